What follows belongs to an exercise in optimizing a design on an open flow for small area and few clock cycles; a production flow would make more cautious choices.
Where RTL was checked, it was by simulation tests only, not by an equivalence proof against the original.
Order is by start time. A run may have started before the one above it ended, and the first run may already hold edits.
Not every run is shown, and edits may drop behaviour that the tests do not exercise.
The RTL of run 5 was laid out without a check of its function.
Power figures rest on the tool's default switching activity, not on a simulated workload.

[flow/config.mk]
export PLATFORM = sky130hd
export DESIGN_NAME = pals2_rsc
export DESIGN_NICKNAME = pals2_rsc
export VERILOG_FILES = /design/flow/design.v
export SDC_FILE = /design/flow/constraint.sdc
export NUM_CORES = 4
export LEC_CHECK = 0
export CAP_MARGIN = 20
export CORE_MARGIN = 2
export CORE_UTILIZATION = 40
export PLACE_DENSITY = 0.6
export SLEW_MARGIN = 20
[flow/constraint.sdc]
create_clock -name core_clock -period 5.0 [get_ports {clk}]
set_input_delay 1.0000 -clock core_clock [delete_from_list [all_inputs] [get_ports {clk}]]
set_output_delay 1.0000 -clock core_clock [all_outputs]
set_load 0.01 [all_outputs]
[flow/design.v]
module pals2_rsc #(
  parameter [6:0] DEV_ADDR7    = 7'h2A,
  parameter [7:0] A_CMD        = 8'h00,
  parameter [7:0] A_PROX_CFG   = 8'h01,
  parameter [7:0] A_IRED_CFG   = 8'h02,
  parameter [7:0] A_ALS_CFG    = 8'h03,
  parameter [7:0] A_ALS_COMP   = 8'h04,
  parameter [7:0] A_INT_CFG    = 8'h05,
  parameter [7:0] MEAS_BASE    = 8'h10,
  parameter [7:0] A_PTH_TOP_H  = 8'h20,
  parameter [7:0] A_PTH_TOP_L  = 8'h21,
  parameter [7:0] A_PTH_BOT_H  = 8'h22,
  parameter [7:0] A_PTH_BOT_L  = 8'h23,
  parameter [7:0] A_ATH_TOP_H  = 8'h24,
  parameter [7:0] A_ATH_TOP_L  = 8'h25,
  parameter [7:0] A_ATH_BOT_H  = 8'h26,
  parameter [7:0] A_ATH_BOT_L  = 8'h27,
  parameter [7:0] CMD_PERIODIC = 8'h01,
  parameter [7:0] CMD_ONDEMAND = 8'h02,
  parameter [7:0] PINT_MASK    = 8'h03,
  parameter [7:0] AINT_MASK    = 8'h0C,
  parameter [1:0] GAIN_CODE_200   = 2'd0,
  parameter [1:0] GAIN_CODE_800   = 2'd1,
  parameter [1:0] GAIN_CODE_3200  = 2'd2,
  parameter [1:0] GAIN_CODE_25600 = 2'd3
) (
  input             clk,
  input             rst,           
  input             cmd_valid,
  input      [63:0] cmd_word,
  output reg        cmd_ready,
  output reg        rsp_valid,
  output reg  [3:0] rsp_flags,
  output reg [15:0] rsp_data,
  output reg        bus_req,
  output reg        bus_we,
  output      [6:0] bus_dev,
  output reg  [7:0] bus_addr,
  output reg  [7:0] bus_wdata,
  output reg  [3:0] bus_len,
  input             bus_done,
  input             bus_ack,
  input      [79:0] bus_rdata,
  input      [31:0] ms_now
);
  localparam [7:0] OP_BEGIN        = 8'h01;
  localparam [7:0] OP_SET_PROX_RATE= 8'h10;
  localparam [7:0] OP_SET_INT_PERS = 8'h11;
  localparam [7:0] OP_POFFS_EN     = 8'h12;
  localparam [7:0] OP_POFFS_DIS    = 8'h13;
  localparam [7:0] OP_PINT_EN      = 8'h14;
  localparam [7:0] OP_PINT_DIS     = 8'h15;
  localparam [7:0] OP_AINT_EN      = 8'h16;
  localparam [7:0] OP_AINT_DIS     = 8'h17;
  localparam [7:0] OP_CCOMP_EN     = 8'h18;
  localparam [7:0] OP_SET_GAIN     = 8'h19;
  localparam [7:0] OP_SET_ALS_RATE = 8'h1A;
  localparam [7:0] OP_UPDATE       = 8'h20;
  localparam [7:0] OP_GET_PROX     = 8'h21;
  localparam [7:0] OP_GET_ALS      = 8'h22;
  localparam [7:0] OP_GET_BLUE1    = 8'h23;
  localparam [7:0] OP_GET_BLUE2    = 8'h24;
  localparam [7:0] OP_OD_PROX      = 8'h28;
  localparam [7:0] OP_OD_ALS       = 8'h29;
  localparam [7:0] OP_GET_GF       = 8'h30;
  localparam [7:0] OP_RD_SH_PROX   = 8'h31;
  localparam [7:0] OP_RD_SH_IRED   = 8'h32;
  localparam [7:0] OP_RD_SH_ALS    = 8'h33;
  localparam [7:0] OP_RD_SH_INT    = 8'h34;
  localparam [7:0] OP_GET_STATUS   = 8'h35;
  localparam F_BUS = 0, F_TMO = 1, F_ILL = 2, F_INV = 3;
  localparam [1:0] HS_IDLE = 2'd0, HS_TRIG = 2'd1, HS_READY = 2'd2, HS_TMO = 2'd3;
  localparam [2:0] S_IDLE = 3'd0, S_DECODE = 3'd1, S_EXEC = 3'd2,
                   S_WAIT = 3'd3, S_RESP = 3'd4;
  assign bus_dev = DEV_ADDR7;
  reg  [7:0] sh_prox, sh_ired, sh_als, sh_int;
  reg  [1:0] gf_sel;
  reg        cc_mode;
  reg [15:0] c_prox, c_als, c_blue1, c_blue2;
  reg  [1:0] hs_state;
  reg [31:0] t0;
  reg  [3:0] sticky;
  reg [15:0] result;
  reg  [2:0] state;
  reg [63:0] cw;
  reg  [2:0] step;
  reg  [3:0] flags;
  wire  [7:0] opc  = cw[7:0];
  wire [15:0] op_a = cw[31:16];
  wire [15:0] op_b = cw[47:32];
  reg legal, uses_a, uses_b, uses_p;
  always @(*) begin
    uses_a = 1'b0;
    uses_b = 1'b0;
    uses_p = 1'b0;
    legal  = 1'b1;
    case (opc)
      OP_SET_PROX_RATE, OP_SET_INT_PERS, OP_SET_GAIN, OP_SET_ALS_RATE:
        uses_a = 1'b1;
      OP_PINT_EN, OP_AINT_EN: begin
        uses_a = 1'b1;
        uses_b = 1'b1;
      end
      OP_CCOMP_EN:
        uses_p = 1'b1;
      OP_BEGIN, OP_POFFS_EN, OP_POFFS_DIS, OP_PINT_DIS, OP_AINT_DIS,
      OP_UPDATE, OP_GET_PROX, OP_GET_ALS, OP_GET_BLUE1, OP_GET_BLUE2,
      OP_OD_PROX, OP_OD_ALS, OP_GET_GF, OP_RD_SH_PROX, OP_RD_SH_IRED,
      OP_RD_SH_ALS, OP_RD_SH_INT, OP_GET_STATUS: ;
      default:
        legal = 1'b0;
    endcase
    if (cw[15:8] != 8'h00 || cw[63:48] != 16'h0000)
      legal = 1'b0;
    if (!uses_b && op_b != 16'h0000)
      legal = 1'b0;
    if (!uses_a && !uses_p && op_a != 16'h0000)
      legal = 1'b0;
    if (uses_p && op_a[15:1] != 15'h0000)
      legal = 1'b0;
  end
  wire invalid = (opc == OP_SET_PROX_RATE || opc == OP_SET_INT_PERS ||
                  opc == OP_SET_ALS_RATE) && op_a == 16'h0000;
  function [3:0] msb_index;
    input [15:0] v;
    integer i;
    begin
      msb_index = 4'd0;
      for (i = 0; i < 16; i = i + 1)
        if (v[i])
          msb_index = i[3:0];
    end
  endfunction
  wire  [3:0] prate_code = (op_a >= 16'd256) ? 4'd8 : msb_index(op_a);
  wire  [2:0] pers_code  = (op_a >= 16'd128) ? 3'd7 : msb_index(op_a);
  wire  [2:0] arate_code = (op_a >= 16'd8)   ? 3'd7 : op_a[2:0] - 3'd1;
  reg   [1:0] gain_sel;
  always @(*) begin
    case (op_a)
      16'd800:   gain_sel = 2'd1;
      16'd3200:  gain_sel = 2'd2;
      16'd25600: gain_sel = 2'd3;
      default:   gain_sel = 2'd0;
    endcase
  end
  reg   [1:0] gain_code;
  always @(*) begin
    case (gain_sel)
      2'd0: gain_code = GAIN_CODE_200;
      2'd1: gain_code = GAIN_CODE_800;
      2'd2: gain_code = GAIN_CODE_3200;
      default: gain_code = GAIN_CODE_25600;
    endcase
  end
  reg  [15:0] gf_x100;
  always @(*) begin
    case (gf_sel)
      2'd0: gf_x100 = 16'd8179;
      2'd1: gf_x100 = 16'd2217;
      2'd2: gf_x100 = 16'd602;
      default: gf_x100 = 16'd75;
    endcase
  end
  wire  [7:0] prox_rate_new = (sh_prox & ~8'h07) | {4'h0, prate_code};
  wire  [7:0] int_pers_new  = (sh_int & ~8'hE0) | {pers_code, 5'h00};
  wire  [7:0] prox_offs_en  = sh_prox | 8'h08;
  wire  [7:0] prox_offs_dis = sh_prox & ~8'h08;
  wire  [7:0] int_pint_en   = sh_int | PINT_MASK;
  wire  [7:0] int_pint_dis  = sh_int & ~PINT_MASK;
  wire  [7:0] int_aint_en   = sh_int | AINT_MASK;     
  wire  [7:0] als_gain_new  = (sh_als & ~8'h18) | {3'h0, gain_code, 3'h0};
  wire  [7:0] als_rate_new  = (sh_als & ~8'h07) | {5'h00, arate_code};
  wire  [7:0] th_a_hi = 8'h00;
  wire  [7:0] th_a_lo = op_a[7:0];
  wire  [7:0] th_b_hi = 8'h00;
  wire  [7:0] th_b_lo = op_b[7:0];
  wire [15:0] status = {7'h00, hs_state, gf_sel, cc_mode, sticky};
  wire [31:0] elapsed = ms_now - t0;
  always @(posedge clk) begin
    if (rst) begin
      state     <= S_IDLE;
      cw        <= 64'h0;
      step      <= 3'd0;
      flags     <= 4'h0;
      cmd_ready <= 1'b1;
      rsp_valid <= 1'b0;
      rsp_flags <= 4'h0;
      rsp_data  <= 16'h0000;
      bus_req   <= 1'b0;
      bus_we    <= 1'b0;
      bus_addr  <= 8'h00;
      bus_wdata <= 8'h00;
      bus_len   <= 4'd0;
      sh_prox   <= 8'h00;
      sh_ired   <= 8'h00;
      sh_als    <= 8'h00;
      sh_int    <= 8'h00;
      gf_sel    <= 2'd0;
      cc_mode   <= 1'b0;
      c_prox    <= 16'h0000;
      c_als     <= 16'h0000;
      c_blue1   <= 16'h0000;
      c_blue2   <= 16'h0000;
      hs_state  <= HS_IDLE;
      t0        <= 32'h0;
      sticky    <= 4'h0;
      result    <= 16'h0000;
    end else begin
      case (state)
        S_IDLE: begin
          if (cmd_valid) begin
            cw        <= cmd_word;
            cmd_ready <= 1'b0;
            rsp_valid <= 1'b0;
            flags     <= 4'h0;
            step      <= 3'd0;
            state     <= S_DECODE;
          end
        end
        S_DECODE: begin
          if (!legal) begin
            flags[F_ILL] <= 1'b1;
            state        <= S_RESP;
          end else if (invalid) begin
            flags[F_INV] <= 1'b1;
            state        <= S_RESP;
          end else begin
            state <= S_EXEC;
          end
        end
        S_EXEC: begin
          state <= S_WAIT;
          case (opc)
            OP_BEGIN: begin
              bus_we    <= 1'b1;
              bus_wdata <= 8'h00;
              case (step)
                3'd0: begin bus_addr <= A_PROX_CFG; sh_prox <= 8'h00; end
                3'd1: begin bus_addr <= A_IRED_CFG; sh_ired <= 8'h00; end
                3'd2: begin bus_addr <= A_ALS_CFG; sh_als <= 8'h00; gf_sel <= 2'd0; end
                3'd3: bus_addr <= A_ALS_COMP;
                default: begin bus_addr <= A_CMD; bus_wdata <= CMD_PERIODIC; end
              endcase
            end
            OP_SET_PROX_RATE: begin
              sh_prox <= prox_rate_new;
              bus_we <= 1'b1; bus_addr <= A_PROX_CFG; bus_wdata <= prox_rate_new;
            end
            OP_SET_INT_PERS: begin
              sh_int <= int_pers_new;
              bus_we <= 1'b1; bus_addr <= A_INT_CFG; bus_wdata <= int_pers_new;
            end
            OP_POFFS_EN: begin
              sh_prox <= prox_offs_en;
              bus_we <= 1'b1; bus_addr <= A_PROX_CFG; bus_wdata <= prox_offs_en;
            end
            OP_POFFS_DIS: begin
              sh_prox <= prox_offs_dis;
              bus_we <= 1'b1; bus_addr <= A_PROX_CFG; bus_wdata <= prox_offs_dis;
            end
            OP_PINT_EN: begin
              bus_we <= 1'b1;
              case (step)
                3'd0: begin sh_int <= int_pint_en; bus_addr <= A_INT_CFG; bus_wdata <= int_pint_en; end
                3'd1: begin bus_addr <= A_PTH_TOP_H; bus_wdata <= th_a_hi; end
                3'd2: begin bus_addr <= A_PTH_TOP_L; bus_wdata <= th_a_lo; end
                3'd3: begin bus_addr <= A_PTH_BOT_H; bus_wdata <= th_b_hi; end
                default: begin bus_addr <= A_PTH_BOT_L; bus_wdata <= th_b_lo; end
              endcase
            end
            OP_PINT_DIS: begin
              sh_int <= int_pint_dis;
              bus_we <= 1'b1; bus_addr <= A_INT_CFG; bus_wdata <= int_pint_dis;
            end
            OP_AINT_EN: begin
              bus_we <= 1'b1;
              case (step)
                3'd0: begin sh_int <= int_aint_en; bus_addr <= A_INT_CFG; bus_wdata <= int_aint_en; end
                3'd1: begin bus_addr <= A_ATH_TOP_H; bus_wdata <= th_a_hi; end
                3'd2: begin bus_addr <= A_ATH_TOP_L; bus_wdata <= th_a_lo; end
                3'd3: begin bus_addr <= A_ATH_BOT_H; bus_wdata <= th_b_hi; end
                default: begin bus_addr <= A_ATH_BOT_L; bus_wdata <= th_b_lo; end
              endcase
            end
            OP_AINT_DIS: begin
              sh_int <= int_aint_en;
              bus_we <= 1'b1; bus_addr <= A_INT_CFG; bus_wdata <= int_aint_en;
            end
            OP_CCOMP_EN: begin
              cc_mode <= 1'b1;
              bus_we <= 1'b1; bus_addr <= A_ALS_COMP; bus_wdata <= {6'h00, op_a[0], 1'b1};
            end
            OP_SET_GAIN: begin
              gf_sel <= gain_sel;
              sh_als <= als_gain_new;
              bus_we <= 1'b1; bus_addr <= A_ALS_CFG; bus_wdata <= als_gain_new;
            end
            OP_SET_ALS_RATE: begin
              sh_als <= als_rate_new;
              bus_we <= 1'b1; bus_addr <= A_ALS_CFG; bus_wdata <= als_rate_new;
            end
            OP_UPDATE: begin
              bus_we <= 1'b0; bus_addr <= MEAS_BASE; bus_len <= cc_mode ? 4'd10 : 4'd4;
            end
            OP_OD_PROX, OP_OD_ALS: begin
              case (step)
                3'd0: begin
                  hs_state <= HS_TRIG;
                  bus_we <= 1'b1; bus_addr <= A_CMD; bus_wdata <= CMD_ONDEMAND;
                end
                3'd1: begin
                  bus_we <= 1'b0; bus_addr <= A_CMD; bus_len <= 4'd1;
                end
                default: begin
                  bus_we <= 1'b0; bus_len <= 4'd2;
                  bus_addr <= (opc == OP_OD_PROX) ? MEAS_BASE : MEAS_BASE + 8'd2;
                end
              endcase
            end
            default: begin
              state <= S_RESP;
              case (opc)
                OP_GET_PROX:    result <= c_prox;
                OP_GET_ALS:     result <= c_als;
                OP_GET_BLUE1:   result <= c_blue1;
                OP_GET_BLUE2:   result <= c_blue2;
                OP_GET_GF:      result <= gf_x100;
                OP_RD_SH_PROX:  result <= {8'h00, sh_prox};
                OP_RD_SH_IRED:  result <= {8'h00, sh_ired};
                OP_RD_SH_ALS:   result <= {8'h00, sh_als};
                OP_RD_SH_INT:   result <= {8'h00, sh_int};
                OP_GET_STATUS:  result <= status;
                default: ;
              endcase
            end
          endcase
          if (opc != OP_GET_PROX && opc != OP_GET_ALS && opc != OP_GET_BLUE1 &&
              opc != OP_GET_BLUE2 && opc != OP_GET_GF && opc != OP_RD_SH_PROX &&
              opc != OP_RD_SH_IRED && opc != OP_RD_SH_ALS && opc != OP_RD_SH_INT &&
              opc != OP_GET_STATUS)
            bus_req <= 1'b1;
        end
        S_WAIT: begin
          if (bus_done) begin
            bus_req <= 1'b0;
            if (!bus_ack)
              flags[F_BUS] <= 1'b1;
            state <= S_RESP;
            case (opc)
              OP_BEGIN, OP_PINT_EN, OP_AINT_EN: begin
                if (step != 3'd4) begin
                  step  <= step + 3'd1;
                  state <= S_EXEC;
                end
              end
              OP_UPDATE: begin
                if (bus_ack) begin
                  c_prox <= {bus_rdata[7:0], bus_rdata[15:8]};
                  c_als  <= {bus_rdata[23:16], bus_rdata[31:24]};
                  if (cc_mode) begin
                    c_blue1 <= {bus_rdata[55:48], bus_rdata[63:56]};
                    c_blue2 <= {bus_rdata[71:64], bus_rdata[79:72]};
                  end
                end
              end
              OP_OD_PROX, OP_OD_ALS: begin
                case (step)
                  3'd0: begin
                    t0    <= ms_now;
                    step  <= 3'd1;
                    state <= S_EXEC;
                  end
                  3'd1: begin
                    state <= S_EXEC;
                    if (bus_ack && bus_rdata[6]) begin
                      hs_state <= HS_READY;
                      step     <= 3'd2;
                    end else if (elapsed > 32'd1000) begin
                      hs_state     <= HS_TMO;
                      flags[F_TMO] <= 1'b1;
                      step         <= 3'd2;
                    end
                  end
                  default: begin
                    if (bus_ack)
                      result <= {bus_rdata[7:0], bus_rdata[15:8]};
                  end
                endcase
              end
              default: ;
            endcase
          end
        end
        S_RESP: begin
          rsp_valid <= 1'b1;
          rsp_flags <= flags;
          rsp_data  <= result;
          sticky    <= sticky | flags;
          cmd_ready <= 1'b1;
          state     <= S_IDLE;
        end
        default: state <= S_IDLE;
      endcase
    end
  end
endmodule
[flow/run.sh]
#!/bin/bash
# synth_recipe.tcl (not shown) runs the flow's synth.tcl, then flattens the netlist and writes it again
# the make line also repeats each setting of config.mk as NAME=value (left out here)
make -C /OpenROAD-flow-scripts/flow DESIGN_CONFIG=/design/flow/config.mk WORK_HOME=/design/flow/orfs CLKGATE_MAP_FILE= SYNTH_SCRIPT=/design/flow/synth_recipe.tcl finish
==> summary.md, run 1 <==
| Metric | Value |
|---|---|
| Status | `finished clean` |
| Crit path required time | `around 5.4 ns` |
| Sequential cell area fraction in the yosys report | `0.394` |
| Core area | `0.0324 mm2` |
| Syn avg cell area | `about 7.4 um2` |
| Fin util | `0.514` |
| CTS root buf | `clkbuf_16` |
| Clk slew on worst S/H paths | `0.06 ns` |
| # IOs | `~230` |
| GRT overflow | `0` |
| Layout area overhead | `27.2%` |
| DRT iter0 DRCs | `around 1100` |
| Most common cell after layout, fill and taps aside | `nand2_1` |
| Final Hold Viols | `0` |
| Tot GR Track Use | `0.244` |
| Number of synthesized flops with an enable pin | `0` |
| Fraction of layout cells with a size suffix above 1 | `0.0560` |
| Gpl congestion | `0.958` |
| Hold-fix buffer count after cts | `0` |
| Number of global-route vias before repair | `between 10000 and 15000` |
| Min Tclk post-route | `4.45 ns` |
| VDD IR max | `between 0.2 and 0.3 mV` |
| Post-DRT Antenna Nets | `0` |
| Most frequent cells in the layout | `nand2_1, dfxtp_1, a21oi_1` |
| Initial antenna violation count | `0` |
| Placed inst area | `about 0.016 mm2` |
| Largest net degree at the start of global routing | `between 90 and 100` |
| FFs w/ async S/R, synth | `0` |
| Pwr dens | `311 mW/mm2` |
| Post-CTS sizing | `0` |
| Final Skew | `around 0.035 ns` |
| Slew Limit Headroom | `0.246` |
| Yosys warns | `1` |
| Top FF cell, synth | `dfxtp_1` |
| Mapped Area | `0.0131 mm2` |
| Fin area | `0.0166 mm2` |
| Initial Util | `0.404` |
| Routed vias/inst | `about 5.4` |
| Standard-cell rows | `66` |
| Via count | `roughly 13000` |
| Worst-path maximum fanout | `3` |
| Antenna Diode Count | `0` |
| Postcts setup bufs | `0` |
| Max-slew violation count | `0` |
| DP HPWL | `30800 um` |
| CTS buffer count | `30` |
| WS Path Type | `in -> reg` |
| Arr. time, crit path | `around 4.9 ns` |
| # Max-Cap Violations | `0` |
| DRC viols | `0` |
| Crit start category | `input port` |
| Final WL | `between 40000 and 50000 um` |
| RSZ-0062 raised after global routing | `false` |
| CTS sink cnt | `257` |
| IO Port Bufs | `a little over 200` |
| Worst-Margin Slew | `1.12 ns` |
| DIE AREA | `approximately 0.034 mm2` |
| H-tree Lvls | `1` |
| 1st-pass router iterations | `6` |
| CTS tree | `built` |
| Die Ht | `around 180 um` |
| Clock Tree Buf Depth | `3` |
| Synthesis-stage register bit count | `roughly 260` |
| WHS | `between 0.4 and 0.5 ns` |
| Final setup vio count | `0` |
| Total power | `5160 uW` |
| Clk Latency, worst-skew pair | `between 0.5 and 0.6 ns` |
| Die X | `~180 um` |
| Mapped Cells | `about 1800` |
| Hold crit path type | `reg -> reg` |
| Final Cycle Share | `0.890` |
| Nets | `about 2100` |
| Post-synthesis cell type count | `73` |
| FMAX | `225 MHz` |
| Global-route wire length before repair | `between 60000 and 70000 um` |
| Pleak | `between 0.005 and 0.006 uW` |
| WL per Instance | `17.8 um` |
| Worst setup EP type | `flip-flop` |
-- layer usage --
layer	vias up	routed length, um	GRT usage
met5	-	0	0
met3	69	3020	0.0431
met2	455	18200	0.371
met1	5921	20100	0.349
met4	0	1120	0.0797
li1	6500	-	-
-- state kept, by name, indices dropped and copies added, names as in the netlist, 2 cells and up, named ones only --
signal,flops
step,3
t0,32
c_als,16
sh_prox,4
rsp_data,16
state,3
c_blue2,16
sticky,4
c_prox,16
bus_addr,5
flags,4
c_blue1,16
bus_len,4
sh_als,8
rsp_flags,4
result,16
gf_sel,2
bus_wdata,8
sh_int,5
hs_state,2
cw,64
-- cells in the mapped netlist (4+ instances only) --
cell	instances	area (um2)
nand2_1	437	1640
dfxtp_1	257	5140
a21oi_1	246	1230
nor2_1	135	507
clkbuf_1	101	379
inv_1	60	225
o21ai_0	52	260
ha_1	40	500
nor3_1	33	165
a211oi_1	27	203
nand3_1	26	130
nand4_1	25	156
nor4_1	21	131
a22o_1	20	175
o211ai_1	19	143
a221oi_1	14	123
a222oi_1	14	140
a22oi_1	14	105
a21o_1	13	97.6
mux2i_1	13	130
nand2b_1	11	68.8
a311oi_1	10	87.6
and2_1	10	62.6
buf_4	10	75.1
o21bai_1	10	75.1
and3_1	9	56.3
o21a_1	9	67.6
a2111oi_0	8	70.1
nor2b_1	8	50.1
xor2_1	8	70.1
or2_2	7	43.8
xnor2_1	7	61.3
a31oi_1	6	37.5
o31ai_1	6	45.0
or3_1	5	31.3
nor4b_1	4	35.0
o22a_1	4	35.0
-- power by group --
group / switching, uW / leakage, uW / internal, uW
Combinational: 337 / 0.00317 / 265
Clock: 920 / 0.000536 / 1510
Sequential: 43.5 / 0.00208 / 2090
-- cell families after synthesis --
family,synth area share
other,0.000574
AND/OR/NAND/NOR,0.246
flip-flops,0.394
XOR/XNOR,0.0101
AO/OA/AOI/OAI,0.245
multiplexers,0.0108
adder cells (fa/ha/maj),0.0398
buffers and inverters,0.0543
-- layout make-up --
| class | count | area [um2] |
|---|---|---|
| repair buffers | 241 | 2320 |
| multi-input cells | 1331 | 7270 |
| fillers | 3214 | 15700 |
| flip-flops and latches | 257 | 5140 |
| clock buffers | 42 | 856 |
| clock inverters | 14 | 250 |
| well taps | 442 | 553 |
| inverters | 61 | 229 |
-- per-stage QoR --
| step | setup TNS [ns] | setup slack, ns | instances |
|---|---|---|---|
| detailed placement | -0.0241 | -0.0206 | 2332 |
| global route | 0 | 0.344 | 2388 |
| CTS | 0 | 0.584 | 2388 |
| global placement | 0 | 0.00231 | 2332 |
| finish | 0 | 0.549 | 2388 |
| floorplan | 0 | 0.839 | 1766 |
-- critical path: stages --
cell,delay (ns)
clkdlybuf4s50_1,0.43
inv_1,0.07
ha_1,0.15
inv_1,0.05
fa_1,0.40
a21o_1,0.23
a221o_1,0.35
a221oi_1,0.42
nor2_1,0.14
mux2i_1,0.14
a2111o_1,0.31
or4_4,0.43
nor4_4,0.25
buf_4,0.18
and2_1,0.22
a311oi_1,0.11
-- path summary, 6_finish.rpt --
check	from	endpoint	slack, ns	cells after the start
hold reg to reg	rsp_flags[2]	rsp_flags[2]	0.45	2
hold / removal	rsp_flags[2]	rsp_flags[2]	0.45	2
setup / recovery	ms_now[0]	hs_state[1]	0.55	16
setup reg to reg	t0[0]	hs_state[1]	1.15	14
Testbench counts, summed over its fixed seeds: cycles 38,423.
==> run 2: changes to the inputs <==
==> flow/design.v (replaced) <==
module pals2_rsc (
  input             clk,
  input             rst,           
  input             cmd_valid,
  input      [63:0] cmd_word,
  output            cmd_ready,
  output            rsp_valid,
  output reg  [3:0] rsp_flags,
  output reg [15:0] rsp_data,
  output            bus_req,
  output            bus_we,
  output      [6:0] bus_dev,
  output      [7:0] bus_addr,
  output reg  [7:0] bus_wdata,
  output      [3:0] bus_len,
  input             bus_done,
  input             bus_ack,
  input      [79:0] bus_rdata,
  input      [31:0] ms_now
);
  localparam [2:0] S_IDLE0 = 3'b000,    
                   S_IDLE1 = 3'b001,    
                   S_ZERO  = 3'b010,    
                   S_SEQ   = 3'b100,    
                   S_LAST  = 3'b101,    
                   S_ODT   = 3'b110,    
                   S_ODP   = 3'b111;    
  reg  [2:0] st;
  reg  [3:0] sh_prox;                   
  reg  [2:0] als_rate;                  
  reg  [1:0] gf_sel;
  reg  [2:0] int_pers;                  
  reg        int_ai;                    
  reg        int_pi;                    
  reg        cc_mode;
  reg [15:0] c_prox, c_als, c_blue1, c_blue2;
  reg        v_pa, v_bl;                
  reg  [1:0] hs_state;
  reg [31:0] t0;                        
  reg  [3:0] sticky;
  reg  [5:0] addr;                      
  reg        sel;                       
  wire [7:0] sh_prox8 = {4'h0, sh_prox};
  wire [7:0] sh_als8  = {3'h0, gf_sel, als_rate};
  wire [7:0] sh_int8  = {int_pers, 1'b0, int_ai, int_ai, int_pi, int_pi};
  assign bus_req   = st[2];
  assign cmd_ready = ~st[2] & ~st[1];
  assign rsp_valid = ~st[2] & ~st[1] & st[0];
  assign bus_dev   = 7'h2A;
  assign bus_addr  = {2'b00, addr};
  assign bus_we    = (st == S_SEQ) | (st == S_ODT) | ((st == S_LAST) & ~addr[4]);
  assign bus_len   = (st == S_ODP) ? {2'b00, addr[4], ~addr[4]} : (cc_mode ? 4'd10 : 4'd4);
  always @(*) begin
    if (addr[5])
      bus_wdata = addr[0] ? (addr[1] ? t0[15:8] : t0[7:0]) : 8'h00;
    else case (addr[2:0])
      3'd0: bus_wdata = (st == S_ODT) ? 8'h02 : 8'h01;
      3'd1: bus_wdata = sh_prox8;
      3'd3: bus_wdata = sh_als8;
      3'd4: bus_wdata = {6'h00, t0[0], st == S_LAST};
      3'd5: bus_wdata = sh_int8;
      default: bus_wdata = 8'h00;
    endcase
  end
  wire  [7:0] opc = cmd_word[7:0];
  wire [15:0] A   = cmd_word[31:16];
  wire [15:0] B   = cmd_word[47:32];
  wire res_zero = (cmd_word[15:8] == 8'h00) && (cmd_word[63:48] == 16'h0000);
  wire a_zero   = (A == 16'h0000);
  wire b_zero   = (B == 16'h0000);
  reg legal;
  always @(*) begin
    case (opc)
      8'h10, 8'h11, 8'h19, 8'h1A: legal = b_zero;
      8'h14, 8'h16:               legal = 1'b1;
      8'h18:                      legal = b_zero && (A[15:1] == 15'h0000);
      8'h01, 8'h12, 8'h13, 8'h15, 8'h17, 8'h20, 8'h21, 8'h22, 8'h23, 8'h24,
      8'h28, 8'h29, 8'h30, 8'h31, 8'h32, 8'h33, 8'h34, 8'h35:
                                  legal = a_zero && b_zero;
      default:                    legal = 1'b0;
    endcase
    legal = legal && res_zero;
  end
  wire invalid = (opc == 8'h10 || opc == 8'h11 || opc == 8'h1A) && a_zero;
  reg [2:0] msb7;
  always @(*) begin
    casez (A[6:0])
      7'b1??????: msb7 = 3'd6;
      7'b01?????: msb7 = 3'd5;
      7'b001????: msb7 = 3'd4;
      7'b0001???: msb7 = 3'd3;
      7'b00001??: msb7 = 3'd2;
      7'b000001?: msb7 = 3'd1;
      default:    msb7 = 3'd0;
    endcase
  end
  wire       a_ge128   = |A[15:7];
  wire       a_ge256   = |A[15:8];
  wire [2:0] prate     = A[7] ? 3'd7 : msb7;
  wire [2:0] pers      = a_ge128 ? 3'd7 : msb7;
  wire [2:0] arate     = (|A[15:3]) ? 3'd7 : A[2:0] - 3'd1;
  reg  [1:0] gain_sel;
  always @(*) begin
    case (A)
      16'd800:   gain_sel = 2'd1;
      16'd3200:  gain_sel = 2'd2;
      16'd25600: gain_sel = 2'd3;
      default:   gain_sel = 2'd0;
    endcase
  end
  reg [15:0] gf_x100;
  always @(*) begin
    case (gf_sel)
      2'd0: gf_x100 = 16'd8179;
      2'd1: gf_x100 = 16'd2217;
      2'd2: gf_x100 = 16'd602;
      default: gf_x100 = 16'd75;
    endcase
  end
  wire [15:0] status  = {7'h00, hs_state, gf_sel, cc_mode, sticky};
  wire [31:0] elapsed = ms_now - t0;
  wire        tmo     = elapsed > 32'd1000;
  wire accept = cmd_ready & cmd_valid;
  wire done   = st[2] & bus_done;
  always @(posedge clk) begin
    if (accept) begin
      t0[15:0] <= {B[7:0], A[7:0]};
      sel      <= opc[1] | opc[0];
    end else if (done && st == S_ODT)
      t0[15:0] <= ms_now[15:0];
    if (done && st == S_ODT)
      t0[31:16] <= ms_now[31:16];
    if (done && st == S_LAST && addr[4] && bus_ack) begin
      c_prox <= {bus_rdata[7:0], bus_rdata[15:8]};
      c_als  <= {bus_rdata[23:16], bus_rdata[31:24]};
      if (cc_mode) begin
        c_blue1 <= {bus_rdata[55:48], bus_rdata[63:56]};
        c_blue2 <= {bus_rdata[71:64], bus_rdata[79:72]};
      end
    end
    if (accept)
      rsp_flags <= {legal & invalid, ~legal, 2'b00};
    else if (done) begin
      if (!bus_ack)
        rsp_flags[0] <= 1'b1;
      if (st == S_ODP && !addr[4] && !(bus_ack && bus_rdata[6]) && tmo)
        rsp_flags[1] <= 1'b1;
    end
    if (accept) begin
      case (opc)
        8'h01, 8'h10, 8'h12, 8'h13:  addr <= 6'h01;
        8'h11, 8'h14, 8'h15, 8'h16, 8'h17: addr <= 6'h05;
        8'h18:                       addr <= 6'h04;
        8'h19, 8'h1A:                addr <= 6'h03;
        8'h20:                       addr <= 6'h10;
        default:                     addr <= 6'h00;
      endcase
    end else if (done) begin
      case (st)
        S_SEQ: begin
          if (!addr[5] && addr[2] && addr[0])
            addr <= {3'b100, sel, 2'b00};
          else if (!addr[5] && addr[2])
            addr <= 6'h00;
          else
            addr[2:0] <= addr[2:0] + 3'd1;
        end
        S_ODP: begin
          if (bus_ack && bus_rdata[6] || tmo)
            addr <= {4'b0100, sel, 1'b0};
        end
        default: ;
      endcase
    end
  end
  always @(posedge clk) begin
    if (rst) begin
      st       <= S_IDLE0;
      sh_prox  <= 4'h0;
      als_rate <= 3'd0;
      gf_sel   <= 2'd0;
      int_pers <= 3'd0;
      int_ai   <= 1'b0;
      int_pi   <= 1'b0;
      cc_mode  <= 1'b0;
      v_pa     <= 1'b0;
      v_bl     <= 1'b0;
      hs_state <= 2'd0;
      sticky   <= 4'h0;
      rsp_data <= 16'h0000;
    end else begin
      if (accept) begin
        sticky[3:2] <= sticky[3:2] | {legal & invalid, ~legal};
        st <= S_ZERO;
        if (legal && !invalid) begin
          case (opc)
            8'h01: begin
              sh_prox <= 4'h0; als_rate <= 3'd0; gf_sel <= 2'd0;
              st <= S_SEQ;
            end
            8'h10: begin
              sh_prox[2:0] <= a_ge256 ? 3'd0 : prate;
              if (a_ge256) sh_prox[3] <= 1'b1;
              st <= S_LAST;
            end
            8'h11: begin int_pers <= pers; st <= S_LAST; end
            8'h12: begin sh_prox[3] <= 1'b1; st <= S_LAST; end
            8'h13: begin sh_prox[3] <= 1'b0; st <= S_LAST; end
            8'h14: begin int_pi <= 1'b1; st <= S_SEQ; end
            8'h15: begin int_pi <= 1'b0; st <= S_LAST; end
            8'h16: begin int_ai <= 1'b1; st <= S_SEQ; end
            8'h17: begin int_ai <= 1'b1; st <= S_LAST; end
            8'h18: begin cc_mode <= 1'b1; st <= S_LAST; end
            8'h19: begin gf_sel <= gain_sel; st <= S_LAST; end
            8'h1A: begin als_rate <= arate; st <= S_LAST; end
            8'h20: st <= S_LAST;
            8'h28, 8'h29: begin hs_state <= 2'd1; st <= S_ODT; end
            8'h21: rsp_data <= v_pa ? c_prox : 16'h0000;
            8'h22: rsp_data <= v_pa ? c_als : 16'h0000;
            8'h23: rsp_data <= v_bl ? c_blue1 : 16'h0000;
            8'h24: rsp_data <= v_bl ? c_blue2 : 16'h0000;
            8'h30: rsp_data <= gf_x100;
            8'h31: rsp_data <= {8'h00, sh_prox8};
            8'h32: rsp_data <= 16'h0000;
            8'h33: rsp_data <= {8'h00, sh_als8};
            8'h34: rsp_data <= {8'h00, sh_int8};
            8'h35: rsp_data <= status;
            default: ;
          endcase
        end
      end else if (st == S_ZERO) begin
        st <= S_IDLE1;
      end else if (done) begin
        if (!bus_ack)
          sticky[0] <= 1'b1;
        case (st)
          S_SEQ: begin
            if ((!addr[5] && addr[2] && !addr[0]) || (addr[5] && addr[1:0] == 2'd2))
              st <= S_LAST;
          end
          S_LAST: begin
            st <= S_IDLE1;
            if (addr[4] && bus_ack) begin
              v_pa <= 1'b1;
              if (cc_mode) v_bl <= 1'b1;
            end
          end
          S_ODT: st <= S_ODP;
          default: begin  
            if (addr[4]) begin
              st <= S_IDLE1;
              if (bus_ack)
                rsp_data <= {bus_rdata[7:0], bus_rdata[15:8]};
            end else if (bus_ack && bus_rdata[6]) begin
              hs_state <= 2'd2;
            end else if (tmo) begin
              hs_state  <= 2'd3;
              sticky[1] <= 1'b1;
            end
          end
        endcase
      end
    end
  end
endmodule
==> run 2 against run 1 <==
- routed wire length fell by 32%
- combinational power barely moved
- setup slack improved by 0.040 ns
- first-iteration DRC count fell by 43%
- clock skew fell by 0.025 ns
- maximum frequency rose by 0.90%
- non-clock buffer count fell by 22
- die area fell by 27%
- sequential power fell by 36%
- still clean
- final cell count fell by 34%
- register-to-register slack got worse by 0.06 ns
- core utilization rose by 1.4 points
==> summary.md, run 2 <==
| Metric | Value |
|---|---|
| Status | `finished clean (unchanged)` |
| Total power | `3240 uW (was 5160 uW)` |
| Most frequent cells after synthesis | `nand2_1, nor2_1, edfxtp_1 (was nand2_1, dfxtp_1, a21oi_1)` |
| Most common cell after layout, fill and taps aside | `clkdlybuf4s50_1 (was nand2_1)` |
| Hold crit path type | `reg -> reg (unchanged)` |
| Max stage delay cell, worst path | `a2111oi_0 (was clkdlybuf4s50_1)` |
| Setup TNS | `0 ns (unchanged)` |
| Slew Limit Headroom | `0.340 (was 0.246)` |
| CTS root buf | `clkbuf_16 (unchanged)` |
| Number of synthesized flops with an enable pin | `104 (was 0)` |
| WS Path Type | `in -> reg (unchanged)` |
| CTS sink cnt | `148 (was 257)` |
| Crit path cell chain | `clkdlybuf4s50_1 -> inv_1 -> ha_1 -> inv_1 -> fa_1 -> xor2_1 -> nor3b_1 -> o22ai_1 -> a2111oi_0 -> buf_4 -> a21oi_1 -> a41oi_1 -> o2111ai_2 -> nor4_4 -> a21boi_1 (was clkdlybuf4s50_1 -> inv_1 -> ha_1 -> inv_1 -> fa_1 -> a21o_1 -> a221o_1 -> a221oi_1 -> nor2_1 -> mux2i_1 -> a2111o_1 -> or4_4 -> nor4_4 -> buf_4 -> and2_1 -> a311oi_1)` |
| Final WL | `28800 um (was 42400 um)` |
| Worst-Margin Slew | `0.987 ns (was 1.12 ns)` |
| DRT iter0 DRCs | `604 (was 1051)` |
| Max reg flops | `32 (was 64)` |
| Standard-cell rows | `56 (was 66)` |
| Crit path required time | `5.16 ns (was 5.44 ns)` |
| CP Buf/Inv Count | `4 (unchanged)` |
| FMAX | `227 MHz (was 225 MHz)` |
| # IOs | `232 (unchanged)` |
| # Max-Cap Violations | `0 (unchanged)` |
| DIE AREA | `0.0248 mm2 (was 0.0341 mm2)` |
| Worst path max stage delay | `0.50 ns (was 0.43 ns)` |
| CP delay by family, top | `compound AO/OA/AOI/OAI gates (unchanged)` |
| Top cell type's share of synthesized area | `0.332 (was 0.394)` |
| Most used cell, CP | `inv_1 (unchanged)` |
| Postcts setup bufs | `0 (unchanged)` |
| Post-synthesis cell type count | `82 (was 73)` |
| Cell taking the most area after synthesis | `edfxtp_1 (was dfxtp_1)` |
| VDD IR max | `0.163 mV (was 0.254 mV)` |
| CTS tree | `built (unchanged)` |
| Cell with the most instances after synthesis | `nand2_1 (unchanged)` |
| Layout area overhead | `30.4% (was 27.2%)` |
| Yosys warns | `1 (unchanged)` |
| Sequential cell area fraction in the yosys report | `0.425 (was 0.394)` |
| Crit start category | `input port (unchanged)` |
| Placed inst area | `0.0117 mm2 (was 0.0155 mm2)` |
| Number of global-route vias before repair | `8346 (was 12200)` |
| Pwr dens | `263 mW/mm2 (was 311 mW/mm2)` |
| Initial Util | `0.405 (was 0.404)` |
| Syn avg cell area | `8.92 um2 (was 7.44 um2)` |
| H-tree Lvls | `4 (was 1)` |
| Arr. time, crit path | `4.57 ns (was 4.89 ns)` |
| Mapped Cells | `1056 (was 1758)` |
| Pleak | `0.00448 uW (was 0.00579 uW)` |
| FFs w/ async S/R, synth | `0 (unchanged)` |
| Global-route wire length before repair | `44600 um (was 66600 um)` |
| Final Hold Viols | `0 (unchanged)` |
| Gpl congestion | `0.917 (was 0.958)` |
| Clk slew on worst S/H paths | `0.07 ns (was 0.06 ns)` |
| DRC viols | `0 (unchanged)` |
| Clock Tree Buf Depth | `2 (was 3)` |
| Mapped Area | `0.00942 mm2 (was 0.0131 mm2)` |
| Top area cells in the synthesized netlist | `edfxtp_1, dfxtp_1, nand2_1 (was dfxtp_1, nand2_1, a21oi_1)` |
| Post-DRT Antenna Nets | `0 (unchanged)` |
| 1st-pass router iterations | `5 (was 6)` |
| Most flop-heavy register | `t0 (was cw)` |
| GRT overflow | `0 (unchanged)` |
| Final setup vio count | `0 (unchanged)` |
| Final Skew | `0.00969 ns (was 0.0350 ns)` |
| Tot GR Track Use | `0.234 (was 0.244)` |
| Final Cycle Share | `0.882 (was 0.890)` |
| IO Port Bufs | `205 (unchanged)` |
| Worst-path maximum fanout | `4 (was 3)` |
| CTS buffer count | `17 (was 30)` |
| WL per Instance | `18.4 um (was 17.8 um)` |
| DP HPWL | `22100 um (was 30800 um)` |
| Die X | `157 um (was 185 um)` |
| Die Ht | `157 um (was 185 um)` |
| Fin area | `0.0123 mm2 (was 0.0166 mm2)` |
| Via count | `8613 (was 12900)` |
| Hold-fix buffer count after cts | `0 (unchanged)` |
| Post-CTS sizing | `0 (unchanged)` |
| Most frequent cells in the layout | `clkdlybuf4s50_1, nand2_1, nor2_1 (was nand2_1, dfxtp_1, a21oi_1)` |
| Clk Latency, worst-skew pair | `0.43 ns (was 0.59 ns)` |
| Core area | `0.0233 mm2 (was 0.0324 mm2)` |
| Fraction of layout cells with a size suffix above 1 | `0.0569 (was 0.0560)` |
| Routed vias/inst | `5.50 (was 5.42)` |
| Largest net degree at the start of global routing | `37 (was 93)` |
| Max-slew violation count | `0 (unchanged)` |
| Worst setup EP type | `flip-flop (unchanged)` |
| Synthesis-stage register bit count | `148 (was 257)` |
| Top FF cell, synth | `edfxtp_1 (was dfxtp_1)` |
| Min Tclk post-route | `4.41 ns (was 4.45 ns)` |
| RSZ-0062 raised after global routing | `false (unchanged)` |
| Initial antenna violation count | `0 (unchanged)` |
| Antenna Diode Count | `0 (unchanged)` |
| Nets | `1458 (was 2144)` |
run 2: metal layers:
metal  up-vias  share of wire  GRT usage
li1       4238              -          -
met1      4045           0.44      0.306
met4         0          0.017     0.0662
met5         -              0          0
met3        37          0.078     0.0578
met2       293           0.47      0.387
run 2: area by class of cell:
type	count	area, um2
fill	2246	11000
multi-input combinational	789	4920
sequential	148	4000
timing repair buffer	219	2150
clock buffer	17	425
tap	319	399
inverter	60	225
clock inverter	15	155
run 2: worst paths after layout:
| check | start | endpoint | slack (ns) | cells past startpoint |
|---|---|---|---|---|
| hold reg to reg | rsp_flags[1] | rsp_flags[1] | 0.45 | 2 |
| setup reg to reg | t0[0] | addr[1] | 1.09 | 13 |
| setup / recovery | ms_now[0] | addr[1] | 0.59 | 15 |
| hold / removal | rsp_flags[1] | rsp_flags[1] | 0.45 | 2 |
run 2: report_power, final:
group,switching (uW),total (uW),internal (uW)
combinational,318,605,286
clock,603,1270,667
sequential,27.4,1360,1330
total,949,3240,2290
run 2: worst register-to-register path, delay by kind of cell, from the launching register on:
| family | cells | cell delay [ns] |
|---|---|---|
| compound gates | 6 | 1.38 |
| xor+xnor | 1 | 0.17 |
| fa+ha+maj | 2 | 0.65 |
| buf+inv | 2 | 0.25 |
| flops | 1 | 0.49 |
| simple gates | 2 | 0.71 |
run 2: cell families after synthesis:
| group | share of synthesized area |
|---|---|
| AND/OR/NAND/NOR | 0.206 |
| AO/OA/AOI/OAI | 0.207 |
| flip-flops | 0.425 |
| buffers and inverters | 0.0581 |
| adder cells (fa/ha/maj) | 0.0566 |
| multiplexers | 0.0310 |
| XOR/XNOR | 0.0149 |
| other | 0.000797 |
run 2: metrics by stage:
stage | cells | setup slack, ns | utilization | hold slack [ns]
floorplan | 1064 | 0.522 | - | 0.438
global placement | 1535 | 0.170 | 0.503 | 0.439
global route | 1567 | 0.306 | 0.528 | 0.490
finish | 1567 | 0.589 | 0.528 | 0.447
detailed placement | 1535 | 0.174 | 0.503 | 0.444
CTS | 1567 | 0.598 | 0.528 | 0.454
Testbench counts for the RTL of run 2, summed over its fixed seeds: cycles 22,592.
==> run 3: changes to the inputs <==
--- a/flow/design.v
+++ b/flow/design.v
@@ -118,8 +118,18 @@
     endcase
   end
   wire [15:0] status  = {7'h00, hs_state, gf_sel, cc_mode, sticky};
-  wire [31:0] elapsed = ms_now - t0;
-  wire        tmo     = elapsed > 32'd1000;
+  wire  [9:0] el_lo;
+  wire        el_b;
+  assign {el_b, el_lo} = {1'b0, ms_now[9:0]} - {1'b0, t0[9:0]};
+  reg  [21:0] t0_carry;                 
+  integer k;
+  always @(*) begin
+    t0_carry[0] = 1'b1;
+    for (k = 1; k < 22; k = k + 1)
+      t0_carry[k] = t0_carry[k-1] & t0[k+9];
+  end
+  wire        hi_same = (ms_now[31:10] == (t0[31:10] ^ ({22{el_b}} & t0_carry)));
+  wire        tmo     = !hi_same || (&el_lo[9:5] && (el_lo[4] || (el_lo[3] && |el_lo[2:0])));
   wire accept = cmd_ready & cmd_valid;
   wire done   = st[2] & bus_done;
   always @(posedge clk) begin
==> run 3 against run 2 <==
- setup slack worse by 0.26 ns
- non-clock buffer count is 17 higher
- count of clock-buffer cells in the layout stayed put
- global-route usage is 0.15 points higher
- critical path depth is 2 higher
- final cell count is 11% lower
- die area is 9.3% lower
- critical path type unchanged
- largest power group unchanged
==> summary.md, run 3 <==
| Metric | Value |
|---|---|
| Status | `finished clean (unchanged)` |
| VDD IR max | `0.242 mV (was 0.163 mV)` |
| FFs w/ async S/R, synth | `0 (unchanged)` |
| Worst-path maximum fanout | `3 (was 4)` |
| Placed inst area | `0.0110 mm2 (was 0.0117 mm2)` |
| Slew Limit Headroom | `0.376 (was 0.340)` |
| Layout area overhead | `36.0% (was 30.4%)` |
| Worst-Margin Slew | `0.931 ns (was 0.987 ns)` |
| Initial antenna violation count | `0 (unchanged)` |
| Via count | `7791 (was 8613)` |
| Sw Pwr | `876 uW (was 949 uW)` |
| WHS | `0.455 ns (was 0.447 ns)` |
| Setup TNS | `0 ns (unchanged)` |
| FMAX | `214 MHz (was 227 MHz)` |
| Routed vias/inst | `5.59 (was 5.50)` |
| Clk pwr share | `0.416 (was 0.393)` |
| Die X | `150 um (was 157 um)` |
| Final setup vio count | `0 (unchanged)` |
| Crit start category | `input port (unchanged)` |
| Syn avg cell area | `9.56 um2 (was 8.92 um2)` |
| Top cell type's share of synthesized area | `0.367 (was 0.332)` |
| Post-synthesis cell type count | `80 (was 82)` |
| Final Non-Filler Cells | `1394 (was 1567)` |
| Sequential cell area fraction in the yosys report | `0.470 (was 0.425)` |
| Clock Tree Buf Depth | `2 (unchanged)` |
| Mapped Cells | `891 (was 1056)` |
| Yosys warns | `1 (unchanged)` |
| Cell with the most instances after synthesis | `nand2_1 (unchanged)` |
| Die Ht | `150 um (was 157 um)` |
| WS Path Type | `in -> reg (unchanged)` |
| Setup WS post-layout | `0.325 ns (was 0.589 ns)` |
| Top FF cell, synth | `edfxtp_1 (unchanged)` |
| Pwr dens | `270 mW/mm2 (was 263 mW/mm2)` |
| Max reg flops | `32 (unchanged)` |
| DP HPWL | `20000 um (was 22100 um)` |
| Nets | `1309 (was 1458)` |
| Largest net degree at the start of global routing | `35 (was 37)` |
| Initial Util | `0.406 (was 0.405)` |
| Most common cell after layout, fill and taps aside | `clkdlybuf4s50_1 (unchanged)` |
| Number of global-route vias before repair | `7485 (was 8346)` |
| WL per Instance | `19.0 um (was 18.4 um)` |
| Gpl congestion | `0.915 (was 0.917)` |
| 1st-pass router iterations | `6 (was 5)` |
| CTS buffer count | `17 (unchanged)` |
| Post-DRT Antenna Nets | `0 (unchanged)` |
| Mapped Area | `0.00852 mm2 (was 0.00942 mm2)` |
| RSZ-0062 raised after global routing | `false (unchanged)` |
| Antenna Diode Count | `0 (unchanged)` |
| Most flop-heavy register | `t0 (unchanged)` |
| DRT iter0 DRCs | `590 (was 604)` |
| DIE AREA | `0.0225 mm2 (was 0.0248 mm2)` |
| Most frequent cells in the layout | `clkdlybuf4s50_1, nand2_1, edfxtp_1 (was clkdlybuf4s50_1, nand2_1, nor2_1)` |
| Fraction of layout cells with a size suffix above 1 | `0.0849 (was 0.0569)` |
| Hold crit path type | `reg -> reg (unchanged)` |
| Final Cycle Share | `0.935 (was 0.882)` |
| Synthesis-stage register bit count | `148 (unchanged)` |
| Global-route wire length before repair | `40700 um (was 44600 um)` |
| GRT overflow | `0 (unchanged)` |
| Comb power frac | `0.150 (was 0.187)` |
| Share of power burned in registers | `0.434 (was 0.420)` |
| Hold-fix buffer count after cts | `0 (unchanged)` |
| Final Skew | `0.0105 ns (was 0.00969 ns)` |
| DRC viols | `0 (unchanged)` |
| Fin area | `0.0116 mm2 (was 0.0123 mm2)` |
| Top area cells in the synthesized netlist | `edfxtp_1, dfxtp_1, nand2_1 (unchanged)` |
| CTS sink cnt | `148 (unchanged)` |
| Core area | `0.0210 mm2 (was 0.0233 mm2)` |
| # IOs | `232 (unchanged)` |
| Final WL | `26500 um (was 28800 um)` |
| Cells after DPL | `1362 (was 1535)` |
| Clk slew on worst S/H paths | `0.07 ns (about the same)` |
| Postcts setup bufs | `0 (unchanged)` |
| Tot GR Track Use | `0.236 (was 0.234)` |
| Standard-cell rows | `53 (was 56)` |
| Pre-CTS setup slack | `-0.0791 ns (was 0.174 ns)` |
| Worst setup EP type | `flip-flop (unchanged)` |
| Internal power | `2250 uW (was 2290 uW)` |
| CTS root buf | `clkbuf_16 (unchanged)` |
| Crit path required time | `5.17 ns (was 5.16 ns)` |
| Most frequent cells after synthesis | `nand2_1, edfxtp_1, nor2_1 (was nand2_1, nor2_1, edfxtp_1)` |
| Cell taking the most area after synthesis | `edfxtp_1 (unchanged)` |
| Min Tclk post-route | `4.67 ns (was 4.41 ns)` |
| Clk Latency, worst-skew pair | `0.44 ns (was 0.43 ns)` |
| Max-slew violation count | `0 (unchanged)` |
| # Max-Cap Violations | `0 (unchanged)` |
| Post-CTS sizing | `0 (unchanged)` |
| Switching Fraction | `0.280 (was 0.293)` |
| Arr. time, crit path | `4.84 ns (was 4.57 ns)` |
| CTS tree | `built (unchanged)` |
| Final Hold Viols | `0 (unchanged)` |
| H-tree Lvls | `4 (unchanged)` |
| Pleak | `0.00401 uW (was 0.00448 uW)` |
| IO Port Bufs | `205 (unchanged)` |
| Number of synthesized flops with an enable pin | `104 (unchanged)` |
==> run 3: cell count changes after synthesis, moves of 10 or more <==
| cell | delta |
|---|---|
| nand2_1 | -15 |
| a21oi_1 | -12 |
| nor2_1 | -42 |
| xnor2_1 | +12 |
| inv_1 | -22 |
| mux2i_1 | -13 |
| ha_1 | -20 |
| buf_2 | -10 |
| o21ai_0 | -13 |
| or3_1 | +11 |
| a31oi_1 | -14 |
==> run 3: per-layer routing <==
metal,up-vias,track usage,part of all wire
li1,3751,-,-
met1,3700,0.324,0.45
met2,302,0.378,0.47
met3,38,0.0457,0.064
met4,0,0.0703,0.022
met5,-,0,0
==> run 3: final cells by class <==
class | instances | area (um2)
fillers | 1968 | 9370
multi-input cells | 664 | 4200
repair buffers | 236 | 2280
clock inverters | 15 | 183
clock buffers | 17 | 425
well taps | 275 | 344
inverters | 39 | 146
flip-flops and latches | 148 | 4000
==> run 3: worst max-delay path, cell delays in order <==
cell,delay (ns)
clkdlybuf4s50_1,0.46
inv_1,0.06
ha_1,0.23
fa_1,0.40
nor2b_1,0.17
o211ai_2,0.16
a32oi_4,0.27
inv_1,0.10
ha_1,0.20
xor2_1,0.17
xnor2_1,0.13
o2111ai_1,0.13
a221oi_2,0.19
o211ai_1,0.12
or4_4,0.55
nor3b_2,0.32
a21oi_1,0.18
==> run 3: through the flow <==
step / utilization / total power (uW)
after CTS: 0.553 / 3140
after detailed placement: 0.524 / 1850
final: 0.553 / 3130
after global routing: 0.553 / 3240
after global placement: 0.524 / 1850
after floorplan: - / 1600
==> run 3: worst paths after layout <==
| path | cells after the start | slack (ns) | startpoint | to |
|---|---|---|---|---|
| setup / recovery | 17 | 0.33 | ms_now[0] | addr[0] |
| hold / removal | 2 | 0.46 | rsp_flags[1] | rsp_flags[1] |
| setup reg to reg | 15 | 0.94 | t0[0] | addr[0] |
| hold reg to reg | 2 | 0.46 | rsp_flags[1] | rsp_flags[1] |
==> run 3: logic make-up (layout without fill, tap and decap cells) <==
logic type	count (synthesis)	in the layout	share of synthesized area
and+or+nand+nor	360	360	0.209
AOI/OAI and AO/OA	222	222	0.189
DFF	148	148	0.470
buffers and inverters	87	307	0.0436
xor gates and xnor gates	33	33	0.0339
adders and majority gates	22	22	0.0332
muxes	17	17	0.0203
other	2	10	0.000882
==> run 3: power groups by stage <==
stage	clock network [uW]	registers [uW]	logic [uW]
finish	1300	1360	470
global route	1370	1360	510
CTS	1320	1360	469
detailed placement	0	1380	465
global placement	0	1380	463
floorplan	0	1370	232
Testbench counts for the RTL of run 3, summed over its fixed seeds: cycles 22,592.
==> run 4: changes to the inputs <==
==> flow/flow/run.sh (new file) <==
#!/bin/bash
# Standard layout, with the port buffers made from the smallest buffer cell.
set -euo pipefail
export BUFFER_PORTS_ARGS="-buffer_cell sky130_fd_sc_hd__buf_1"
bash standard.sh finish > standard.log 2>&1
==> flow/standard.sh (new file) <==
#!/bin/bash
# synth_recipe.tcl (not shown) runs the flow's synth.tcl, then flattens the netlist and writes it again
# the make line also repeats each setting of config.mk as NAME=value (left out here)
make -C /OpenROAD-flow-scripts/flow DESIGN_CONFIG=/design/flow/config.mk WORK_HOME=/design/flow/orfs CLKGATE_MAP_FILE= SYNTH_SCRIPT=/design/flow/synth_recipe.tcl "${@:-finish}"
removed: flow/run.sh
==> run 4 against run 3 <==
- global-route usage is 1.2 points lower
- die area did not move
- still clean
- total power down 3.3%
- first-iteration DRC count is 8.0% higher
- register-to-register slack hardly changed
- routed wire length fell by 5.2%
- design area shrank 12%
- maximum frequency rose by 9.2%
- non-clock buffer count down 18
- core utilization shrank 6.8 points
==> summary.md, run 4 <==
| Metric | Value |
|---|---|
| Arr. time, crit path | `4.45 ns (was 4.84 ns)` |
| DRC viols | `0 (unchanged)` |
| Worst-path maximum fanout | `3 (unchanged)` |
| Via count | `7605 (was 7791)` |
| Final Skew | `0.0173 ns (was 0.0105 ns)` |
| DIE AREA | `0.0225 mm2 (unchanged)` |
| Die Ht | `150 um (unchanged)` |
| Routed vias/inst | `5.53 (was 5.59)` |
| Top area cells in the synthesized netlist | `edfxtp_1, dfxtp_1, nand2_1 (unchanged)` |
| Sequential cell area fraction in the yosys report | `0.470 (unchanged)` |
| Comb power frac | `0.120 (was 0.150)` |
| Hold path depth | `2 (unchanged)` |
| FMAX | `234 MHz (was 214 MHz)` |
| Sw Pwr | `874 uW (was 876 uW)` |
| Most flop-heavy register | `t0 (unchanged)` |
| Nets | `1291 (was 1309)` |
| Top FF cell, synth | `edfxtp_1 (unchanged)` |
| VDD IR max | `0.188 mV (was 0.242 mV)` |
| Standard-cell rows | `53 (unchanged)` |
| Worst hold start | `rsp_flags[1] (unchanged)` |
| RSZ-0062 raised after global routing | `false (unchanged)` |
| Final Cycle Share | `0.856 (was 0.935)` |
| Antenna Diode Count | `0 (unchanged)` |
| Most frequent cells after synthesis | `nand2_1, edfxtp_1, nor2_1 (unchanged)` |
| Post-DRT Antenna Nets | `0 (unchanged)` |
| 1st-pass router iterations | `5 (was 6)` |
| Reg2reg setup slack | `0.94 ns (about the same)` |
| Final WL | `25200 um (was 26500 um)` |
| Post-synthesis cell type count | `80 (unchanged)` |
| Hold crit path type | `reg -> reg (unchanged)` |
| Post-CTS sizing | `0 (unchanged)` |
| Postcts setup bufs | `0 (unchanged)` |
| Crit start category | `input port (unchanged)` |
| Global-route wire length before repair | `38700 um (was 40700 um)` |
| Switching Fraction | `0.289 (was 0.280)` |
| Core area | `0.0210 mm2 (unchanged)` |
| Clk pwr share | `0.431 (was 0.416)` |
| IO Port Bufs | `205 (unchanged)` |
| FFs w/ async S/R, synth | `0 (unchanged)` |
| Yosys warns | `1 (unchanged)` |
| Slew Limit Headroom | `0.427 (was 0.376)` |
| Die X | `150 um (unchanged)` |
| Synthesis-stage register bit count | `148 (unchanged)` |
| Hold-fix buffer count after cts | `0 (unchanged)` |
| Mapped Cells | `891 (unchanged)` |
| R2r worst-path depth | `15 (unchanged)` |
| Number of synthesized flops with an enable pin | `104 (unchanged)` |
| Crit path required time | `5.17 ns (about the same)` |
| Reg2reg end | `addr[1] (was addr[0])` |
| Mapped Area | `0.00852 mm2 (unchanged)` |
| Top cell type's share of synthesized area | `0.367 (unchanged)` |
| DRT iter0 DRCs | `637 (was 590)` |
| GRT overflow | `0 (unchanged)` |
| H-tree Lvls | `4 (unchanged)` |
| Layout area overhead | `19.3% (was 36.0%)` |
| # Max-Cap Violations | `0 (unchanged)` |
| Pwr dens | `298 mW/mm2 (was 270 mW/mm2)` |
| CTS root buf | `clkbuf_16 (unchanged)` |
| Tot GR Track Use | `0.224 (was 0.236)` |
| Clock Tree Buf Depth | `2 (unchanged)` |
| Max reg flops | `32 (unchanged)` |
| WL per Instance | `18.3 um (was 19.0 um)` |
| Fraction of layout cells with a size suffix above 1 | `0.0708 (was 0.0849)` |
| Initial Util | `0.406 (unchanged)` |
| WHS | `0.451 ns (was 0.455 ns)` |
| Status | `finished clean (unchanged)` |
| WS Path Type | `in -> reg (unchanged)` |
| Worst setup EP type | `flip-flop (unchanged)` |
| Number of global-route vias before repair | `7106 (was 7485)` |
| Sink of the worst hold path | `rsp_flags[1] (unchanged)` |
| Crit path cell chain | `buf_1 -> inv_1 -> ha_1 -> fa_1 -> nor2b_1 -> o211ai_2 -> a32oi_4 -> inv_1 -> ha_1 -> xor2_1 -> xnor2_1 -> o2111ai_1 -> a221oi_2 -> o211ai_1 -> or4_4 -> nor3b_2 -> a21oi_1 (was clkdlybuf4s50_1 -> inv_1 -> ha_1 -> fa_1 -> nor2b_1 -> o211ai_2 -> a32oi_4 -> inv_1 -> ha_1 -> xor2_1 -> xnor2_1 -> o2111ai_1 -> a221oi_2 -> o211ai_1 -> or4_4 -> nor3b_2 -> a21oi_1)` |
| Pleak | `0.00338 uW (was 0.00401 uW)` |
| Worst path max stage delay | `0.56 ns (was 0.55 ns)` |
| Syn avg cell area | `9.56 um2 (unchanged)` |
| DP HPWL | `19000 um (was 20000 um)` |
| Final Hold Viols | `0 (unchanged)` |
| Gpl congestion | `0.870 (was 0.915)` |
| Most frequent cells in the layout | `buf_1, nand2_1, edfxtp_1 (was clkdlybuf4s50_1, nand2_1, edfxtp_1)` |
| Most common cell after layout, fill and taps aside | `buf_1 (was clkdlybuf4s50_1)` |
| Largest net degree at the start of global routing | `42 (was 35)` |
| CTS tree | `built (unchanged)` |
| Worst-Margin Slew | `0.853 ns (was 0.931 ns)` |
| # IOs | `232 (unchanged)` |
| Max-slew violation count | `0 (unchanged)` |
| Cell taking the most area after synthesis | `edfxtp_1 (unchanged)` |
| Clk Latency, worst-skew pair | `0.44 ns (about the same)` |
| Reg-to-Reg Start | `t0[0] (unchanged)` |
| CTS sink cnt | `148 (unchanged)` |
| Share of power burned in registers | `0.449 (was 0.434)` |
| Internal power | `2150 uW (was 2250 uW)` |
| Clk slew on worst S/H paths | `0.07 ns (about the same)` |
| Initial antenna violation count | `0 (unchanged)` |
| Min Tclk post-route | `4.28 ns (was 4.67 ns)` |
| Setup TNS | `0 ns (unchanged)` |
| Max stage delay cell, worst path | `or4_4 (unchanged)` |
| Final setup vio count | `0 (unchanged)` |
| Worst Setup SP | `ms_now[0] (unchanged)` |
| Cell with the most instances after synthesis | `nand2_1 (unchanged)` |
| CTS buffer count | `17 (unchanged)` |
run 4: cell counts after synthesis:
No cell type changed its count.
run 4: worst max-delay path by stage:
stage / endpoint / slack, ns / cells after the start
floorplan: c_blue1[0] / 0.50 / 3
CTS: addr[1] / 0.72 / 17
global route: addr[1] / 0.50 / 17
global placement: addr[1] / 0.34 / 17
detailed placement: addr[1] / 0.28 / 17
finish: addr[1] / 0.72 / 17
run 4: power by group through the flow:
stage | combinational [uW] | clock, uW | sequential, uW
5_1_grt | 403 | 1370 | 1360
3_3_place_gp | 353 | 0 | 1380
4_1_cts | 360 | 1330 | 1360
6_report | 362 | 1300 | 1360
3_5_place_dp | 357 | 0 | 1390
2_1_floorplan | 232 | 0 | 1370
run 4: metrics by stage:
step / instance area (um2) / total power, uW / std cells / worst slack (ns) / utilization
2_1_floorplan: 8550 / 1600 / 899 / 0.499 / -
4_1_cts: 10200 / 3040 / 1376 / 0.725 / 0.485
5_1_grt: 10200 / 3130 / 1376 / 0.496 / 0.485
3_5_place_dp: 9550 / 1740 / 1344 / 0.281 / 0.456
3_3_place_gp: 9550 / 1740 / 1344 / 0.340 / 0.456
6_report: 10200 / 3020 / 1376 / 0.719 / 0.485
run 4: area by class of cell:
cell class                 instances  area (um2)
inverter                          39         146
multi-input combinational        664        4190
clock buffer                      17         425
sequential                       148        4000
tap                              275         344
fill                            2060       10800
timing repair buffer             218         868
clock inverter                    15         178
run 4: metal layers:
metal  global-route usage  share of wire
met3               0.0409          0.059
met1                0.306           0.45
met2                0.361           0.47
met5                    0              0
met4               0.0722          0.022
run 4: cells by family (layout without fill, tap and decap cells):
logic type,count (synthesis),count (layout),share of synthesized area
AND/OR/NAND/NOR,360,360,0.209
buffers and inverters,87,289,0.0436
flip-flops,148,148,0.470
multiplexers,17,17,0.0203
other,2,10,0.000882
AO/OA/AOI/OAI,222,222,0.189
adder cells (fa/ha/maj),22,22,0.0332
XOR/XNOR,33,33,0.0339
run 4: critical path, delay by kind of cell:
kind / cells / cell delay, ns
XOR/XNOR: 2 / 0.29
adder cells (fa/ha/maj): 3 / 0.83
AND/OR/NAND/NOR: 3 / 1.05
AO/OA/AOI/OAI: 6 / 1.08
buffers and inverters: 3 / 0.21
==> run 5: changes to the inputs <==
--- a/flow/design.v
+++ b/flow/design.v
@@ -118,17 +118,22 @@
     endcase
   end
   wire [15:0] status  = {7'h00, hs_state, gf_sel, cc_mode, sticky};
-  wire  [9:0] el_lo;
-  wire        el_b;
-  assign {el_b, el_lo} = {1'b0, ms_now[9:0]} - {1'b0, t0[9:0]};
-  reg  [21:0] t0_carry;                 
-  integer k;
-  always @(*) begin
-    t0_carry[0] = 1'b1;
-    for (k = 1; k < 22; k = k + 1)
-      t0_carry[k] = t0_carry[k-1] & t0[k+9];
-  end
-  wire        hi_same = (ms_now[31:10] == (t0[31:10] ^ ({22{el_b}} & t0_carry)));
+  wire [10:0] el_bw;                    
+  wire  [9:0] el_lo;                    
+  wire [21:0] t0_carry;                 
+  assign el_bw[0]    = 1'b0;
+  assign t0_carry[0] = 1'b1;
+  genvar gi;
+  generate
+    for (gi = 0; gi < 10; gi = gi + 1) begin : g_lo
+      assign el_lo[gi]   = ms_now[gi] ^ t0[gi] ^ el_bw[gi];
+      assign el_bw[gi+1] = (~ms_now[gi] & t0[gi]) | (~(ms_now[gi] ^ t0[gi]) & el_bw[gi]);
+    end
+    for (gi = 1; gi < 22; gi = gi + 1) begin : g_hi
+      assign t0_carry[gi] = t0_carry[gi-1] & t0[gi+9];
+    end
+  endgenerate
+  wire        hi_same = ~|(ms_now[31:10] ^ t0[31:10] ^ ({22{el_bw[10]}} & t0_carry));
   wire        tmo     = !hi_same || (&el_lo[9:5] && (el_lo[4] || (el_lo[3] && |el_lo[2:0])));
   wire accept = cmd_ready & cmd_valid;
   wire done   = st[2] & bus_done;
==> flow/flow/run.sh (replaced) <==
#!/bin/bash
set -euo pipefail
here=$(pwd)
# ORFS's synth.tcl, with the abc script replaced right after the preamble sets it
sed "s#^source \$::env(SCRIPTS_DIR)/synth_preamble.tcl\$#&\nset abc_args [lreplace \$abc_args 1 1 $here/flow/abc_area.script]#" \
  "$FLOW_HOME/scripts/synth.tcl" > "$here/synth_area.tcl"
grep -q "abc_area.script" "$here/synth_area.tcl"
# The standard flow's synthesis script, sourcing the copy above instead of ORFS's synth.tcl
sed "s#^source \$::env(SCRIPTS_DIR)/synth.tcl\$#source $here/synth_area.tcl#" \
  "$here/synth_recipe.tcl" > "$here/synth_top.tcl"
grep -q "synth_area.tcl" "$here/synth_top.tcl"
export BUFFER_PORTS_ARGS="-buffer_cell sky130_fd_sc_hd__buf_1"
bash standard.sh SYNTH_SCRIPT="$here/synth_top.tcl" finish > "$here/standard.log" 2>&1
==> flow/flow/abc_area.script (new file) <==
strash
&get -n
&fraig -x
&put
scorr
dc2
dretime
strash
balance
rewrite
refactor
balance
rewrite
rewrite -z
balance
refactor -z
rewrite -z
balance
&get -n
&dch -f
&nf -R 1000
&put
==> run 5 against run 4 <==
- now fails the layout checks on negative setup slack
- setup slack worse by 2.3 ns
- count of clock-buffer cells in the layout increased by 1
- synthesized area shrank 11%
- core utilization up 4.0 points
- clock power down 6%
- sequential share of layout area is 1.4 points higher
- final cell count is 6.7% lower
- sequential power is 12% higher
- critical endpoint is now hs_state[1]
- synthesized cell count down 14%
- design area down 3.4%
==> summary.md, run 5 <==
| Metric | Value |
|---|---|
| Clk slew on worst S/H paths | `0.07 ns (about the same)` |
| Clk pwr share | `0.336 (was 0.431)` |
| Mapped Area | `0.00760 mm2 (was 0.00852 mm2)` |
| Most frequent cells after synthesis | `nor2_1, edfxtp_1, nand2_1 (was nand2_1, edfxtp_1, nor2_1)` |
| Worst-path maximum fanout | `4 (was 3)` |
| Share of power burned in registers | `0.421 (was 0.449)` |
| Most flop-heavy register | `t0 (unchanged)` |
| Layout area overhead | `29.0% (was 19.3%)` |
| Post-DRT Antenna Nets | `0 (unchanged)` |
| Min Tclk post-route | `6.54 ns (was 4.28 ns)` |
| Nets | `1238 (was 1291)` |
| Final Cycle Share | `1.31 (was 0.856)` |
| 1st-pass router iterations | `5 (unchanged)` |
| Total power | `3630 uW (was 3020 uW)` |
| GRT overflow | `0 (unchanged)` |
| Met1 Use GR | `0.298 (was 0.306)` |
| Routed vias/inst | `5.38 (was 5.53)` |
| Tot GR Track Use | `0.225 (was 0.224)` |
| WL per Instance | `17.1 um (was 18.3 um)` |
| Top cell type's share of synthesized area | `0.411 (was 0.367)` |
| Largest net degree at the start of global routing | `52 (was 42)` |
| Post-synthesis cell type count | `56 (was 80)` |
| Final Skew | `0.00746 ns (was 0.0173 ns)` |
| Most frequent cells in the layout | `buf_1, nor2_1, edfxtp_1 (was buf_1, nand2_1, edfxtp_1)` |
| Via count | `6914 (was 7605)` |
| Number of global-route vias before repair | `6647 (was 7106)` |
| Hold path depth | `2 (unchanged)` |
| Max-slew violation count | `0 (unchanged)` |
| Crit start category | `input port (unchanged)` |
| Cell with the most instances after synthesis | `nor2_1 (was nand2_1)` |
| Die X | `142 um (was 150 um)` |
| CTS buffer count | `17 (unchanged)` |
| Yosys warns | `1 (unchanged)` |
| Final WL | `22000 um (was 25200 um)` |
| Switching Fraction | `0.332 (was 0.289)` |
| CTS sink cnt | `148 (unchanged)` |
| Mapped Cells | `764 (was 891)` |
| FILL cells | `1759 (was 2060)` |
| Final setup vio count | `9 (was 0)` |
| R2r worst-path depth | `33 (was 15)` |
| FMAX | `153 MHz (was 234 MHz)` |
| Fin util | `0.524 (was 0.485)` |
| Comb power frac | `0.242 (was 0.120)` |
| Clock Tree Buf Depth | `2 (unchanged)` |
| Arr. time, crit path | `6.82 ns (was 4.45 ns)` |
| DIE AREA | `0.0201 mm2 (was 0.0225 mm2)` |
| Internal power | `2420 uW (was 2150 uW)` |
| Synthesis-stage register bit count | `148 (unchanged)` |
| Final Hold Viols | `0 (unchanged)` |
| Worst setup EP type | `flip-flop (unchanged)` |
| Clk Latency, worst-skew pair | `0.43 ns (was 0.44 ns)` |
| Fraction of layout cells with a size suffix above 1 | `0.123 (was 0.0708)` |
| Pre-CTS setup slack | `-2.24 ns (was 0.281 ns)` |
| CTS root buf | `clkbuf_16 (unchanged)` |
| WS Path Type | `in -> reg (unchanged)` |
| Core area | `0.0187 mm2 (was 0.0210 mm2)` |
| Worst path max stage delay | `0.35 ns (was 0.56 ns)` |
| H-tree Lvls | `4 (unchanged)` |
| Status | `complete, but fails checks (was finished clean)` |
| VDD IR max | `0.309 mV (was 0.188 mV)` |
| Top Usage Layer GRT | `met2 (unchanged)` |
| Most common cell after layout, fill and taps aside | `buf_1 (unchanged)` |
| Gpl congestion | `0.884 (was 0.870)` |
| IO Port Bufs | `205 (unchanged)` |
| Standard-cell rows | `50 (was 53)` |
| Fail Reasons | `negative setup slack` |
| Sequential cell area fraction in the yosys report | `0.526 (was 0.470)` |
| # IOs | `232 (unchanged)` |
| Die Ht | `142 um (was 150 um)` |
| Area of the multi-input gates | `0.00359 mm2 (was 0.00419 mm2)` |
| Pwr dens | `370 mW/mm2 (was 298 mW/mm2)` |
| FFs w/ async S/R, synth | `0 (unchanged)` |
| Worst-Margin Slew | `1.05 ns (was 0.853 ns)` |
| Sw Pwr | `1200 uW (was 874 uW)` |
| DP HPWL | `16400 um (was 19000 um)` |
| Initial antenna violation count | `1 (was 0)` |
| Most used cell, CP | `fa_2` |
| Hold-fix buffer count after cts | `0 (unchanged)` |
| Cell taking the most area after synthesis | `edfxtp_1 (unchanged)` |
| Initial Util | `0.407 (was 0.406)` |
| Syn avg cell area | `9.95 um2 (was 9.56 um2)` |
| Crit path required time | `5.28 ns (was 5.17 ns)` |
| Setup WS post-layout | `-1.54 ns (was 0.719 ns)` |
| Flip-flop and latch area | `0.00400 mm2 (unchanged)` |
| Global-route wire length before repair | `34900 um (was 38700 um)` |
| CTS tree | `built (unchanged)` |
| RSZ-0062 raised after global routing | `true (was false)` |
| Max stage delay cell, worst path | `fa_2 (was or4_4)` |
| Slew Limit Headroom | `0.301 (was 0.427)` |
| Top FF cell, synth | `edfxtp_1 (unchanged)` |
| Antenna Diode Count | `0 (unchanged)` |
| DRT iter0 DRCs | `471 (was 637)` |
| Met3 usage | `0.0553 (was 0.0409)` |
| Pleak | `0.00324 uW (was 0.00338 uW)` |
| DRC viols | `0 (unchanged)` |
| Max reg flops | `32 (unchanged)` |
| Top area cells in the synthesized netlist | `edfxtp_1, dfxtp_1, nor2_1 (was edfxtp_1, dfxtp_1, nand2_1)` |
| Met2 Usage GRT | `0.370 (was 0.361)` |
| # Max-Cap Violations | `0 (unchanged)` |
| Number of synthesized flops with an enable pin | `104 (unchanged)` |
| Hold crit path type | `reg -> reg (unchanged)` |
[run 5: cell types whose count changed in the layout (fill, tap and decap cells not counted), sizes merged, moves of 15 or more]
cell	previous run	this run
or3	18	2
a211oi	8	23
nor2	82	141
inv	47	6
nand2	127	63
clkinv	6	42
buf	217	254
[run 5: cell families (layout without fill, tap and decap cells)]
group	count (synthesis)	count (layout)	synth area share
other	2	10	0.000988
multiplexers	3	3	0.00395
XOR/XNOR	21	21	0.0242
AO/OA/AOI/OAI	194	194	0.176
flip-flops	148	148	0.526
AND/OR/NAND/NOR	329	329	0.199
adder cells (fa/ha/maj)	20	20	0.0418
buffers and inverters	47	325	0.0281
[run 5: worst max-delay path, delay by kind of cell]
| family | cells | cell delay, ns |
|---|---|---|
| AOI/OAI and AO/OA | 2 | 0.22 |
| xor gates and xnor gates | 2 | 0.35 |
| adders and majority gates | 10 | 2.40 |
| buffers and inverters | 9 | 0.74 |
| and+or+nand+nor | 12 | 2.08 |
[run 5: per-layer routing]
metal	wire length (um)	share of wire
met5	14	0.00064
met4	274	0.012
met3	1680	0.076
met2	10300	0.47
met1	9710	0.44
[run 5: repair_timing]
| item | in CTS | in global routing |
|---|---|---|
| pin swaps | 11 | 3 |
| resized for setup | 12 | 10 |
| setup endpoints to repair | 9 | 9 |
| setup buffers | 3 | 3 |
[run 5: power by group through the flow]
stage / Sequential (uW) / Combinational [uW] / Clock (uW)
final: 1530 / 880 / 1220
after global placement: 1550 / 861 / 0
after global routing: 1540 / 995 / 1290
after CTS: 1530 / 881 / 1240
after detailed placement: 1560 / 867 / 0
after floorplan: 1540 / 525 / 0
[run 5: stage by stage]
step                instance area, um2  TNS [ns]  hold WS (ns)  instances
finish                            9810    -12.21         0.475       1284
global route                      9810    -15.09         0.510       1284
CTS                               9750    -11.95         0.483       1281
detailed placement                9110    -18.15         0.468       1246
global placement                  9110    -17.16         0.458       1246
floorplan                         7740    -13.04         0.436        772
[run 5: layout make-up]
| cell class | instances | share of cell area |
|---|---|---|
| clock buffers | 18 | 0.0438 |
| clock inverters | 14 | 0.0144 |
| inverters | 37 | 0.0163 |
| multi-input cells | 577 | 0.366 |
| flip-flops and latches | 148 | 0.408 |
| well taps | 234 | 0.0299 |
| repair buffers | 256 | 0.122 |
[run 5: worst paths after layout]
check | slack [ns] | from | endpoint
worst max-delay path | -1.54 | ms_now[0] | hs_state[1]
worst min-delay path | 0.47 | rsp_flags[1] | rsp_flags[1]
worst max register to register | -1.26 | t0[0] | hs_state[1]
worst min register to register | 0.47 | rsp_flags[1] | rsp_flags[1]
==> run 6: changes to the inputs <==
--- a/flow/design.v
+++ b/flow/design.v
@@ -7,7 +7,7 @@
   output            rsp_valid,
   output reg  [3:0] rsp_flags,
   output reg [15:0] rsp_data,
-  output            bus_req,
+  output reg        bus_req,
   output            bus_we,
   output      [6:0] bus_dev,
   output      [7:0] bus_addr,
@@ -25,7 +25,8 @@
                    S_LAST  = 3'b101,    
                    S_ODT   = 3'b110,    
                    S_ODP   = 3'b111;    
-  reg  [2:0] st;
+  reg  [1:0] st_lo;
+  wire [2:0] st = {bus_req, st_lo};
   reg  [3:0] sh_prox;                   
   reg  [2:0] als_rate;                  
   reg  [1:0] gf_sel;
@@ -43,7 +44,6 @@
   wire [7:0] sh_prox8 = {4'h0, sh_prox};
   wire [7:0] sh_als8  = {3'h0, gf_sel, als_rate};
   wire [7:0] sh_int8  = {int_pers, 1'b0, int_ai, int_ai, int_pi, int_pi};
-  assign bus_req   = st[2];
   assign cmd_ready = ~st[2] & ~st[1];
   assign rsp_valid = ~st[2] & ~st[1] & st[0];
   assign bus_dev   = 7'h2A;
@@ -117,23 +117,22 @@
       default: gf_x100 = 16'd75;
     endcase
   end
-  wire [15:0] status  = {7'h00, hs_state, gf_sel, cc_mode, sticky};
-  wire [10:0] el_bw;                    
-  wire  [9:0] el_lo;                    
-  wire [21:0] t0_carry;                 
-  assign el_bw[0]    = 1'b0;
-  assign t0_carry[0] = 1'b1;
-  genvar gi;
-  generate
-    for (gi = 0; gi < 10; gi = gi + 1) begin : g_lo
-      assign el_lo[gi]   = ms_now[gi] ^ t0[gi] ^ el_bw[gi];
-      assign el_bw[gi+1] = (~ms_now[gi] & t0[gi]) | (~(ms_now[gi] ^ t0[gi]) & el_bw[gi]);
-    end
-    for (gi = 1; gi < 22; gi = gi + 1) begin : g_hi
-      assign t0_carry[gi] = t0_carry[gi-1] & t0[gi+9];
-    end
-  endgenerate
-  wire        hi_same = ~|(ms_now[31:10] ^ t0[31:10] ^ ({22{el_bw[10]}} & t0_carry));
+  wire  [3:0] sticky_now = sticky | (rsp_valid ? rsp_flags : 4'h0);
+  wire [15:0] status  = {7'h00, hs_state, gf_sel, cc_mode, sticky_now};
+  wire  [9:0] el_lo;
+  wire        el_b;
+  assign {el_b, el_lo} = {1'b0, ms_now[9:0]} - {1'b0, t0[9:0]};
+  reg  [21:0] t0_inc;                   
+  integer k;
+  always @(*) begin
+    t0_inc[0] = 1'b1;
+    for (k = 1; k < 22; k = k + 1)
+      t0_inc[k] = &(t0[10 +: 22] | ({22{1'b1}} << k));
+  end
+  wire [21:0] hi_diff = ms_now[31:10] ^ t0[31:10];
+  wire        hi_eq0  = ~|hi_diff;
+  wire        hi_eq1  = ~|(hi_diff ^ t0_inc);
+  wire        hi_same = el_b ? hi_eq1 : hi_eq0;
   wire        tmo     = !hi_same || (&el_lo[9:5] && (el_lo[4] || (el_lo[3] && |el_lo[2:0])));
   wire accept = cmd_ready & cmd_valid;
   wire done   = st[2] & bus_done;
@@ -188,9 +187,45 @@
       endcase
     end
   end
+  reg  [2:0] st_n;
+  always @(*) begin
+    st_n = st;
+    if (accept) begin
+      st_n = S_ZERO;
+      if (legal && !invalid) begin
+        case (opc)
+          8'h01, 8'h14, 8'h16: st_n = S_SEQ;
+          8'h10, 8'h11, 8'h12, 8'h13, 8'h15, 8'h17, 8'h18, 8'h19, 8'h1A, 8'h20:
+                               st_n = S_LAST;
+          8'h28, 8'h29:        st_n = S_ODT;
+          default: ;
+        endcase
+      end
+    end else if (st == S_ZERO)
+      st_n = S_IDLE1;
+    else if (done) begin
+      case (st)
+        S_SEQ:  if ((!addr[5] && addr[2] && !addr[0]) || (addr[5] && addr[1:0] == 2'd2))
+                  st_n = S_LAST;
+        S_LAST: st_n = S_IDLE1;
+        S_ODT:  st_n = S_ODP;
+        S_ODP:  if (addr[4]) st_n = S_IDLE1;
+        default: ;
+      endcase
+    end
+  end
+  always @(posedge clk)
+    st_lo <= rst ? 2'b00 : st_n[1:0];
+  always @(posedge clk) begin
+    if (rst)
+      bus_req <= 1'b0;
+    else if (accept)
+      bus_req <= st_n[2];
+    else if (done && st_n[2] == 1'b0)
+      bus_req <= 1'b0;
+  end
   always @(posedge clk) begin
     if (rst) begin
-      st       <= S_IDLE0;
       sh_prox  <= 4'h0;
       als_rate <= 3'd0;
       gf_sel   <= 2'd0;
@@ -204,32 +239,28 @@
       sticky   <= 4'h0;
       rsp_data <= 16'h0000;
     end else begin
+      if (rsp_valid)
+        sticky <= sticky_now;
       if (accept) begin
-        sticky[3:2] <= sticky[3:2] | {legal & invalid, ~legal};
-        st <= S_ZERO;
         if (legal && !invalid) begin
           case (opc)
             8'h01: begin
               sh_prox <= 4'h0; als_rate <= 3'd0; gf_sel <= 2'd0;
-              st <= S_SEQ;
             end
             8'h10: begin
               sh_prox[2:0] <= a_ge256 ? 3'd0 : prate;
               if (a_ge256) sh_prox[3] <= 1'b1;
-              st <= S_LAST;
             end
-            8'h11: begin int_pers <= pers; st <= S_LAST; end
-            8'h12: begin sh_prox[3] <= 1'b1; st <= S_LAST; end
-            8'h13: begin sh_prox[3] <= 1'b0; st <= S_LAST; end
-            8'h14: begin int_pi <= 1'b1; st <= S_SEQ; end
-            8'h15: begin int_pi <= 1'b0; st <= S_LAST; end
-            8'h16: begin int_ai <= 1'b1; st <= S_SEQ; end
-            8'h17: begin int_ai <= 1'b1; st <= S_LAST; end
-            8'h18: begin cc_mode <= 1'b1; st <= S_LAST; end
-            8'h19: begin gf_sel <= gain_sel; st <= S_LAST; end
-            8'h1A: begin als_rate <= arate; st <= S_LAST; end
-            8'h20: st <= S_LAST;
-            8'h28, 8'h29: begin hs_state <= 2'd1; st <= S_ODT; end
+            8'h11: int_pers <= pers;
+            8'h12: sh_prox[3] <= 1'b1;
+            8'h13: sh_prox[3] <= 1'b0;
+            8'h14: int_pi <= 1'b1;
+            8'h15: int_pi <= 1'b0;
+            8'h16: int_ai <= 1'b1;
+            8'h17: int_ai <= 1'b1;
+            8'h18: cc_mode <= 1'b1;
+            8'h19: gf_sel <= gain_sel;
+            8'h1A: als_rate <= arate;
             8'h21: rsp_data <= v_pa ? c_prox : 16'h0000;
             8'h22: rsp_data <= v_pa ? c_als : 16'h0000;
             8'h23: rsp_data <= v_bl ? c_blue1 : 16'h0000;
@@ -243,37 +274,20 @@
             default: ;
           endcase
         end
-      end else if (st == S_ZERO) begin
-        st <= S_IDLE1;
       end else if (done) begin
-        if (!bus_ack)
-          sticky[0] <= 1'b1;
-        case (st)
-          S_SEQ: begin
-            if ((!addr[5] && addr[2] && !addr[0]) || (addr[5] && addr[1:0] == 2'd2))
-              st <= S_LAST;
-          end
-          S_LAST: begin
-            st <= S_IDLE1;
-            if (addr[4] && bus_ack) begin
-              v_pa <= 1'b1;
-              if (cc_mode) v_bl <= 1'b1;
-            end
-          end
-          S_ODT: st <= S_ODP;
-          default: begin  
-            if (addr[4]) begin
-              st <= S_IDLE1;
-              if (bus_ack)
-                rsp_data <= {bus_rdata[7:0], bus_rdata[15:8]};
-            end else if (bus_ack && bus_rdata[6]) begin
-              hs_state <= 2'd2;
-            end else if (tmo) begin
-              hs_state  <= 2'd3;
-              sticky[1] <= 1'b1;
-            end
-          end
-        endcase
+        if (st == S_LAST && addr[4] && bus_ack) begin
+          v_pa <= 1'b1;
+          if (cc_mode) v_bl <= 1'b1;
+        end
+        if (st == S_ODP) begin
+          if (addr[4]) begin
+            if (bus_ack)
+              rsp_data <= {bus_rdata[7:0], bus_rdata[15:8]};
+          end else if (bus_ack && bus_rdata[6])
+            hs_state <= 2'd2;
+          else if (tmo)
+            hs_state <= 2'd3;
+        end
       end
     end
   end
==> flow/flow/abc_area.script (replaced) <==
strash
&get -n
&fraig -x
&put
scorr
dc2
dretime
strash
&get -n
&deepsyn -T 60
&put
&get -n
&dch -f
&nf
&put
==> run 6 against run 5 <==
- now clean on timing, DRC and antenna
- clock skew grew 0.0019 ns
- core utilization shrank 2.5 points
- maximum frequency up 59%
- hold slack got worse by 0.022 ns
- clock power barely moved
- sequential share of layout area rose by 2.2 points
- via count shrank 1.9%
- count of clock-buffer cells in the layout up 1
- synthesized area down 0.72%
- combinational power fell by 66%
- critical path depth down 21
- critical path type unchanged
==> summary.md, run 6 <==
| Metric | Value |
|---|---|
| Post-CTS sizing | `0 (was 12)` |
| Top area cells in the synthesized netlist | `edfxtp_1, dfxtp_1, nor2_1 (unchanged)` |
| Top Usage Layer GRT | `met2 (unchanged)` |
| Pre-CTS setup slack | `0.514 ns (was -2.24 ns)` |
| Number of synthesized flops with an enable pin | `104 (unchanged)` |
| Mapped Area | `0.00755 mm2 (was 0.00760 mm2)` |
| Antenna Diode Count | `0 (unchanged)` |
| DRC viols | `0 (unchanged)` |
| Gpl congestion | `0.945 (was 0.884)` |
| Syn avg cell area | `10.3 um2 (was 9.95 um2)` |
| Switching Fraction | `0.261 (was 0.332)` |
| Final Hold Viols | `0 (unchanged)` |
| Final WL | `23600 um (was 22000 um)` |
| WS Path Type | `in -> reg (unchanged)` |
| Xor/xnor cell area share of the yosys netlist | `0.0267 (was 0.0242)` |
| Crit path cell chain | `buf_1 -> clkinv_1 -> ha_1 -> nor2b_1 -> o21ai_0 -> o21ai_0 -> nor2b_1 -> a2111oi_0 -> o211ai_1 -> a211o_1 -> or2_0 -> or4_1 -> a221o_1 -> o211a_1` |
| Largest family of logic cells by synthesized area | `compound AO/OA/AOI/OAI gates (was simple AND/OR/NAND/NOR gates)` |
| Clk Latency, worst-skew pair | `0.43 ns (about the same)` |
| Internal power | `2140 uW (was 2420 uW)` |
| Clock Tree Buf Depth | `2 (unchanged)` |
| RSZ-0062 raised after global routing | `false (was true)` |
| WL per Instance | `19.3 um (was 17.1 um)` |
| Cells after DPL | `1192 (was 1246)` |
| Hold crit path type | `reg -> reg (unchanged)` |
| Final Cycle Share | `0.821 (was 1.31)` |
| Cell taking the most area after synthesis | `edfxtp_1 (unchanged)` |
| Flip-flop and latch area | `0.00400 mm2 (unchanged)` |
| Crit path required time | `5.32 ns (was 5.28 ns)` |
| WHS | `0.453 ns (was 0.475 ns)` |
| Tot GR Track Use | `0.234 (was 0.225)` |
| Max-slew violation count | `0 (unchanged)` |
| Area of the multi-input gates | `0.00335 mm2 (was 0.00359 mm2)` |
| Final setup vio count | `0 (was 9)` |
| Hold-fix buffer count after cts | `0 (unchanged)` |
| Met1 Use GR | `0.316 (was 0.298)` |
| Initial antenna violation count | `0 (was 1)` |
| CTS root buf | `clkbuf_16 (unchanged)` |
| Clk pwr share | `0.428 (was 0.336)` |
| FILL cells | `1800 (was 1759)` |
| Setup WS post-layout | `0.893 ns (was -1.54 ns)` |
| Max stage delay cell, worst path | `a2111oi_0 (was fa_2)` |
| Most frequent cells in the layout | `buf_1, edfxtp_1, nor2_1 (was buf_1, nor2_1, edfxtp_1)` |
| Nets | `1179 (was 1238)` |
| Most frequent cells after synthesis | `edfxtp_1, nor2_1, nand2_1 (was nor2_1, edfxtp_1, nand2_1)` |
| FFs w/ async S/R, synth | `0 (unchanged)` |
| Arr. time, crit path | `4.42 ns (was 6.82 ns)` |
| Post-synthesis cell type count | `58 (was 56)` |
| CTS sink cnt | `148 (unchanged)` |
| DP HPWL | `17400 um (was 16400 um)` |
| Worst path max stage delay | `0.49 ns (was 0.35 ns)` |
| Global-route wire length before repair | `35900 um (was 34900 um)` |
| VDD IR max | `0.281 mV (was 0.309 mV)` |
| GRT overflow | `0 (unchanged)` |
| DIE AREA | `0.0200 mm2 (was 0.0201 mm2)` |
| Min Tclk post-route | `4.11 ns (was 6.54 ns)` |
| Cell with the most instances after synthesis | `edfxtp_1 (was nor2_1)` |
| Number of global-route vias before repair | `6562 (was 6647)` |
| Die X | `141 um (was 142 um)` |
| DRT iter0 DRCs | `466 (was 471)` |
| Met3 usage | `0.0618 (was 0.0553)` |
| Top FF cell, synth | `edfxtp_1 (unchanged)` |
| Compound-cell area share of the yosys netlist | `0.202 (was 0.176)` |
| Adder-Cell Fraction of Synth Area | `0.0358 (was 0.0418)` |
| Worst-path maximum fanout | `5 (was 4)` |
| CTS buffer count | `17 (unchanged)` |
| Final Skew | `0.00939 ns (was 0.00746 ns)` |
| Yosys warns | `1 (unchanged)` |
| Pleak | `0.00309 uW (was 0.00324 uW)` |
| Mux share of post-synthesis cell area | `0.00414 (was 0.00395)` |
| Final Non-Filler Cells | `1224 (was 1284)` |
| Die Ht | `141 um (was 142 um)` |
| CTS tree | `built (unchanged)` |
| Top cell type's share of synthesized area | `0.414 (was 0.411)` |
| Core area | `0.0186 mm2 (was 0.0187 mm2)` |
| Largest net degree at the start of global routing | `35 (was 52)` |
| Clk slew on worst S/H paths | `0.06 ns (was 0.07 ns)` |
| Status | `finished clean (was complete, but fails checks)` |
| Synthesis-stage register bit count | `148 (unchanged)` |
| Postcts setup bufs | `0 (was 3)` |
| Pwr dens | `310 mW/mm2 (was 370 mW/mm2)` |
| Crit start category | `input port (unchanged)` |
| H-tree Lvls | `4 (unchanged)` |
| Layout area overhead | `23.3% (was 29.0%)` |
| Fin util | `0.499 (was 0.524)` |
| Via count | `6783 (was 6914)` |
| Share of power burned in registers | `0.467 (was 0.421)` |
| Most common cell after layout, fill and taps aside | `buf_1 (unchanged)` |
| Worst setup EP type | `flip-flop (unchanged)` |
| Setup TNS | `0 ns (was -12.21 ns)` |
| Synthesized-area fraction occupied by and/or/nand/nor cells | `0.167 (was 0.199)` |
| IO Port Bufs | `205 (unchanged)` |
| Most flop-heavy register | `t0 (unchanged)` |
| Slew Limit Headroom | `0.265 (was 0.301)` |
| Sequential cell area fraction in the yosys report | `0.530 (was 0.526)` |
| Routed vias/inst | `5.54 (was 5.38)` |
| 1st-pass router iterations | `5 (unchanged)` |
| Initial Util | `0.405 (was 0.407)` |
| # Max-Cap Violations | `0 (unchanged)` |
| # IOs | `232 (unchanged)` |
| Sw Pwr | `753 uW (was 1200 uW)` |
| Mapped Cells | `734 (was 764)` |
| Max reg flops | `32 (unchanged)` |
| FMAX | `244 MHz (was 153 MHz)` |
| Standard-cell rows | `50 (unchanged)` |
| Worst-Margin Slew | `1.10 ns (was 1.05 ns)` |
| Reg2reg setup slack | `1.45 ns (was -1.26 ns)` |
| Met2 Usage GRT | `0.376 (was 0.370)` |
| Comb power frac | `0.105 (was 0.242)` |
| Post-DRT Antenna Nets | `0 (unchanged)` |
| Fraction of layout cells with a size suffix above 1 | `0.0535 (was 0.123)` |
-- run 6: changes by cell type in the layout (fill, tap and decap cells not counted), sizes merged, moves of 9 or more --
cell / change
nor2: -40
buf: -28
a211oi: -19
o2bb2ai: +19
a22o: -13
nand2: -10
o21ai: +10
xor2: +10
a21oi: -9
a222oi: +9
clkinv: +9
ha: +9
nand3: -9
nor3: -9
-- run 6: cells by family (layout without fill, tap and decap cells) --
| group | count (synthesis) | after routing |
|---|---|---|
| muxes | 3 | 3 |
| buffers and inverters | 56 | 304 |
| and+or+nand+nor | 267 | 267 |
| other | 2 | 10 |
| adders and majority gates | 21 | 21 |
| xor gates and xnor gates | 23 | 23 |
| DFF | 148 | 148 |
| AOI/OAI and AO/OA | 214 | 214 |
-- run 6: power groups by stage --
stage,clock network (uW),registers (uW),logic (uW)
detailed placement,0,1380,298
global route,1300,1350,338
finish,1240,1350,302
floorplan,0,1370,163
CTS,1250,1350,301
global placement,0,1380,297
-- run 6: worst max-delay path: cells and delay by family --
kind,cells,cell delay [ns]
adder cells (fa/ha/maj),1,0.23
AND/OR/NAND/NOR,4,1.09
buffers and inverters,2,0.27
AO/OA/AOI/OAI,7,1.85
-- run 6: stage by stage --
step	total power [uW]	instance area [um2]
floorplan	1530	7580
global placement	1670	8750
detailed placement	1670	8750
CTS	2900	9310
global route	2990	9310
finish	2890	9310
-- run 6: cell type report --
class | count | area share
multi-input combinational | 538 | 0.360
timing repair buffer | 226 | 0.0996
clock buffer | 19 | 0.0465
sequential | 148 | 0.430
inverter | 46 | 0.0186
tap | 234 | 0.0315
clock inverter | 13 | 0.0134
-- run 6: final timing paths --
path / start / endpoint / cells past startpoint
setup / recovery: cmd_word[1] / sh_prox[3] / 14
hold / removal: sticky[2] / sticky[2] / 2
setup reg to reg: t0[11] / hs_state[0] / 12
hold reg to reg: sticky[2] / sticky[2] / 2
-- run 6: routing by layer --
metal  routed length [um]  vias to the layer above
met2                10800                      298
met3                 1930                       37
li1                     -                     3304
met5                    0                        -
met4                  399                        0
met1                10400                     3144
Testbench counts for the RTL of run 6, summed over its fixed seeds: cycles 22,592.
==> run 7: changes to the inputs <==
--- a/flow/config.mk
+++ b/flow/config.mk
@@ -8,5 +8,6 @@
 export CAP_MARGIN = 20
 export CORE_MARGIN = 2
 export CORE_UTILIZATION = 40
+export CTS_BUF_LIST = sky130_fd_sc_hd__clkbuf_8
 export PLACE_DENSITY = 0.6
 export SLEW_MARGIN = 20
==> run 7 against run 6 <==
- still clean on timing, DRC and antenna
- maximum frequency rose by 1.1%
- core utilization shrank 1.0 points
- hold slack gained 0.0070 ns
- total power fell by 12%
- synthesized area stayed put
- non-clock buffer count unchanged
- combinational power hardly changed
- flip-flop and latch count unchanged
- clock power down 27%
- clock skew up 0.0012 ns
- first-iteration DRC count grew 6.2%
- setup slack gained 0.044 ns
- critical path type unchanged
- largest cell class unchanged
- largest power group unchanged
==> summary.md, run 7 <==
| Metric | Value |
|---|---|
| Status | `finished clean (unchanged)` |
| Most frequent cells in the layout | `buf_1, edfxtp_1, nor2_1 (unchanged)` |
| Final WL | `23400 um (was 23600 um)` |
| Arr. time, crit path | `4.41 ns (was 4.42 ns)` |
| Max reg flops | `32 (unchanged)` |
| # IOs | `232 (unchanged)` |
| WL per Instance | `19.1 um (was 19.3 um)` |
| DIE AREA | `0.0200 mm2 (unchanged)` |
| R2r worst-path depth | `12 (unchanged)` |
| Top FF cell, synth | `edfxtp_1 (unchanged)` |
| Most common cell after layout, fill and taps aside | `buf_1 (unchanged)` |
| Post-CTS sizing | `0 (unchanged)` |
| IO Port Bufs | `205 (unchanged)` |
| Post-synthesis cell type count | `58 (unchanged)` |
| GRT overflow | `0 (unchanged)` |
| Core area | `0.0186 mm2 (unchanged)` |
| Postcts setup bufs | `0 (unchanged)` |
| Pwr dens | `280 mW/mm2 (was 310 mW/mm2)` |
| CTS sink cnt | `148 (unchanged)` |
| CTS tree | `built (unchanged)` |
| Pre-CTS setup slack | `0.514 ns (unchanged)` |
| Worst-Margin Slew | `1.10 ns (about the same)` |
| Crit path required time | `5.35 ns (was 5.32 ns)` |
| WHS | `0.460 ns (was 0.453 ns)` |
| WS Path Type | `in -> reg (unchanged)` |
| Flip-flop and latch area | `0.00400 mm2 (unchanged)` |
| Clk Latency, worst-skew pair | `0.45 ns (was 0.43 ns)` |
| H-tree Lvls | `4 (unchanged)` |
| Nets | `1179 (unchanged)` |
| Final Cycle Share | `0.813 (was 0.821)` |
| VDD IR max | `0.244 mV (was 0.281 mV)` |
| Via count | `6777 (was 6783)` |
| Placed inst area | `0.00875 mm2 (unchanged)` |
| Worst-path maximum fanout | `5 (unchanged)` |
| Initial antenna violation count | `0 (unchanged)` |
| Clock Tree Buf Depth | `2 (unchanged)` |
| Pleak | `0.00301 uW (was 0.00309 uW)` |
| Slew Limit Headroom | `0.265 (about the same)` |
| Hold crit path type | `reg -> reg (unchanged)` |
| Global-route wire length before repair | `35800 um (was 35900 um)` |
| Most frequent cells after synthesis | `edfxtp_1, nor2_1, nand2_1 (unchanged)` |
| Setup TNS | `0 ns (unchanged)` |
| DRT iter0 DRCs | `495 (was 466)` |
| Area of the multi-input gates | `0.00335 mm2 (unchanged)` |
| RSZ-0062 raised after global routing | `false (unchanged)` |
| Gpl congestion | `0.945 (unchanged)` |
| Top cell type's share of synthesized area | `0.414 (unchanged)` |
| Tot GR Track Use | `0.233 (was 0.234)` |
| Fin area | `0.00911 mm2 (was 0.00931 mm2)` |
| Clk slew on worst S/H paths | `0.09 ns (was 0.06 ns)` |
| Final setup vio count | `0 (unchanged)` |
| Worst setup EP type | `flip-flop (unchanged)` |
| Final Hold Viols | `0 (unchanged)` |
| Yosys warns | `1 (unchanged)` |
| Cell taking the most area after synthesis | `edfxtp_1 (unchanged)` |
| Antenna Diode Count | `0 (unchanged)` |
| Number of synthesized flops with an enable pin | `104 (unchanged)` |
| Fraction of layout cells with a size suffix above 1 | `0.0535 (unchanged)` |
| DP HPWL | `17400 um (unchanged)` |
| Initial Util | `0.405 (unchanged)` |
| Final Skew | `0.0106 ns (was 0.00939 ns)` |
| Setup WS post-layout | `0.937 ns (was 0.893 ns)` |
| Die X | `141 um (unchanged)` |
| Layout area overhead | `20.7% (was 23.3%)` |
| Number of global-route vias before repair | `6567 (was 6562)` |
| Sequential cell area fraction in the yosys report | `0.530 (unchanged)` |
| FMAX | `246 MHz (was 244 MHz)` |
| Most flop-heavy register | `t0 (unchanged)` |
| Routed vias/inst | `5.54 (about the same)` |
| FFs w/ async S/R, synth | `0 (unchanged)` |
| Syn avg cell area | `10.3 um2 (unchanged)` |
| Die Ht | `141 um (unchanged)` |
| Post-DRT Antenna Nets | `0 (unchanged)` |
| CTS buffer count | `17 (unchanged)` |
| Cell with the most instances after synthesis | `edfxtp_1 (unchanged)` |
| Synthesis-stage register bit count | `148 (unchanged)` |
| FILL cells | `1820 (was 1800)` |
| Top area cells in the synthesized netlist | `edfxtp_1, dfxtp_1, nor2_1 (unchanged)` |
| # Max-Cap Violations | `0 (unchanged)` |
| DRC viols | `0 (unchanged)` |
| Max-slew violation count | `0 (unchanged)` |
| Standard-cell rows | `50 (unchanged)` |
| Min Tclk post-route | `4.06 ns (was 4.11 ns)` |
| Hold path depth | `2 (unchanged)` |
| Hold-fix buffer count after cts | `0 (unchanged)` |
| Crit start category | `input port (unchanged)` |
| CTS root buf | `clkbuf_8 (was clkbuf_16)` |
| 1st-pass router iterations | `9 (was 5)` |
| Mapped Cells | `734 (unchanged)` |
| Largest net degree at the start of global routing | `35 (unchanged)` |
| Mapped Area | `0.00755 mm2 (unchanged)` |
-- run 7: cell types whose count changed in the layout (fill, tap and decap cells not counted) --
cell       previous run  this run
inv_1                 0         2
clkbuf_1              2         0
clkbuf_16            17         0
clkbuf_8              0        17
-- run 7: cells by family (layout without fill, tap and decap cells) --
kind of cell | count (synthesis) | in the layout | synth area share
buffers and inverters | 56 | 304 | 0.0328
and+or+nand+nor | 267 | 267 | 0.167
AOI/OAI and AO/OA | 214 | 214 | 0.202
DFF | 148 | 148 | 0.530
other | 2 | 10 | 0.000995
muxes | 3 | 3 | 0.00414
adders and majority gates | 21 | 21 | 0.0358
xor gates and xnor gates | 23 | 23 | 0.0267
-- run 7: path summary, 6_finish.rpt --
path / startpoint / to / slack [ns]
worst max-delay path: cmd_word[1] / sh_prox[3] / 0.94
worst max register to register: t0[11] / hs_state[0] / 1.44
worst min register to register: sticky[2] / sticky[2] / 0.46
worst min-delay path: sticky[2] / sticky[2] / 0.46
-- run 7: final cells by class --
type / instances / area share
flip-flops and latches: 148 / 0.439
well taps: 234 / 0.0321
inverters: 46 / 0.0189
repair buffers: 226 / 0.102
clock buffers: 17 / 0.0257
clock inverters: 15 / 0.0146
multi-input cells: 538 / 0.368
-- run 7: routing by layer --
layer	track usage	part of all wire	vias up
met5	0	0	-
met4	0.0721	0.019	0
met3	0.0597	0.074	36
met2	0.369	0.46	298
met1	0.316	0.45	3156
li1	-	-	3287
-- run 7: stage by stage --
step	std cells	total power, uW	util
after floorplan	742	1530	-
after global placement	1192	1670	0.469
after detailed placement	1192	1670	0.469
after CTS	1224	2570	0.489
after global routing	1224	2660	0.489
final	1224	2560	0.489
-- run 7: worst max-delay path, stage by stage --
cell       delay [ns]
buf_1            0.13
clkinv_1         0.14
ha_1             0.23
nor2b_1          0.15
o21ai_0          0.24
o21ai_0          0.14
nor2b_1          0.15
a2111oi_0        0.49
o211ai_1         0.16
a211o_1          0.37
or2_0            0.33
or4_1            0.46
a221o_1          0.31
o211a_1          0.12
-- run 7: report_power, final --
group          total [uW]  switching [uW]  leakage, uW  internal, uW
clock                 906             507     0.000192           399
combinational         302             189      0.00152           112
sequential           1350            20.1      0.00130          1330
total                2560             716      0.00301          1840
==> run 8: changes to the inputs <==
--- a/flow/config.mk
+++ b/flow/config.mk
@@ -9,5 +9,7 @@
 export CORE_MARGIN = 2
 export CORE_UTILIZATION = 40
 export CTS_BUF_LIST = sky130_fd_sc_hd__clkbuf_8
+export CTS_CLUSTER_DIAMETER = 100
+export CTS_CLUSTER_SIZE = 30
 export PLACE_DENSITY = 0.6
 export SLEW_MARGIN = 20
==> run 8 against run 7 <==
- still clean on timing, DRC and antenna
- hold slack is the same
- register-to-register slack about the same
- maximum frequency unchanged
- sequential power about the same
- synthesized cell count is the same
- count of clock-buffer cells in the layout stayed put
- clock power hardly changed
- core utilization unchanged
- via count stayed put
==> summary.md, run 8 <==
| Metric | Value |
|---|---|
| Switching Fraction | `0.280 (unchanged)` |
| Post-synthesis cell type count | `58 (unchanged)` |
| Final Hold Viols | `0 (unchanged)` |
| Worst setup EP type | `flip-flop (unchanged)` |
| # Max-Cap Violations | `0 (unchanged)` |
| Syn avg cell area | `10.3 um2 (unchanged)` |
| Standard-cell rows | `50 (unchanged)` |
| Layout area overhead | `20.7% (unchanged)` |
| CTS sink cnt | `148 (unchanged)` |
| Final Skew | `0.0106 ns (unchanged)` |
| Gpl congestion | `0.945 (unchanged)` |
| Largest net degree at the start of global routing | `35 (unchanged)` |
| Min Tclk post-route | `4.06 ns (unchanged)` |
| Adder-Cell Fraction of Synth Area | `0.0358 (unchanged)` |
| Global-route wire length before repair | `35800 um (unchanged)` |
| Final WL | `23400 um (unchanged)` |
| DP HPWL | `17400 um (unchanged)` |
| FILL cells | `1820 (unchanged)` |
| RSZ-0062 raised after global routing | `false (unchanged)` |
| Xor/xnor cell area share of the yosys netlist | `0.0267 (unchanged)` |
| Cell with the most instances after synthesis | `edfxtp_1 (unchanged)` |
| Status | `finished clean (unchanged)` |
| Synthesized-area fraction occupied by and/or/nand/nor cells | `0.167 (unchanged)` |
| Initial Util | `0.405 (unchanged)` |
| Total power | `2560 uW (unchanged)` |
| WL per Instance | `19.1 um (unchanged)` |
| Number of global-route vias before repair | `6567 (unchanged)` |
| Cells after DPL | `1192 (unchanged)` |
| Pleak | `0.00301 uW (unchanged)` |
| Top FF cell, synth | `edfxtp_1 (unchanged)` |
| Setup TNS | `0 ns (unchanged)` |
| Antenna Diode Count | `0 (unchanged)` |
| # IOs | `232 (unchanged)` |
| Via count | `6777 (unchanged)` |
| CTS buffer count | `17 (unchanged)` |
| CTS tree | `built (unchanged)` |
| Final setup vio count | `0 (unchanged)` |
| Worst-path maximum fanout | `5 (unchanged)` |
| IO Port Bufs | `205 (unchanged)` |
| Crit path cell chain | `buf_1 -> clkinv_1 -> ha_1 -> nor2b_1 -> o21ai_0 -> o21ai_0 -> nor2b_1 -> a2111oi_0 -> o211ai_1 -> a211o_1 -> or2_0 -> or4_1 -> a221o_1 -> o211a_1 (unchanged)` |
| DRC viols | `0 (unchanged)` |
| Clk slew on worst S/H paths | `0.09 ns (about the same)` |
| Internal power | `1840 uW (unchanged)` |
| Top area cells in the synthesized netlist | `edfxtp_1, dfxtp_1, nor2_1 (unchanged)` |
| Reg-to-Reg Start | `t0[11] (unchanged)` |
| Routed vias/inst | `5.54 (unchanged)` |
| Worst-Margin Slew | `1.10 ns (unchanged)` |
| Max-slew violation count | `0 (unchanged)` |
| FMAX | `246 MHz (unchanged)` |
| Mux share of post-synthesis cell area | `0.00414 (unchanged)` |
| Clk pwr share | `0.354 (about the same)` |
| Initial antenna violation count | `0 (unchanged)` |
| 1st-pass router iterations | `9 (unchanged)` |
| H-tree Lvls | `4 (unchanged)` |
| Mapped Area | `0.00755 mm2 (unchanged)` |
| Cell taking the most area after synthesis | `edfxtp_1 (unchanged)` |
| Synthesis-stage register bit count | `148 (unchanged)` |
| Hold crit path type | `reg -> reg (unchanged)` |
| R2r worst-path depth | `12 (unchanged)` |
| Worst Setup EP | `sh_prox[3] (unchanged)` |
| Core area | `0.0186 mm2 (unchanged)` |
| Most common cell after layout, fill and taps aside | `buf_1 (unchanged)` |
| DRT iter0 DRCs | `495 (unchanged)` |
| Slew Limit Headroom | `0.265 (unchanged)` |
| Max stage delay cell, worst path | `a2111oi_0 (unchanged)` |
| Die Ht | `141 um (unchanged)` |
| Placed inst area | `0.00875 mm2 (unchanged)` |
| Most frequent cells in the layout | `buf_1, edfxtp_1, nor2_1 (unchanged)` |
| Post-CTS sizing | `0 (unchanged)` |
| Compound-cell area share of the yosys netlist | `0.202 (unchanged)` |
| Crit start category | `input port (unchanged)` |
| Largest family of logic cells by synthesized area | `compound AO/OA/AOI/OAI gates (unchanged)` |
| Comb power frac | `0.118 (about the same)` |
| Die X | `141 um (unchanged)` |
| DIE AREA | `0.0200 mm2 (unchanged)` |
| Tot GR Track Use | `0.233 (unchanged)` |
| Clock Tree Buf Depth | `2 (unchanged)` |
| Top cell type's share of synthesized area | `0.414 (unchanged)` |
| WHS | `0.460 ns (unchanged)` |
| Yosys warns | `1 (unchanged)` |
| Share of power burned in registers | `0.528 (about the same)` |
| Crit path required time | `5.35 ns (about the same)` |
| Clk Latency, worst-skew pair | `0.45 ns (about the same)` |
| Final Non-Filler Cells | `1224 (unchanged)` |
| Sequential cell area fraction in the yosys report | `0.530 (unchanged)` |
| Number of synthesized flops with an enable pin | `104 (unchanged)` |
| VDD IR max | `0.244 mV (unchanged)` |
| Flip-flop and latch area | `0.00400 mm2 (unchanged)` |
| Nets | `1179 (unchanged)` |
| Worst path max stage delay | `0.49 ns (about the same)` |
| Hold-fix buffer count after cts | `0 (unchanged)` |
| Worst Setup SP | `cmd_word[1] (unchanged)` |
| Pwr dens | `280 mW/mm2 (unchanged)` |
| WS Path Type | `in -> reg (unchanged)` |
| Reg2reg end | `hs_state[0] (unchanged)` |
| Area of the multi-input gates | `0.00335 mm2 (unchanged)` |
| FFs w/ async S/R, synth | `0 (unchanged)` |
| Fraction of layout cells with a size suffix above 1 | `0.0535 (unchanged)` |
| Fin area | `0.00911 mm2 (unchanged)` |
| Most flop-heavy register | `t0 (unchanged)` |
| GRT overflow | `0 (unchanged)` |
| Sw Pwr | `716 uW (unchanged)` |
| Max reg flops | `32 (unchanged)` |
| Postcts setup bufs | `0 (unchanged)` |
| Final Cycle Share | `0.813 (unchanged)` |
| Reg2reg setup slack | `1.44 ns (about the same)` |
| Arr. time, crit path | `4.41 ns (about the same)` |
| Most frequent cells after synthesis | `edfxtp_1, nor2_1, nand2_1 (unchanged)` |
| Post-DRT Antenna Nets | `0 (unchanged)` |
| CTS root buf | `clkbuf_8 (unchanged)` |
| Mapped Cells | `734 (unchanged)` |
## run 8: per-stage QoR
| stage | worst slack (ns) | util |
|---|---|---|
| 6_report | 0.937 | 0.489 |
| 3_5_place_dp | 0.514 | 0.469 |
| 2_1_floorplan | 0.865 | - |
| 3_3_place_gp | 0.534 | 0.469 |
| 5_1_grt | 0.591 | 0.489 |
| 4_1_cts | 0.986 | 0.489 |
## run 8: power groups by stage
stage,clock network (uW),logic [uW],registers (uW)
finish,906,302,1350
global route,971,337,1350
CTS,917,300,1350
detailed placement,0,298,1380
global placement,0,297,1380
floorplan,0,163,1370
## run 8: critical path: cells and delay by family
family	cells	cell delay, ns
AO/OA/AOI/OAI	7	1.83
buffers and inverters	2	0.27
AND/OR/NAND/NOR	4	1.09
adder cells (fa/ha/maj)	1	0.23
## run 8: routing by layer
| layer | track usage | part of all wire |
|---|---|---|
| met3 | 0.0597 | 0.074 |
| met1 | 0.316 | 0.45 |
| met2 | 0.369 | 0.46 |
| met4 | 0.0721 | 0.019 |
| met5 | 0 | 0 |
## run 8: kinds of logic (layout without fill, tap and decap cells)
| kind of cell | after synthesis | count (layout) |
|---|---|---|
| other | 2 | 10 |
| adders and majority gates | 21 | 21 |
| muxes | 3 | 3 |
| xor gates and xnor gates | 23 | 23 |
| buffers and inverters | 56 | 304 |
| DFF | 148 | 148 |
| and+or+nand+nor | 267 | 267 |
| AOI/OAI and AO/OA | 214 | 214 |
## run 8: cell type report
| cell class | count | share of cell area |
|---|---|---|
| Clock inverter | 15 | 0.0146 |
| Multi-Input combinational cell | 538 | 0.368 |
| Inverter | 46 | 0.0189 |
| Timing Repair Buffer | 226 | 0.102 |
| Tap cell | 234 | 0.0321 |
| Sequential cell | 148 | 0.439 |
| Clock buffer | 17 | 0.0257 |
## run 8: how the worst min path moves through the flow
stage	from	endpoint	slack [ns]	depth (start not counted)
final	sticky[2]	sticky[2]	0.46	2
after global routing	rsp_data[14]	rsp_data[14]	0.49	1
after CTS	sticky[2]	sticky[2]	0.46	2
after detailed placement	sticky[2]	sticky[2]	0.44	2
after global placement	sticky[2]	sticky[2]	0.43	2
after floorplan	sticky[0]	sticky[0]	0.42	2
==> run 9: changes to the inputs <==
==> flow/config.mk (replaced) <==
export PLATFORM = sky130hd
export DESIGN_NAME = pals2_rsc
export DESIGN_NICKNAME = pals2_rsc
export VERILOG_FILES = /design/flow/design.v
export SDC_FILE = /design/flow/constraint.sdc
export NUM_CORES = 4
export LEC_CHECK = 0
export CAP_MARGIN = 5
export CORE_MARGIN = 2
export CORE_UTILIZATION = 40
export CTS_BUF_LIST = sky130_fd_sc_hd__clkbuf_8
export PLACE_DENSITY = 0.6
export SLEW_MARGIN = 5
==> run 9 against run 8 <==
- non-clock buffer count is the same
- critical path type unchanged
- setup slack unchanged
- clock power barely moved
- maximum frequency unchanged
- flip-flop and latch count is the same
- clock skew stayed put
- sequential power about the same
- highest routed layer unchanged
- design area is the same
- die area unchanged
- final cell count unchanged
==> summary.md, run 9 <==
| Metric | Value |
|---|---|
| Cell taking the most area after synthesis | `edfxtp_1 (unchanged)` |
| Post-DRT Antenna Nets | `0 (unchanged)` |
| DRC viols | `0 (unchanged)` |
| Mapped Area | `0.00755 mm2 (unchanged)` |
| Global-route wire length before repair | `35800 um (unchanged)` |
| Clock Tree Buf Depth | `2 (unchanged)` |
| Max reg flops | `32 (unchanged)` |
| Fraction of layout cells with a size suffix above 1 | `0.0535 (unchanged)` |
| Antenna Diode Count | `0 (unchanged)` |
| Layout area overhead | `20.7% (unchanged)` |
| WS Path Type | `in -> reg (unchanged)` |
| Status | `finished clean (unchanged)` |
| CTS buffer count | `17 (unchanged)` |
| Top area cells in the synthesized netlist | `edfxtp_1, dfxtp_1, nor2_1 (unchanged)` |
| Final setup vio count | `0 (unchanged)` |
| Comb power frac | `0.118 (about the same)` |
| Pleak | `0.00301 uW (unchanged)` |
| Setup TNS | `0 ns (unchanged)` |
| WL per Instance | `19.1 um (unchanged)` |
| Standard-cell rows | `50 (unchanged)` |
| Number of global-route vias before repair | `6567 (unchanged)` |
| Gpl congestion | `0.945 (unchanged)` |
| Most frequent cells after synthesis | `edfxtp_1, nor2_1, nand2_1 (unchanged)` |
| Top cell type's share of synthesized area | `0.414 (unchanged)` |
| Hold-fix buffer count after cts | `0 (unchanged)` |
| Sequential cell area fraction in the yosys report | `0.530 (unchanged)` |
| Most flop-heavy register | `t0 (unchanged)` |
| 1st-pass router iterations | `9 (unchanged)` |
| Most common cell after layout, fill and taps aside | `buf_1 (unchanged)` |
| Worst setup EP type | `flip-flop (unchanged)` |
| Crit path cell chain | `buf_1 -> clkinv_1 -> ha_1 -> nor2b_1 -> o21ai_0 -> o21ai_0 -> nor2b_1 -> a2111oi_0 -> o211ai_1 -> a211o_1 -> or2_0 -> or4_1 -> a221o_1 -> o211a_1 (unchanged)` |
| Crit path required time | `5.35 ns (about the same)` |
| Post-CTS sizing | `0 (unchanged)` |
| CTS tree | `built (unchanged)` |
| Nets | `1179 (unchanged)` |
| DP HPWL | `17400 um (unchanged)` |
| Final Cycle Share | `0.813 (unchanged)` |
| # Max-Cap Violations | `0 (unchanged)` |
| Syn avg cell area | `10.3 um2 (unchanged)` |
| Synthesis-stage register bit count | `148 (unchanged)` |
| Worst-path maximum fanout | `5 (unchanged)` |
| RSZ-0062 raised after global routing | `false (unchanged)` |
| CTS sink cnt | `148 (unchanged)` |
| Routed vias/inst | `5.54 (unchanged)` |
| VDD IR max | `0.244 mV (unchanged)` |
| Final WL | `23400 um (unchanged)` |
| Die X | `141 um (unchanged)` |
| Final Non-Filler Cells | `1224 (unchanged)` |
| Final Skew | `0.0106 ns (unchanged)` |
| Crit start category | `input port (unchanged)` |
| Post-synthesis cell type count | `58 (unchanged)` |
| Arr. time, crit path | `4.41 ns (about the same)` |
| Largest net degree at the start of global routing | `35 (unchanged)` |
| CTS root buf | `clkbuf_8 (unchanged)` |
| Final Hold Viols | `0 (unchanged)` |
| DRT iter0 DRCs | `495 (unchanged)` |
| Clk pwr share | `0.354 (about the same)` |
| Die Ht | `141 um (unchanged)` |
| Total power | `2560 uW (unchanged)` |
| Mapped Cells | `734 (unchanged)` |
| Initial antenna violation count | `0 (unchanged)` |
| Postcts setup bufs | `0 (unchanged)` |
| Worst-Margin Slew | `1.10 ns (unchanged)` |
| Clk Latency, worst-skew pair | `0.45 ns (about the same)` |
| WHS | `0.460 ns (unchanged)` |
| Most frequent cells in the layout | `buf_1, edfxtp_1, nor2_1 (unchanged)` |
| Hold crit path type | `reg -> reg (unchanged)` |
| Slew Limit Headroom | `0.265 (unchanged)` |
| Sw Pwr | `716 uW (unchanged)` |
| FFs w/ async S/R, synth | `0 (unchanged)` |
| Max stage delay cell, worst path | `a2111oi_0 (unchanged)` |
| Yosys warns | `1 (unchanged)` |
| # IOs | `232 (unchanged)` |
| Cell with the most instances after synthesis | `edfxtp_1 (unchanged)` |
| Switching Fraction | `0.280 (unchanged)` |
| FILL cells | `1820 (unchanged)` |
| Clk slew on worst S/H paths | `0.09 ns (about the same)` |
| Min Tclk post-route | `4.06 ns (unchanged)` |
| Initial Util | `0.405 (unchanged)` |
| Tot GR Track Use | `0.233 (unchanged)` |
| Worst path max stage delay | `0.49 ns (about the same)` |
| FMAX | `246 MHz (unchanged)` |
| H-tree Lvls | `4 (unchanged)` |
| Top FF cell, synth | `edfxtp_1 (unchanged)` |
| Pwr dens | `280 mW/mm2 (unchanged)` |
| Max-slew violation count | `0 (unchanged)` |
| GRT overflow | `0 (unchanged)` |
| Via count | `6777 (unchanged)` |
| Share of power burned in registers | `0.528 (about the same)` |
| Number of synthesized flops with an enable pin | `104 (unchanged)` |
| Cells after DPL | `1192 (unchanged)` |
| DIE AREA | `0.0200 mm2 (unchanged)` |
| Internal power | `1840 uW (unchanged)` |
| IO Port Bufs | `205 (unchanged)` |
| Core area | `0.0186 mm2 (unchanged)` |
==> run 9: worst paths after layout <==
kind,slack (ns),cells past startpoint,end,startpoint
min reg2reg,0.46,2,sticky[2],sticky[2]
max reg2reg,1.44,12,hs_state[0],t0[11]
min,0.46,2,sticky[2],sticky[2]
max,0.94,14,sh_prox[3],cmd_word[1]
==> run 9: cell families (layout without fill, tap and decap cells) <==
logic type	Yosys count	count (layout)	synth area share
AO/OA/AOI/OAI	214	214	0.202
XOR/XNOR	23	23	0.0267
adder cells (fa/ha/maj)	21	21	0.0358
buffers and inverters	56	304	0.0328
flip-flops	148	148	0.530
multiplexers	3	3	0.00414
other	2	10	0.000995
AND/OR/NAND/NOR	267	267	0.167
==> run 9: power groups by stage <==
stage | registers, uW | logic (uW) | clock network [uW]
after floorplan | 1370 | 163 | 0
after global routing | 1350 | 337 | 971
after global placement | 1380 | 297 | 0
after CTS | 1350 | 300 | 917
final | 1350 | 302 | 906
after detailed placement | 1380 | 298 | 0
==> run 9: layout make-up <==
type	count	area, um2	share of cell area
clock inverters	15	133	0.0146
inverters	46	173	0.0189
flip-flops and latches	148	4000	0.439
clock buffers	17	234	0.0257
repair buffers	226	927	0.102
well taps	234	293	0.0321
multi-input cells	538	3350	0.368
==> run 9: per-layer routing <==
layer / track usage / up-vias / wire (um)
met5: 0 / - / 0
met4: 0.0721 / 0 / 450
met3: 0.0597 / 36 / 1750
met2: 0.369 / 298 / 10700
met1: 0.316 / 3156 / 10600
li1: - / 3287 / -
==> run 9: worst max-delay path: cells and delay by family <==
kind	cells	cell delay, ns
compound gates	7	1.83
simple gates	4	1.09
buf+inv	2	0.27
fa+ha+maj	1	0.23
==> run 9: through the flow <==
| step | area [um2] | setup WS, ns | utilization |
|---|---|---|---|
| 6_report | 9110 | 0.937 | 0.489 |
| 5_1_grt | 9110 | 0.591 | 0.489 |
| 4_1_cts | 9110 | 0.986 | 0.489 |
| 3_5_place_dp | 8750 | 0.514 | 0.469 |
| 3_3_place_gp | 8750 | 0.534 | 0.469 |
| 2_1_floorplan | 7580 | 0.865 | - |
==> run 10: changes to the inputs <==
==> flow/config.mk (replaced) <==
export PLATFORM = sky130hd
export DESIGN_NAME = pals2_rsc
export DESIGN_NICKNAME = pals2_rsc
export VERILOG_FILES = /design/flow/design.v
export SDC_FILE = /design/flow/constraint.sdc
export NUM_CORES = 4
export LEC_CHECK = 0
export CAP_MARGIN = 20
export CORE_MARGIN = 2
export CORE_UTILIZATION = 60
export CTS_BUF_LIST = sky130_fd_sc_hd__clkbuf_4 sky130_fd_sc_hd__clkbuf_8
export PLACE_DENSITY = 0.75
export SLEW_MARGIN = 20
==> run 10 against run 9 <==
- sequential power is essentially flat
- die area shrank 32%
- via count grew 5.1%
- core utilization grew 25 points
- first-iteration DRC count grew 87%
- maximum frequency shrank 2.0%
- largest cell class unchanged
==> summary.md, run 10 <==
| Metric | Value |
|---|---|
| Comb power frac | `0.119 (was 0.118)` |
| Layout area overhead | `19.2% (was 20.7%)` |
| Fraction of layout cells with a size suffix above 1 | `0.0508 (was 0.0535)` |
| Via count | `7123 (was 6777)` |
| CTS sink cnt | `148 (unchanged)` |
| Cells after DPL | `1120 (was 1192)` |
| Number of global-route vias before repair | `6892 (was 6567)` |
| Crit path required time | `5.37 ns (was 5.35 ns)` |
| Routed vias/inst | `6.18 (was 5.54)` |
| VDD IR max | `0.271 mV (was 0.244 mV)` |
| Pre-CTS setup slack | `0.421 ns (was 0.514 ns)` |
| Hold-fix buffer count after cts | `0 (unchanged)` |
| Initial antenna violation count | `0 (unchanged)` |
| DRC viols | `0 (unchanged)` |
| FFs w/ async S/R, synth | `0 (unchanged)` |
| Sink of the worst hold path | `sticky[2] (unchanged)` |
| Clk slew on worst S/H paths | `0.09 ns (about the same)` |
| Post-DRT Antenna Nets | `0 (unchanged)` |
| Number of synthesized flops with an enable pin | `104 (unchanged)` |
| IO Port Bufs | `205 (unchanged)` |
| CTS root buf | `clkbuf_8 (unchanged)` |
| Tot GR Track Use | `0.340 (was 0.233)` |
| Worst setup EP type | `flip-flop (unchanged)` |
| Largest net degree at the start of global routing | `35 (unchanged)` |
| Placed inst area | `0.00862 mm2 (was 0.00875 mm2)` |
| Reg-to-Reg Start | `t0[10] (was t0[11])` |
| GRT overflow | `0 (unchanged)` |
| H-tree Lvls | `4 (unchanged)` |
| DRT iter0 DRCs | `927 (was 495)` |
| Die Ht | `116 um (was 141 um)` |
| Slew Limit Headroom | `0.418 (was 0.265)` |
| RSZ-0062 raised after global routing | `false (unchanged)` |
| CTS tree | `built (unchanged)` |
| Top cell type's share of synthesized area | `0.414 (unchanged)` |
| Clock Tree Buf Depth | `2 (unchanged)` |
| Worst-Margin Slew | `0.868 ns (was 1.10 ns)` |
| Max reg flops | `32 (unchanged)` |
| Min Tclk post-route | `4.14 ns (was 4.06 ns)` |
| Status | `finished clean (unchanged)` |
| Cell with the most instances after synthesis | `edfxtp_1 (unchanged)` |
| Post-CTS sizing | `0 (unchanged)` |
| Crit start category | `input port (unchanged)` |
| Hold crit path type | `reg -> reg (unchanged)` |
| Top FF cell, synth | `edfxtp_1 (unchanged)` |
| Final WL | `22300 um (was 23400 um)` |
| Sequential cell area fraction in the yosys report | `0.530 (unchanged)` |
| 1st-pass router iterations | `6 (was 9)` |
| DIE AREA | `0.0135 mm2 (was 0.0200 mm2)` |
| Internal power | `1800 uW (was 1840 uW)` |
| Max-slew violation count | `0 (unchanged)` |
| Mapped Cells | `734 (unchanged)` |
| Synthesis-stage register bit count | `148 (unchanged)` |
| Most frequent cells in the layout | `buf_1, edfxtp_1, nor2_1 (unchanged)` |
| Fin area | `0.00900 mm2 (was 0.00911 mm2)` |
| Final setup vio count | `0 (unchanged)` |
| Initial Util | `0.621 (was 0.405)` |
| Final Skew | `0.0103 ns (was 0.0106 ns)` |
| Die X | `116 um (was 141 um)` |
| Most flop-heavy register | `t0 (unchanged)` |
| DP HPWL | `16700 um (was 17400 um)` |
| Antenna Diode Count | `0 (unchanged)` |
| Worst-path maximum fanout | `9 (was 5)` |
| Final Non-Filler Cells | `1152 (was 1224)` |
| Clk Latency, worst-skew pair | `0.48 ns (was 0.45 ns)` |
| WS Path Type | `in -> reg (unchanged)` |
| Clk pwr share | `0.351 (was 0.354)` |
| Fin util | `0.740 (was 0.489)` |
| FILL cells | `918 (was 1820)` |
| Global-route wire length before repair | `34400 um (was 35800 um)` |
| Top area cells in the synthesized netlist | `edfxtp_1, dfxtp_1, nor2_1 (unchanged)` |
| # IOs | `232 (unchanged)` |
| Setup WS post-layout | `0.855 ns (was 0.937 ns)` |
| Most common cell after layout, fill and taps aside | `buf_1 (unchanged)` |
| Pleak | `0.00298 uW (was 0.00301 uW)` |
| Switching Fraction | `0.290 (was 0.280)` |
| Core area | `0.0122 mm2 (was 0.0186 mm2)` |
| Standard-cell rows | `40 (was 50)` |
| Nets | `1173 (was 1179)` |
| Gpl congestion | `1.02 (was 0.945)` |
| Worst hold start | `sticky[2] (unchanged)` |
| Mapped Area | `0.00755 mm2 (unchanged)` |
| Final Cycle Share | `0.829 (was 0.813)` |
| Pwr dens | `282 mW/mm2 (was 280 mW/mm2)` |
| Cell taking the most area after synthesis | `edfxtp_1 (unchanged)` |
| Syn avg cell area | `10.3 um2 (unchanged)` |
| Share of power burned in registers | `0.530 (was 0.528)` |
| Post-synthesis cell type count | `58 (unchanged)` |
| Reg2reg setup slack | `1.46 ns (was 1.44 ns)` |
| Arr. time, crit path | `4.51 ns (was 4.41 ns)` |
| WL per Instance | `19.4 um (was 19.1 um)` |
| Sw Pwr | `736 uW (was 716 uW)` |
| Final Hold Viols | `0 (unchanged)` |
| # Max-Cap Violations | `0 (unchanged)` |
| Reg2reg end | `addr[4] (was hs_state[0])` |
| Setup TNS | `0 ns (unchanged)` |
| Most frequent cells after synthesis | `edfxtp_1, nor2_1, nand2_1 (unchanged)` |
| Yosys warns | `1 (unchanged)` |
| R2r worst-path depth | `9 (was 12)` |
| Postcts setup bufs | `0 (unchanged)` |
| CTS buffer count | `17 (unchanged)` |
| FMAX | `241 MHz (was 246 MHz)` |
| Hold path depth | `2 (unchanged)` |
==> run 10: changes by cell type in the layout (fill, tap and decap cells not counted) <==
cell / before / now
or2_1: 0 / 1
bufinv_16: 1 / 0
or2_0: 5 / 4
clkinv_8: 0 / 2
buf_4: 21 / 15
clkinv_2: 1 / 2
inv_6: 6 / 4
clkinv_1: 47 / 46
inv_8: 0 / 3
inv_1: 2 / 0
==> run 10: cells by family after synthesis <==
kind of cell | after synthesis | share of synthesized area
and+or+nand+nor | 267 | 0.167
muxes | 3 | 0.00414
other | 2 | 0.000995
buffers and inverters | 56 | 0.0328
xor gates and xnor gates | 23 | 0.0267
DFF | 148 | 0.530
adders and majority gates | 21 | 0.0358
AOI/OAI and AO/OA | 214 | 0.202
==> run 10: cell type report <==
class / count / area, um2 / share of cell area
Clock buffer: 17 / 234 / 0.0260
Tap cell: 168 / 210 / 0.0234
Multi-Input combinational cell: 538 / 3350 / 0.372
Clock inverter: 15 / 145 / 0.0161
Inverter: 46 / 173 / 0.0192
Timing Repair Buffer: 220 / 882 / 0.0980
Sequential cell: 148 / 4000 / 0.445
==> run 10: metrics by stage <==
| step | hold WS [ns] | total power (uW) |
|---|---|---|
| after global routing | 0.492 | 2630 |
| after floorplan | 0.421 | 1530 |
| final | 0.465 | 2540 |
| after global placement | 0.432 | 1660 |
| after detailed placement | 0.445 | 1670 |
| after CTS | 0.467 | 2540 |
==> run 10: power by group through the flow <==
stage          Clock [uW]  Combinational, uW  Sequential [uW]
6_report              892                302             1350
4_1_cts               894                296             1350
5_1_grt               945                334             1350
2_1_floorplan           0                163             1370
3_3_place_gp            0                284             1380
3_5_place_dp            0                293             1380
==> run 10: worst max-delay path by stage <==
stage	endpoint	from	depth (start not counted)	slack, ns
5_1_grt	sh_prox[3]	cmd_word[1]	14	0.58
3_3_place_gp	sh_prox[3]	cmd_word[1]	14	0.48
2_1_floorplan	rsp_data[0]	cmd_word[5]	11	0.87
3_5_place_dp	sh_prox[3]	cmd_word[1]	14	0.42
6_report	sh_prox[3]	cmd_word[1]	14	0.86
4_1_cts	sh_prox[3]	cmd_word[1]	14	0.90
==> run 10: per-layer routing <==
metal / vias to the layer above / share of wire / GRT usage / routed length [um]
met2: 459 / 0.48 / 0.559 / 10800
met4: 0 / 0.025 / 0.133 / 557
met3: 56 / 0.096 / 0.0799 / 2150
met5: - / 0 / 0 / 0
met1: 3324 / 0.40 / 0.440 / 8830
li1: 3284 / - / - / -
==> run 10: critical path, cell delays in order <==
cell and delay, ns:
buf_1 0.14, clkinv_1 0.14, ha_1 0.31, nor2b_1 0.18, o21ai_0 0.26, o21ai_0 0.17
nor2b_1 0.18, a2111oi_0 0.39, o211ai_1 0.17, a211o_1 0.38, or2_0 0.31, or4_1 0.45
a221o_1 0.31, o211a_1 0.12

static timing again, ports no longer ideal:
How much do the figures lean on ideal ports? The routed layouts below were timed once more, with nothing changed but the port constraints. Step 1: set_driving_cell puts a clkbuf_16 on clk and a buf_2 on each other input, an assumption about the parent block. Step 2, shift: input delay + t, output delay - t, t = (earliest + latest rising clock arrival at the registers) / 2. This alone moves slack from input paths to output paths. Three values: ideal, step 1, step 2; two values: the first two.
| run | t, ns | setup slack, ns | hold slack, ns | worst setup path at the end | worst data-port slew with drivers (ns) |
|---|---|---|---|---|---|
| run 1 | 0.621 | 0.549 / 0.560 / -0.060 | 0.445 / 0.445 / 0.445 | input to register | 0.06 |
| run 2 | 0.476 | 0.589 / 0.613 / 0.137 | 0.447 / 0.447 / 0.447 | input to register | 0.07 |
| run 3 | 0.476 | 0.325 / 0.348 / -0.128 | 0.455 / 0.455 / 0.455 | input to register | 0.06 |
| run 4 | 0.479 | 0.719 / 0.742 / 0.263 | 0.451 / 0.451 / 0.451 | input to register | 0.07 |
| run 5 | 0.468 | -1.545 / -1.540 / -2.008 | 0.475 / 0.475 / 0.475 | input to register | 0.07 |
| run 6 | 0.466 | 0.893 / 0.905 / 0.440 | 0.453 / 0.453 / 0.453 | input to register | 0.06 |
| run 7 | 0.484 | 0.937 / 0.944 / 0.459 | 0.460 / 0.460 / 0.460 | input to register | 0.06 |
| run 8 | 0.484 | 0.937 / 0.944 / 0.459 | 0.460 / 0.460 / 0.460 | input to register | 0.06 |
| run 9 | 0.484 | 0.937 / 0.944 / 0.459 | 0.460 / 0.460 / 0.460 | input to register | 0.06 |
| run 10 | 0.507 | 0.855 / 0.858 / 0.351 | 0.465 / 0.465 / 0.465 | input to register | 0.05 |
With both steps, setup timing fails in run 1 and run 3, where it was met with ideal ports. For run 1, which loses most, drivers alone change the setup slack by +0.011 ns; drivers and shift together by -0.609 ns.
